Background: an optimization exercise with open tools, aiming at small area, a short achievable clock period and few clock cycles. Do not read the settings as production practice. In this exercise RTL edits were held to simulation tests only and were not proved equivalent to the original. Runs are listed by start time; runs that overlapped did not see each other's results, and the first one shown may already differ from the original design. The series may have gaps, and a smaller design here may also do less where the tests do not look. Power figures rest on the tool's default switching activity, not on a simulated workload.

$ cat flow/constraint.sdc
create_clock -name core_clock -period 16.0 [get_ports {clk}]
set_input_delay 3.2000 -clock core_clock [delete_from_list [all_inputs] [get_ports {clk}]]
set_output_delay 3.2000 -clock core_clock [all_outputs]
set_load 0.01 [all_outputs]
$ cat flow/design.v
module rtl433_count (
    input  wire        clk,
    input  wire        rst,
    input  wire        start,
    input  wire [31:0] d,
    input  wire [31:0] w,
    input  wire [31:0] tol,
    output reg         done,
    output reg  [31:0] n,
    output reg         ok
);
    reg        busy;
    reg [5:0]  step;
    reg [33:0] dividend;    
    reg [33:0] rem;
    reg [33:0] quo;
    reg [32:0] divisor;
    reg [31:0] w_r;
    reg [31:0] tol_r;
    wire [34:0] rem_sh   = {rem, dividend[33]};
    wire [34:0] rem_sub  = rem_sh - {2'b00, divisor};
    wire        q_bit    = ~rem_sub[34];
    wire [33:0] rem_next = q_bit ? rem_sub[33:0] : rem_sh[33:0];
    wire [34:0] w_vs_rem = {3'b000, w_r} - {1'b0, rem_next};
    wire [33:0] diff2    = w_vs_rem[34] ? (rem_next - {2'b00, w_r}) : w_vs_rem[33:0];
    always @(posedge clk) begin
        if (rst) begin
            busy     <= 1'b0;
            done     <= 1'b0;
            step     <= 6'd0;
            dividend <= 34'd0;
            rem      <= 34'd0;
            quo      <= 34'd0;
            divisor  <= 33'd0;
            w_r      <= 32'd0;
            tol_r    <= 32'd0;
            n        <= 32'd0;
            ok       <= 1'b0;
        end else begin
            done <= 1'b0;
            if (start) begin
                if (w == 32'd0) begin
                    n    <= 32'd0;
                    ok   <= (d <= tol);
                    done <= 1'b1;
                end else begin
                    busy     <= 1'b1;
                    step     <= 6'd0;
                    dividend <= {1'b0, d, 1'b0} + {2'b00, w};
                    rem      <= 34'd0;
                    quo      <= 34'd0;
                    divisor  <= {w, 1'b0};
                    w_r      <= w;
                    tol_r    <= tol;
                end
            end else if (busy) begin
                rem      <= rem_next;
                quo      <= {quo[32:0], q_bit};
                dividend <= {dividend[32:0], 1'b0};
                step     <= step + 6'd1;
                if (step == 6'd33) begin
                    busy <= 1'b0;
                    done <= 1'b1;
                    n    <= {quo[30:0], q_bit};
                    ok   <= (diff2 <= {1'b0, tol_r, 1'b0});
                end
            end
        end
    end
endmodule
module rtl433_demod (
    input  wire        clk,
    input  wire        rst,
    input  wire        cmd_valid,
    output wire        cmd_ready,
    input  wire [31:0] cmd_word,
    input  wire [31:0] cmd_arg0,
    input  wire [31:0] cmd_arg1,
    input  wire [31:0] cmd_arg2,
    input  wire        pair_valid,
    output wire        pair_ready,
    input  wire [31:0] pair_pulse,
    input  wire [31:0] pair_gap,
    input  wire [2:0]  cfg_mode,
    input  wire [31:0] cfg_short_w,
    input  wire [31:0] cfg_long_w,
    input  wire [31:0] cfg_gap_limit,
    input  wire [31:0] cfg_reset_limit,
    input  wire [31:0] cfg_sync_w,
    input  wire [31:0] cfg_tol,
    output reg         rsp_valid,
    output reg  [31:0] rsp_result,
    output reg  [2:0]  rsp_code
);
    localparam ROWS = 8;           
    localparam BITS = 64;          
    localparam OP_NOP     = 8'h00;
    localparam OP_DEMOD   = 8'h10;
    localparam OP_ROWCMP  = 8'h20;
    localparam OP_ROWCMPX = 8'h21;
    localparam OP_FINDREP = 8'h22;
    localparam OP_INVERT  = 8'h23;
    localparam OP_SEARCH  = 8'h24;
    localparam OP_BBREAD  = 8'h30;
    localparam OP_BBNROWS = 8'h31;
    localparam RC_OK        = 3'd0;
    localparam RC_NOT_FOUND = 3'd2;
    localparam RC_BAD_OP    = 3'd3;
    localparam RC_ILLEGAL   = 3'd4;
    localparam C_SHORT = 2'd0;
    localparam C_LONG  = 2'd1;
    localparam C_OUT   = 2'd2;
    localparam F_DATA  = 2'd0;
    localparam F_NEWROW = 2'd1;
    localparam F_RESET = 2'd2;
    localparam S_IDLE    = 4'd0;
    localparam S_EXEC    = 4'd1;
    localparam S_FETCH   = 4'd2;
    localparam S_PULSE   = 4'd3;
    localparam S_PDIV    = 4'd4;
    localparam S_GAP     = 4'd5;
    localparam S_GDIV    = 4'd6;
    localparam S_FINDI   = 4'd7;
    localparam S_FINDJ   = 4'd8;
    localparam S_SEARCH  = 4'd9;
    reg [3:0]  state;
    reg [7:0]  op;
    reg [7:0]  opa;
    reg [7:0]  opb;
    reg [31:0] arg0, arg1, arg2;
    wire [ROWS*BITS-1:0] bb_bits;
    wire [ROWS*7-1:0]    bb_len;
    reg  [3:0]           nrows;
    reg                  bb_clear;      
    reg                  bb_invert;     
    reg [3:0]  cur;            
    reg [7:0]  pairs_left;
    reg        stopped;        
    reg [31:0] cur_pulse;
    reg [31:0] cur_gap;
    reg [3:0]  fi, fj;
    reg [3:0]  fcount;
    reg [31:0] spos;
    integer k;
    assign cmd_ready  = (state == S_IDLE);
    assign pair_ready = (state == S_FETCH) && (pairs_left != 8'd0);
    function [31:0] absdiff;
        input [31:0] a;
        input [31:0] b;
        begin
            absdiff = (a >= b) ? (a - b) : (b - a);
        end
    endfunction
    function [1:0] class2;
        input [31:0] dur;
        input [31:0] sw;
        input [31:0] lw;
        input [31:0] tol;
        reg   [31:0] ds, dl;
        begin
            ds = absdiff(dur, sw);
            dl = absdiff(dur, lw);
            if (ds <= dl) class2 = (ds <= tol) ? C_SHORT : C_OUT;
            else          class2 = (dl <= tol) ? C_LONG  : C_OUT;
        end
    endfunction
    function [1:0] frame;
        input [31:0] g;
        begin
            if (cfg_reset_limit != 32'd0 && g > cfg_reset_limit)
                frame = F_RESET;
            else if (cfg_sync_w != 32'd0 && absdiff(g, cfg_sync_w) <= cfg_tol)
                frame = F_NEWROW;
            else if (cfg_gap_limit != 32'd0 && g > cfg_gap_limit)
                frame = F_NEWROW;
            else
                frame = F_DATA;
        end
    endfunction
    wire [1:0] pulse_class = class2(cur_pulse, cfg_short_w, cfg_long_w, cfg_tol);
    wire [1:0] gap_class   = class2(cur_gap,   cfg_short_w, cfg_long_w, cfg_tol);
    wire [1:0] gap_frame   = frame(cur_gap);
    reg         cnt_start;
    reg  [31:0] cnt_d;
    reg  [31:0] cnt_w;
    wire        cnt_done;
    wire [31:0] cnt_n;
    wire        cnt_ok;
    rtl433_count u_count (
        .clk   (clk),
        .rst   (rst),
        .start (cnt_start),
        .d     (cnt_d),
        .w     (cnt_w),
        .tol   (cfg_tol),
        .done  (cnt_done),
        .n     (cnt_n),
        .ok    (cnt_ok)
    );
    reg         add_en;
    reg         add_val;
    reg  [31:0] add_num;
    reg         end_en;
    wire        cur_ok    = (cur < ROWS);
    wire [2:0]  cur_idx   = cur[2:0];
    wire [6:0]  cur_len   = bb_len[cur_idx*7 +: 7];
    wire [6:0]  cur_room  = 7'd64 - cur_len;
    wire [6:0]  add_cnt   = (add_num > {25'd0, cur_room}) ? cur_room : add_num[6:0];
    wire [7:0]  add_end   = {1'b0, cur_len} + {1'b0, add_cnt};
    reg  [BITS-1:0] add_mask;
    always @(*) begin
        for (k = 0; k < BITS; k = k + 1)
            add_mask[k] = (k >= cur_len) && (k < add_end);
    end
    reg  [2:0]  eq_a, eq_b;
    reg  [31:0] eq_oa, eq_ob, eq_l;
    wire [32:0] eq_enda = {1'b0, eq_oa} + {1'b0, eq_l};
    wire [32:0] eq_endb = {1'b0, eq_ob} + {1'b0, eq_l};
    wire        eq_fits = (eq_enda <= {26'd0, bb_len[eq_a*7 +: 7]}) &&
                          (eq_endb <= {26'd0, bb_len[eq_b*7 +: 7]});
    wire [BITS-1:0] eq_sha = bb_bits[eq_a*BITS +: BITS] >> eq_oa[6:0];
    wire [BITS-1:0] eq_shb = bb_bits[eq_b*BITS +: BITS] >> eq_ob[6:0];
    reg  [BITS-1:0] eq_mask;
    always @(*) begin
        for (k = 0; k < BITS; k = k + 1)
            eq_mask[k] = (k < eq_l);
    end
    wire        eq_bits = eq_fits && (((eq_sha ^ eq_shb) & eq_mask) == {BITS{1'b0}});
    always @(*) begin
        eq_a  = opa[2:0];
        eq_b  = opb[2:0];
        eq_oa = 32'd0;
        eq_ob = 32'd0;
        eq_l  = arg0;
        if (op == OP_ROWCMPX) begin
            eq_oa = arg1;
            eq_ob = arg2;
        end else if (op == OP_FINDREP) begin
            eq_a = fi[2:0];
            eq_b = fj[2:0];
        end
    end
    reg  [31:0] pattern;
    always @(*) begin
        for (k = 0; k < 32; k = k + 1)
            pattern[k] = arg2[31 - k];
    end
    wire [32:0] s_end     = {1'b0, spos} + {1'b0, arg0};
    wire        s_fits    = (s_end <= {26'd0, bb_len[opa[2:0]*7 +: 7]});
    wire [BITS-1:0] s_sh  = bb_bits[opa[2:0]*BITS +: BITS] >> spos[6:0];
    reg  [31:0] s_mask;
    always @(*) begin
        for (k = 0; k < 32; k = k + 1)
            s_mask[k] = (k < arg0);
    end
    wire        s_match   = ((s_sh[31:0] ^ pattern) & s_mask) == 32'd0;
    wire [7:0] w_op = cmd_word[31:24];
    wire [7:0] w_a  = cmd_word[23:16];
    wire [7:0] w_b  = cmd_word[15:8];
    wire [7:0] w_z  = cmd_word[7:0];
    reg        w_legal;
    always @(*) begin
        case (w_op)
            OP_NOP, OP_FINDREP, OP_INVERT, OP_BBNROWS:
                w_legal = (w_a == 8'd0) && (w_b == 8'd0) && (w_z == 8'd0);
            OP_DEMOD, OP_SEARCH:
                w_legal = (w_b == 8'd0) && (w_z == 8'd0);
            OP_ROWCMP, OP_ROWCMPX, OP_BBREAD:
                w_legal = (w_z == 8'd0);
            default:
                w_legal = 1'b0;
        endcase
    end
    wire [BITS-1:0] rd_row = bb_bits[opa[2:0]*BITS +: BITS];
    reg  [BITS-1:0] rd_bytes;
    always @(*) begin
        for (k = 0; k < BITS; k = k + 1)
            rd_bytes[(k / 8) * 8 + 7 - (k % 8)] = rd_row[k];
    end
    always @(*) begin
        bb_clear  = (state == S_IDLE) && cmd_valid && w_legal && (w_op == OP_DEMOD);
        bb_invert = (state == S_EXEC) && (op == OP_INVERT);
    end
    wire add_write = add_en && cur_ok && (cur_len < 7'd64);
    genvar gr;
    generate
        for (gr = 0; gr < ROWS; gr = gr + 1) begin : g_row
            reg [BITS-1:0] bits;
            reg [6:0]      len;
            reg [BITS-1:0] len_mask;     
            integer        b;
            always @(*) begin
                for (b = 0; b < BITS; b = b + 1)
                    len_mask[b] = (b < len);
            end
            always @(posedge clk) begin
                if (rst || bb_clear) begin
                    bits <= {BITS{1'b0}};
                    len  <= 7'd0;
                end else if (add_write && cur_idx == gr) begin
                    if (add_val)
                        bits <= bits | add_mask;
                    len <= add_end[6:0];
                end else if (bb_invert && gr < nrows) begin
                    bits <= bits ^ len_mask;
                end
            end
            assign bb_bits[gr*BITS +: BITS] = bits;
            assign bb_len[gr*7 +: 7]        = len;
        end
    endgenerate
    task respond;
        input [31:0] value;
        input [2:0]  code;
        begin
            rsp_valid  <= 1'b1;
            rsp_result <= value;
            rsp_code   <= code;
            state      <= S_IDLE;
        end
    endtask
    always @(*) begin
        add_en    = 1'b0;
        add_val   = 1'b0;
        add_num   = 32'd0;
        end_en    = 1'b0;
        cnt_start = 1'b0;
        cnt_d     = cur_pulse;
        cnt_w     = cfg_short_w;
        case (state)
            S_PULSE: begin
                case (cfg_mode)
                    3'd0, 3'd4: begin
                        if (pulse_class == C_SHORT) begin
                            add_en = 1'b1; add_val = 1'b1; add_num = 32'd1;
                        end else if (pulse_class == C_LONG) begin
                            add_en = 1'b1; add_val = 1'b0; add_num = 32'd1;
                        end else begin
                            end_en = 1'b1;
                        end
                    end
                    3'd2, 3'd3: begin
                        cnt_start = 1'b1;
                        cnt_d     = cur_pulse;
                        cnt_w     = cfg_short_w;
                    end
                    default: ;
                endcase
            end
            S_PDIV: begin
                if (cnt_done) begin
                    if (cnt_ok) begin
                        add_en = 1'b1; add_val = 1'b1; add_num = cnt_n;
                    end else begin
                        end_en = 1'b1;
                    end
                end
            end
            S_GAP: begin
                if (gap_frame != F_DATA) begin
                    end_en = 1'b1;
                end else begin
                    case (cfg_mode)
                        3'd1: begin
                            if (gap_class == C_SHORT) begin
                                add_en = 1'b1; add_val = 1'b0; add_num = 32'd1;
                            end else if (gap_class == C_LONG) begin
                                add_en = 1'b1; add_val = 1'b1; add_num = 32'd1;
                            end else begin
                                end_en = 1'b1;
                            end
                        end
                        3'd4: begin
                            if (gap_class == C_OUT) end_en = 1'b1;
                        end
                        3'd2, 3'd3: begin
                            cnt_start = 1'b1;
                            cnt_d     = cur_gap;
                            cnt_w     = (cfg_mode == 3'd2) ? cfg_long_w : cfg_short_w;
                        end
                        default: ;
                    endcase
                end
            end
            S_GDIV: begin
                if (cnt_done) begin
                    if (cnt_ok) begin
                        add_en = 1'b1; add_val = 1'b0; add_num = cnt_n;
                    end else begin
                        end_en = 1'b1;
                    end
                end
            end
            default: ;
        endcase
    end
    always @(posedge clk) begin
        if (rst) begin
            state      <= S_IDLE;
            op         <= 8'd0;
            opa        <= 8'd0;
            opb        <= 8'd0;
            arg0       <= 32'd0;
            arg1       <= 32'd0;
            arg2       <= 32'd0;
            nrows      <= 4'd0;
            cur        <= 4'd0;
            pairs_left <= 8'd0;
            stopped    <= 1'b0;
            cur_pulse  <= 32'd0;
            cur_gap    <= 32'd0;
            fi         <= 4'd0;
            fj         <= 4'd0;
            fcount     <= 4'd0;
            spos       <= 32'd0;
            rsp_valid  <= 1'b0;
            rsp_result <= 32'd0;
            rsp_code   <= 3'd0;
        end else begin
            rsp_valid <= 1'b0;
            if (end_en && cur_ok && cur_len != 7'd0)
                cur <= cur + 4'd1;
            case (state)
                S_IDLE: begin
                    if (cmd_valid) begin
                        op    <= cmd_word[31:24];
                        opa   <= cmd_word[23:16];
                        opb   <= cmd_word[15:8];
                        arg0  <= cmd_arg0;
                        arg1  <= cmd_arg1;
                        arg2  <= cmd_arg2;
                        if (!w_legal) begin
                            respond(32'd0, RC_ILLEGAL);
                        end else if (w_op == OP_DEMOD) begin
                            nrows      <= 4'd0;
                            cur        <= 4'd0;
                            stopped    <= 1'b0;
                            pairs_left <= w_a;
                            state <= S_FETCH;
                        end else begin
                            state <= S_EXEC;
                        end
                    end
                end
                S_EXEC: begin
                    case (op)
                        OP_NOP:
                            respond(32'd0, RC_OK);
                        OP_ROWCMP, OP_ROWCMPX: begin
                            if (opa >= {4'd0, nrows} || opb >= {4'd0, nrows})
                                respond(32'd0, RC_BAD_OP);
                            else
                                respond({31'd0, eq_bits}, RC_OK);
                        end
                        OP_FINDREP: begin
                            fi <= 4'd0;
                            state <= S_FINDI;
                        end
                        OP_INVERT:
                            respond(32'd0, RC_OK);
                        OP_SEARCH: begin
                            if (opa >= {4'd0, nrows} || arg0 < 32'd1 || arg0 > 32'd32) begin
                                respond(32'd0, RC_BAD_OP);
                            end else begin
                                spos  <= arg1;
                                state <= S_SEARCH;
                            end
                        end
                        OP_BBREAD: begin
                            if (opa >= ROWS || opb > 8'd2)
                                respond(32'd0, RC_BAD_OP);
                            else if (opb == 8'd0)
                                respond({25'd0, bb_len[opa[2:0]*7 +: 7]}, RC_OK);
                            else if (opb == 8'd1)
                                respond(rd_bytes[31:0], RC_OK);
                            else
                                respond(rd_bytes[63:32], RC_OK);
                        end
                        OP_BBNROWS:
                            respond({28'd0, nrows}, RC_OK);
                        default:
                            respond(32'd0, RC_ILLEGAL);
                    endcase
                end
                S_FETCH: begin
                    if (pairs_left == 8'd0) begin
                        if (cur_ok && cur_len != 7'd0) begin
                            nrows <= cur + 4'd1;
                            respond({28'd0, cur + 4'd1}, RC_OK);
                        end else begin
                            nrows <= cur;
                            respond({28'd0, cur}, RC_OK);
                        end
                    end else if (pair_valid) begin
                        pairs_left <= pairs_left - 8'd1;
                        cur_pulse  <= pair_pulse;
                        cur_gap    <= pair_gap;
                        if (!stopped)
                            state <= S_PULSE;
                    end
                end
                S_PULSE: begin
                    if (cfg_mode == 3'd2 || cfg_mode == 3'd3)
                        state <= S_PDIV;
                    else
                        state <= S_GAP;
                end
                S_PDIV: begin
                    if (cnt_done)
                        state <= S_GAP;
                end
                S_GAP: begin
                    if (gap_frame == F_RESET) begin
                        stopped <= 1'b1;
                        state   <= S_FETCH;
                    end else if (gap_frame == F_NEWROW) begin
                        state <= S_FETCH;
                    end else if (cfg_mode == 3'd2 || cfg_mode == 3'd3) begin
                        state <= S_GDIV;
                    end else begin
                        state <= S_FETCH;
                    end
                end
                S_GDIV: begin
                    if (cnt_done)
                        state <= S_FETCH;
                end
                S_FINDI: begin
                    if (fi >= nrows) begin
                        respond(32'hFFFFFFFF, RC_NOT_FOUND);
                    end else if ({25'd0, bb_len[fi[2:0]*7 +: 7]} == arg0) begin
                        fj     <= 4'd0;
                        fcount <= 4'd0;
                        state  <= S_FINDJ;
                    end else begin
                        fi <= fi + 4'd1;
                    end
                end
                S_FINDJ: begin
                    if (fj >= nrows) begin
                        if ({28'd0, fcount} >= arg1) begin
                            respond({28'd0, fi}, RC_OK);
                        end else begin
                            fi    <= fi + 4'd1;
                            state <= S_FINDI;
                        end
                    end else begin
                        if ({25'd0, bb_len[fj[2:0]*7 +: 7]} == arg0 && eq_bits)
                            fcount <= fcount + 4'd1;
                        fj <= fj + 4'd1;
                    end
                end
                S_SEARCH: begin
                    if (!s_fits)
                        respond(32'hFFFFFFFF, RC_NOT_FOUND);
                    else if (s_match)
                        respond(spos, RC_OK);
                    else
                        spos <= spos + 32'd1;
                end
                default:
                    state <= S_IDLE;
            endcase
        end
    end
endmodule
$ cat flow/config.mk
export PLATFORM = sky130hd
export DESIGN_NAME = rtl433_demod
export DESIGN_NICKNAME = rtl433_demod
export VERILOG_FILES = /design/flow/design.v
export SDC_FILE = /design/flow/constraint.sdc
export NUM_CORES = 4
export LEC_CHECK = 0
export CAP_MARGIN = 20
export CORE_MARGIN = 2
export CORE_UTILIZATION = 20
export PLACE_DENSITY = 0.3
export SLEW_MARGIN = 20
$ cat flow/run.sh
#!/bin/bash
# synth_recipe.tcl (not shown) runs the flow's synth.tcl, then flattens the netlist and writes it again
# the make line also repeats each setting of config.mk as NAME=value (left out here)
make -C /OpenROAD-flow-scripts/flow DESIGN_CONFIG=/design/flow/config.mk WORK_HOME=/design/flow/orfs CLKGATE_MAP_FILE= SYNTH_SCRIPT=/design/flow/synth_recipe.tcl finish
==> impl_metrics.ini, run 1 <==
[run_status]
run_status = complete, no violations

[global_route]
antenna_found_initial = 140
grt_pass1_wl_um = 1440000
grt_max_degree = 148
overflow = 0
grt_pass1_vias = 150000
grtUsageTotal_pct = 31.64

[cts]
htree_levels = 4
clk-insertion-delay-late_ns = 0.99
cts_buffer_depth = 4
cts_root_buffer = clkbuf_16
numClockSinks = 1057
cts_buffers = 165
cts_tree = built
path_clk_slew_ns = 0.06

[die]
die_area_um2 = 662800
io_pins = 429
die_w_um = 814.1
initial_core_util_pct = 20.07
core_um2 = 654000
die_y_um = 814.1
row_count = 297

[hold_path]
worstHoldPathType = flop to flop

[final_layout]
fill_cells = 73310
seq_area_um2 = 21200
area_growth_pct = 20.69
regMostFlops = g_row.bits
nets = 20010
largest_reg_flops = 512
drive_above_1_share_pct = 13.44
largestRegisters = g_row.bits x512, g_row.len x56
final_util_pct = 24.22
multi_input_area_um2 = 102500

[timing]
hold_violations = 0
rsz0062_at_grt = false
worst_slack_ns = 0.7459
fin_crit_ns = 15.25
maxSlewHeadroom_pct = 7.803
min_period_over_period_pct = 95.34
finClkSkew_ns = 0.1319
holdWs_ns = 0.4508
tightest_slew_ns = 1.381
slew_violations = 0
max_freq_ghz = 0.06556
finalSetupViolCount = 0

[routing]
wl_per_cell_um = 39.82
drt_iter0_drc = 21090
via_per_inst = 5.817
routed_wl_um = 1098000
vias = 160400
drc = 0
ant_nets = 0
drt-pass1-iter-count = 7

[setup_path]
crit_fanout = 9
cpPeakStageDelay_ns = 0.48
cp_data_arrival_time_ns = 16.00
cpLargestDelayFamily = compound AO/OA/AOI/OAI gates
startpoint_type = input port
critPathSlowestCell = clkdlybuf4s50_1
critPathKind = input port to flop
worstPathBufferInverterCount = 12
crit_top_cell = buf_4
critPathCaptureType = flop
cp.required_ns = 16.74

[place]
gp_congestion = 1.071
port_buffers = 428
dp_slack_ns = -1.269
dpl.hpwl_um = 853200

[power_and_ir_drop]
powerDensity_nw_per_um2 = 111.1
fin_total_pwr_w = 0.01761
ir_worst_vdd_mv = 0.2317
p_leak_nw = 58.48

[synthesis]
ys_seq_elements = 1057
synthTopCellsByArea = dfxtp_1, ha_1, a21oi_1, nand2_1, mux4_2
yosysTopAreaCell = dfxtp_1
syn-cell-area_um2 = 131300
async_reset_ff_share_pct = 0
syn_area_per_cell_um2 = 7.217
postSynthCellCount = 18190
ys_top_cells_by_count = nand2_1, a21oi_1, nor2_1
synth-seq-area-share_pct = 16.12
synth_cell_types = 110
synth_edf_count = 0
ys_warn_count = 2
yosysMostFrequentCell = nand2_1
yosys.area.top_type_share_pct = 16.12
syn-num-nets = 19560
ys.flop_type = dfxtp_1

[job]
drv_cap = 0
==> layer usage <==
layer	global-route usage [%]	share of wire, %
met5	0	0.068
met4	21.54	8.3
met3	7.748	8.8
met2	48.57	43
met1	39.02	40
==> timing repair <==
action                     in CTS  in global routing
setup endpoints to repair     169                480
hold buffers                    0                  0
pin swaps                       0                  4
setup buffers                   0                  2
resized for setup               2                 18
gates cloned                    0                  0
==> cell type report <==
class                   instances  area share, %
well taps                    8671          6.848
flip-flops and latches       1057          13.38
clock inverters                60         0.4510
inverters                     698          1.658
diodes                        129         0.2038
repair buffers               1810          9.694
clock buffers                 237          3.071
multi-input cells           14910          64.69
==> metrics by stage <==
step | instances | cell area (µm²) | setup TNS [ns]
finish | 27570 | 158400 | 0
global route | 27470 | 158200 | 0
CTS | 27430 | 158000 | 0
detailed placement | 27140 | 152400 | -371.58
global placement | 27130 | 152200 | -448.40
floorplan | 18190 | 131300 | 0
==> worst paths after layout <==
check | from | to | slack, ns | cells after the start
setup reg to reg | cur_gap[0]$_SDFFE_PP0P_ | g_row[0].bits[43]$_SDFFE_PP0P_ | 2.51 | 67
hold / removal | opb[7]$_SDFFE_PP0P_ | opb[7]$_SDFFE_PP0P_ | 0.45 | 2
setup / recovery | cfg_long_w[0] | g_row[0].bits[43]$_SDFFE_PP0P_ | 0.75 | 69
hold reg to reg | opb[7]$_SDFFE_PP0P_ | opb[7]$_SDFFE_PP0P_ | 0.45 | 2
==> power breakdown <==
| part | switching [W] | total, W | internal [W] |
|---|---|---|---|
| Clock | 0.00170 | 0.00398 | 0.00228 |
| Combinational | 0.00718 | 0.0106 | 0.00344 |
| Sequential | 0.000251 | 0.00300 | 0.00275 |
| Total | 0.00913 | 0.0176 | 0.00848 |
==> cells in the final DEF, fill, tap and decap left out, drive strengths merged, types with 298 or more instances in the layout <==
master and instances:
a2111oi 413, a211oi 663, a21o 431, a21oi 1996, a22oi 432, a31oi 298, buf 1381, clkdlybuf4s50 427
dfxtp 1057, ha 960, inv 700, mux2i 353, mux4 345, nand2 2292, nand2b 673, nand3 327
nor2 1422, nor3 299, o21ai 944, xnor2 345
==> logic make-up (layout without fill, tap and decap cells) <==
group / after synthesis / count (layout) / share of synthesized area [%]
xor gates and xnor gates: 535 / 535 / 3.570
muxes: 848 / 848 / 9.923
AOI/OAI and AO/OA: 6653 / 6653 / 33.71
and+or+nand+nor: 5890 / 5890 / 20.63
adders and majority gates: 979 / 979 / 9.433
other: 0 / 129 / 0
buffers and inverters: 2225 / 2805 / 6.618
DFF: 1057 / 1057 / 16.12
==> tightest hold or removal path, stage by stage (launching register included) <==
cell	delay (ns)
dfxtp_1	0.30
nand2_1	0.05
a21oi_1	0.05
Testbench counts, summed over its fixed seeds: cycles 227,485.
==> inputs of run 2 (changes only) <==
==> flow/design.v (replaced) <==
module rtl433_count (
    input  wire [31:0] rem_in,
    input  wire [1:0]  bits,
    input  wire [31:0] w,
    output wire [1:0]  q,
    output wire [31:0] rem_out
);
    wire [32:0] t1 = {rem_in, bits[1]};
    wire [33:0] s1 = {1'b0, t1} - {2'b00, w};
    wire        q1 = ~s1[33];
    wire [31:0] r1 = q1 ? s1[31:0] : t1[31:0];
    wire [32:0] t2 = {r1, bits[0]};
    wire [33:0] s2 = {1'b0, t2} - {2'b00, w};
    wire        q0 = ~s2[33];
    assign rem_out = q0 ? s2[31:0] : t2[31:0];
    assign q       = {q1, q0};
endmodule
module rtl433_demod (
    input  wire        clk,
    input  wire        rst,
    input  wire        cmd_valid,
    output wire        cmd_ready,
    input  wire [31:0] cmd_word,
    input  wire [31:0] cmd_arg0,
    input  wire [31:0] cmd_arg1,
    input  wire [31:0] cmd_arg2,
    input  wire        pair_valid,
    output wire        pair_ready,
    input  wire [31:0] pair_pulse,
    input  wire [31:0] pair_gap,
    input  wire [2:0]  cfg_mode,
    input  wire [31:0] cfg_short_w,
    input  wire [31:0] cfg_long_w,
    input  wire [31:0] cfg_gap_limit,
    input  wire [31:0] cfg_reset_limit,
    input  wire [31:0] cfg_sync_w,
    input  wire [31:0] cfg_tol,
    output reg         rsp_valid,
    output reg  [31:0] rsp_result,
    output reg  [2:0]  rsp_code
);
    localparam OP_NOP     = 8'h00;
    localparam OP_DEMOD   = 8'h10;
    localparam OP_ROWCMP  = 8'h20;
    localparam OP_ROWCMPX = 8'h21;
    localparam OP_FINDREP = 8'h22;
    localparam OP_INVERT  = 8'h23;
    localparam OP_SEARCH  = 8'h24;
    localparam OP_BBREAD  = 8'h30;
    localparam OP_BBNROWS = 8'h31;
    localparam RC_OK        = 3'd0;
    localparam RC_NOT_FOUND = 3'd2;
    localparam RC_BAD_OP    = 3'd3;
    localparam RC_ILLEGAL   = 3'd4;
    localparam C_SHORT = 2'd0;
    localparam C_LONG  = 2'd1;
    localparam C_OUT   = 2'd2;
    localparam F_DATA   = 2'd0;
    localparam F_NEWROW = 2'd1;
    localparam F_RESET  = 2'd2;
    localparam K_NONE = 2'd0;
    localparam K_ADD  = 2'd1;
    localparam K_END  = 2'd2;
    localparam S_IDLE   = 3'd0;
    localparam S_DEMOD  = 3'd1;
    localparam S_CMP    = 3'd2;
    localparam S_SEARCH = 3'd3;
    localparam S_FLOAD  = 3'd4;
    localparam S_FCMP   = 3'd5;
    integer k;
    reg  [2:0]  state;
    reg         cmd_ready_r;
    reg         pair_ready_r;
    assign cmd_ready  = cmd_ready_r;
    assign pair_ready = pair_ready_r;
    wire [511:0] bb_bits;       
    wire [55:0]  bb_len;        
    reg  [3:0]   cur;           
    reg  [6:0]   clen;          
    reg  [3:0]   nrows;
    reg          inv;           
    reg  [2:0]  c_mode;
    reg  [31:0] c_sw, c_lw, c_gl, c_rl, c_sy, c_tol;
    always @(posedge clk) begin
        c_mode <= cfg_mode;
        c_sw   <= cfg_short_w;
        c_lw   <= cfg_long_w;
        c_gl   <= cfg_gap_limit;
        c_rl   <= cfg_reset_limit;
        c_sy   <= cfg_sync_w;
        c_tol  <= cfg_tol;
    end
    wire [32:0] s_lo = {1'b0, c_sw} - {1'b0, c_tol};    
    wire [32:0] s_hi = {1'b0, c_sw} + {1'b0, c_tol};
    wire [32:0] l_lo = {1'b0, c_lw} - {1'b0, c_tol};
    wire [32:0] l_hi = {1'b0, c_lw} + {1'b0, c_tol};
    wire [32:0] mid  = {1'b0, c_sw} + {1'b0, c_lw};
    wire [32:0] y_lo = {1'b0, c_sy} - {1'b0, c_tol};
    wire [32:0] y_hi = {1'b0, c_sy} + {1'b0, c_tol};
    wire        sw_lt_lw = (c_sw < c_lw);
    wire        sw_gt_lw = (c_sw > c_lw);
    wire        is_pcm   = (c_mode == 3'd2) || (c_mode == 3'd3);
    wire        g_long   = (c_mode == 3'd2);         
    wire [31:0] wg       = g_long ? c_lw : c_sw;     
    wire        sw_z     = (c_sw == 32'd0);
    wire        wg_z     = (wg == 32'd0);
    reg  [31:0] p0_p, p0_g;
    reg         p0_fp, p0_mp, p0_fg, p0_mg;    
    reg         valid0;
    reg  [7:0]  pairs_left;
    wire        xfer      = pair_valid & pair_ready_r;
    wire        fp_in     = ({2'b00, pair_pulse} < {c_sw, 2'b00});
    wire        mp_in     = ({6'd0, pair_pulse} < {c_sw, 6'd0});
    wire        fg_in     = ({2'b00, pair_gap} < {wg, 2'b00});
    wire        mg_in     = ({6'd0, pair_gap} < {wg, 6'd0});
    wire        slow_in   = is_pcm & ((~sw_z & ~fp_in) | (~wg_z & ~fg_in));
    always @(posedge clk) begin
        if (pair_ready_r) begin
            p0_p  <= pair_pulse;
            p0_g  <= pair_gap;
            p0_fp <= fp_in;
            p0_mp <= mp_in;
            p0_fg <= fg_in;
            p0_mg <= mg_in;
        end
    end
    function [1:0] class2;
        input [31:0] d;
        reg near, in_s, in_l;
        begin
            near = sw_lt_lw ? ({d, 1'b0} <= mid) :
                   sw_gt_lw ? ({d, 1'b0} >= mid) : 1'b1;
            in_s = (s_lo[32] | (d >= s_lo[31:0])) & ({1'b0, d} <= s_hi);
            in_l = (l_lo[32] | (d >= l_lo[31:0])) & ({1'b0, d} <= l_hi);
            if (near) class2 = in_s ? C_SHORT : C_OUT;
            else      class2 = in_l ? C_LONG  : C_OUT;
        end
    endfunction
    wire [1:0] p_cls = class2(p0_p);
    wire [1:0] g_cls = class2(p0_g);
    wire g_rst  = (c_rl != 32'd0) & (p0_g > c_rl);
    wire g_sync = (c_sy != 32'd0) & (y_lo[32] | (p0_g >= y_lo[31:0])) & ({1'b0, p0_g} <= y_hi);
    wire g_gl   = (c_gl != 32'd0) & (p0_g > c_gl);
    wire [1:0] g_frame = g_rst ? F_RESET : (g_sync | g_gl) ? F_NEWROW : F_DATA;
    wire p_letol = ({1'b0, p0_p} <= s_hi);                    
    wire g_letol = ({1'b0, p0_g} <= (g_long ? l_hi : s_hi));  
    reg         busy1;          
    reg  [3:0]  it;             
    reg  [3:0]  sp_r, sg_r;     
    reg         stopped;        
    reg         v1;
    reg  [1:0]  r1_pcls, r1_gcls, r1_frame;
    reg         r1_pwz, r1_gwz, r1_pletol, r1_gletol;
    reg  [31:0] rr_p, rr_g;     
    reg  [7:0]  qq_p, qq_g;     
    wire [3:0] sp = (sw_z | p0_fp) ? 4'd0 : p0_mp ? 4'd2 : 4'd15;
    wire [3:0] sg = (wg_z | p0_fg) ? 4'd0 : p0_mg ? 4'd2 : 4'd15;
    wire       ld1  = valid0 & ~busy1;
    wire       slow = is_pcm & ((sp != 4'd0) | (sg != 4'd0));
    wire [3:0] smax = (sp > sg) ? sp : sg;
    wire [3:0]  ip = busy1 ? it : sp;
    wire [3:0]  ig = busy1 ? it : sg;
    wire [1:0]  bp = p0_p[2*ip +: 2];
    wire [1:0]  bg = p0_g[2*ig +: 2];
    wire [31:0] remp = busy1 ? rr_p :
                       (sp == 4'd0) ? {2'b00, p0_p[31:2]} :
                       (sp == 4'd2) ? {6'd0, p0_p[31:6]} : 32'd0;
    wire [31:0] remg = busy1 ? rr_g :
                       (sg == 4'd0) ? {2'b00, p0_g[31:2]} :
                       (sg == 4'd2) ? {6'd0, p0_g[31:6]} : 32'd0;
    wire [1:0]  qp, qg;
    wire [31:0] rp, rg;
    rtl433_count u_cp (.rem_in(remp), .bits(bp), .w(c_sw), .q(qp), .rem_out(rp));
    rtl433_count u_cg (.rem_in(remg), .bits(bg), .w(wg),   .q(qg), .rem_out(rg));
    wire act_p = (it < sp_r);
    wire act_g = (it < sg_r);
    always @(posedge clk) begin
        if (rst || state != S_DEMOD) begin
            busy1 <= 1'b0;
            v1    <= 1'b0;
        end else begin
            v1 <= 1'b0;
            if (ld1) begin
                r1_pcls   <= p_cls;
                r1_gcls   <= g_cls;
                r1_frame  <= g_frame;
                r1_pwz    <= sw_z;
                r1_gwz    <= wg_z;
                r1_pletol <= p_letol;
                r1_gletol <= g_letol;
                rr_p      <= sw_z ? 32'd0 : rp;
                qq_p      <= sw_z ? 8'd0 : {6'd0, qp};
                rr_g      <= wg_z ? 32'd0 : rg;
                qq_g      <= wg_z ? 8'd0 : {6'd0, qg};
                sp_r      <= sp;
                sg_r      <= sg;
                it        <= smax - 4'd1;
                if (slow && !stopped)
                    busy1 <= 1'b1;
                else
                    v1 <= ~stopped;
            end else if (busy1) begin
                if (act_p) begin
                    rr_p <= rp;
                    qq_p <= (qq_p[7:6] != 2'b00) ? 8'hFF : {qq_p[5:0], qp};
                end
                if (act_g) begin
                    rr_g <= rg;
                    qq_g <= (qq_g[7:6] != 2'b00) ? 8'hFF : {qq_g[5:0], qg};
                end
                it <= it - 4'd1;
                if (it == 4'd0) begin
                    busy1 <= 1'b0;
                    v1    <= 1'b1;
                end
            end
        end
    end
    wire       cp   = ~r1_pwz & ({rr_p, 1'b0} >= {1'b0, c_sw});
    wire [8:0] np   = {1'b0, qq_p} + {8'd0, cp};
    wire       okp  = r1_pwz ? r1_pletol :
                      cp ? (s_lo[32] | (rr_p >= s_lo[31:0])) : (rr_p <= c_tol);
    wire [32:0] wlo = g_long ? l_lo : s_lo;
    wire       cg   = ~r1_gwz & ({rr_g, 1'b0} >= {1'b0, wg});
    wire [8:0] ng   = {1'b0, qq_g} + {8'd0, cg};
    wire       okg  = r1_gwz ? r1_gletol :
                      cg ? (wlo[32] | (rr_g >= wlo[31:0])) : (rr_g <= c_tol);
    reg  [1:0] a_kind, b_kind;
    reg        a_one, b_one;
    reg  [8:0] a_cnt, b_cnt;
    always @(*) begin
        a_kind = K_NONE; a_one = 1'b0; a_cnt = 9'd1;
        b_kind = K_NONE; b_one = 1'b0; b_cnt = 9'd1;
        case (c_mode)
            3'd0, 3'd4: begin
                if (r1_pcls == C_SHORT)     begin a_kind = K_ADD; a_one = 1'b1; end
                else if (r1_pcls == C_LONG) begin a_kind = K_ADD; end
                else                        a_kind = K_END;
            end
            3'd2, 3'd3: begin
                if (okp) begin a_kind = K_ADD; a_one = 1'b1; a_cnt = np; end
                else     a_kind = K_END;
            end
            default: ;
        endcase
        if (r1_frame != F_DATA) begin
            b_kind = K_END;
        end else begin
            case (c_mode)
                3'd1: begin
                    if (r1_gcls == C_SHORT)     b_kind = K_ADD;
                    else if (r1_gcls == C_LONG) begin b_kind = K_ADD; b_one = 1'b1; end
                    else                        b_kind = K_END;
                end
                3'd2, 3'd3: begin
                    if (okg) begin b_kind = K_ADD; b_cnt = ng; end
                    else     b_kind = K_END;
                end
                3'd4: begin
                    if (r1_gcls == C_OUT) b_kind = K_END;
                end
                default: ;
            endcase
        end
    end
    wire       cur_ok = ~cur[3];
    wire [6:0] room0  = 7'd64 - clen;
    wire [6:0] a_n    = (a_cnt > {2'b00, room0}) ? room0 : a_cnt[6:0];
    wire       a_add  = (a_kind == K_ADD) & cur_ok;
    wire       a_end  = (a_kind == K_END) & cur_ok & (clen != 7'd0);
    wire [6:0] len1   = a_end ? 7'd0 : a_add ? (clen + a_n) : clen;
    wire [3:0] cur1   = cur + {3'd0, a_end};
    wire       cur1_ok = ~cur1[3];
    wire [6:0] room1  = 7'd64 - len1;
    wire [6:0] b_n    = (b_cnt > {2'b00, room1}) ? room1 : b_cnt[6:0];
    wire       b_add  = (b_kind == K_ADD) & cur1_ok;
    wire       b_end  = (b_kind == K_END) & cur1_ok & (len1 != 7'd0);
    wire [6:0] len2   = b_add ? (len1 + b_n) : len1;
    wire [3:0] cur2   = cur1 + {3'd0, b_end};
    wire [6:0] clen2  = b_end ? 7'd0 : len2;
    wire       ones_en = v1 & ((a_add & a_one) | (b_add & b_one));
    wire [8:0] ones_c  = a_one ? a_cnt : b_cnt;
    wire [9:0] ones_s  = {3'd0, clen} + {1'b0, ones_c};
    wire [6:0] ones_e  = (ones_s > 10'd64) ? 7'd64 : ones_s[6:0];
    reg  [63:0] ones_m;
    always @(*) begin
        for (k = 0; k < 64; k = k + 1)
            ones_m[k] = (k >= clen) && (k < ones_e);
    end
    reg        dclr;            
    wire       clr = rst | dclr;
    genvar gr;
    generate
        for (gr = 0; gr < 8; gr = gr + 1) begin : g_row
            reg [63:0] bits;
            reg [6:0]  len;
            wire       sel = ones_en & (cur == gr);
            always @(posedge clk) begin
                bits <= (bits & {64{~clr}}) | (ones_m & {64{sel}});
                if (clr)
                    len <= 7'd0;
                else if (v1 && cur1_ok && cur1[2:0] == gr)
                    len <= len2;
            end
            assign bb_bits[gr*64 +: 64] = bits;
            assign bb_len[gr*7 +: 7]    = len;
        end
    endgenerate
    wire [3:0] nrows_now = cur + {3'd0, cur_ok & (clen != 7'd0)};
    wire [3:0] nrows_app = cur2 + {3'd0, ~cur2[3] & (clen2 != 7'd0)};
    reg  [63:0] W;
    reg  [6:0]  ws;             
    reg  [6:0]  wl;             
    reg  [6:0]  ob7;
    reg         big;            
    reg  [6:0]  spos;           
    reg         sbig;
    reg  [2:0]  a_reg, b_reg;
    reg  [6:0]  lena;           
    reg  [7:0]  fmask, scan;
    reg  [3:0]  kk, fcnt;
    reg  [2:0]  leader;
    function [2:0] first8;
        input [7:0] m;
        begin
            first8 = m[0] ? 3'd0 : m[1] ? 3'd1 : m[2] ? 3'd2 : m[3] ? 3'd3 :
                     m[4] ? 3'd4 : m[5] ? 3'd5 : m[6] ? 3'd6 : 3'd7;
        end
    endfunction
    function [3:0] pop8;
        input [7:0] m;
        integer b;
        begin
            pop8 = 4'd0;
            for (b = 0; b < 8; b = b + 1)
                pop8 = pop8 + {3'd0, m[b]};
        end
    endfunction
    wire [2:0] f_i0 = first8(fmask);
    wire [2:0] f_j  = first8(scan);
    reg  [2:0] pa_sel;
    always @(*) begin
        case (state)
            S_IDLE:   pa_sel = cmd_word[18:16];
            S_CMP:    pa_sel = b_reg;
            S_SEARCH: pa_sel = a_reg;
            S_FLOAD:  pa_sel = f_i0;
            default:  pa_sel = f_j;
        endcase
    end
    wire [63:0]  pa  = bb_bits[pa_sel*64 +: 64];
    wire [127:0] pa2 = {pa, pa} >> spos[5:0];
    wire [63:0]  rot = pa2[63:0];
    wire [7:0] we = {1'b0, ws} + {1'b0, wl};
    reg  [63:0] wmask;
    always @(*) begin
        for (k = 0; k < 64; k = k + 1)
            wmask[k] = (k >= ws) && (k < we);
    end
    wire eq0 = ~|((rot ^ W) & wmask);
    wire eq1 = ~|((rot[32:1] ^ W[31:0]) & wmask[31:0]);
    wire eq2 = ~|((rot[33:2] ^ W[31:0]) & wmask[31:0]);
    wire eq3 = ~|((rot[34:3] ^ W[31:0]) & wmask[31:0]);
    wire [6:0] lenb   = bb_len[b_reg*7 +: 7];
    wire       c_fits = ~big & ({1'b0, ws} + {1'b0, wl} <= {1'b0, lena}) &
                               ({1'b0, ob7} + {1'b0, wl} <= {1'b0, lenb});
    wire [7:0] lastpos = {1'b0, lena} - {1'b0, wl};
    wire [7:0] pos0 = {1'b0, spos};
    wire [7:0] pos1 = pos0 + 8'd1;
    wire [7:0] pos2 = pos0 + 8'd2;
    wire [7:0] pos3 = pos0 + 8'd3;
    wire       lp_ok = ~sbig & ~lastpos[7];
    wire       fit0 = lp_ok & (pos0 <= lastpos);
    wire       fit1 = lp_ok & (pos1 <= lastpos);
    wire       fit2 = lp_ok & (pos2 <= lastpos);
    wire       fit3 = lp_ok & (pos3 <= lastpos);
    wire       hit0 = fit0 & eq0;
    wire       hit1 = fit1 & eq1;
    wire       hit2 = fit2 & eq2;
    wire       hit3 = fit3 & eq3;
    wire [7:0] hitpos = hit0 ? pos0 : hit1 ? pos1 : hit2 ? pos2 : pos3;
    wire [3:0] f_cntn = fcnt + {3'd0, eq0};
    wire [7:0] f_scan = scan & ~(8'd1 << f_j);
    wire [7:0] f_mask = eq0 ? (fmask & ~(8'd1 << f_j)) : fmask;
    wire [7:0] w_op = cmd_word[31:24];
    wire [7:0] w_a  = cmd_word[23:16];
    wire [7:0] w_b  = cmd_word[15:8];
    wire [7:0] w_z  = cmd_word[7:0];
    reg        w_legal;
    always @(*) begin
        case (w_op)
            OP_NOP, OP_FINDREP, OP_INVERT, OP_BBNROWS:
                w_legal = (w_a == 8'd0) && (w_b == 8'd0) && (w_z == 8'd0);
            OP_DEMOD, OP_SEARCH:
                w_legal = (w_b == 8'd0) && (w_z == 8'd0);
            OP_ROWCMP, OP_ROWCMPX, OP_BBREAD:
                w_legal = (w_z == 8'd0);
            default:
                w_legal = 1'b0;
        endcase
    end
    wire       accept = cmd_valid & cmd_ready_r;
    wire [6:0] len_in = bb_len[w_a[2:0]*7 +: 7];
    wire       a_bad  = (w_a >= {4'd0, nrows});
    wire       b_bad  = (w_b >= {4'd0, nrows});
    wire       big0   = |cmd_arg0[31:7];
    wire       big1   = |cmd_arg1[31:7];
    wire       big2   = |cmd_arg2[31:7];
    wire [31:0] rd_half = w_b[1] ? pa[63:32] : pa[31:0];
    reg  [31:0] rd_word;
    always @(*) begin
        for (k = 0; k < 32; k = k + 1)
            rd_word[(k / 8) * 8 + 7 - (k % 8)] =
                rd_half[k] ^ (inv & ({1'b0, len_in} > ({2'b00, w_b[1], 5'd0} + k)));
    end
    reg  [31:0] pat;
    always @(*) begin
        for (k = 0; k < 32; k = k + 1)
            pat[k] = cmd_arg2[31 - k] ^ inv;
    end
    reg  [7:0] cand;
    always @(*) begin
        for (k = 0; k < 8; k = k + 1)
            cand[k] = ~big0 & (cmd_arg0[6:0] != 7'd0) &
                      (bb_len[k*7 +: 7] == cmd_arg0[6:0]);
    end
    reg         n_rv;
    reg  [31:0] n_res;
    reg  [2:0]  n_code;
    always @(posedge clk) begin
        if (rst) begin
            state        <= S_IDLE;
            cmd_ready_r  <= 1'b1;
            pair_ready_r <= 1'b0;
            rsp_valid    <= 1'b0;
            rsp_result   <= 32'd0;
            rsp_code     <= 3'd0;
            nrows        <= 4'd0;
            inv          <= 1'b0;
            cur          <= 4'd0;
            clen         <= 7'd0;
            dclr         <= 1'b0;
            valid0       <= 1'b0;
            pairs_left   <= 8'd0;
            stopped      <= 1'b0;
        end else begin
            rsp_valid <= 1'b0;
            dclr      <= 1'b0;
            valid0    <= xfer;
            case (state)
                S_IDLE: begin
                    if (accept) begin
                        if (!w_legal) begin
                            rsp_valid  <= 1'b1;
                            rsp_result <= 32'd0;
                            rsp_code   <= RC_ILLEGAL;
                        end else begin
                            case (w_op)
                                OP_DEMOD: begin
                                    state        <= S_DEMOD;
                                    cmd_ready_r  <= 1'b0;
                                    dclr         <= 1'b1;
                                    pairs_left   <= w_a;
                                    pair_ready_r <= (w_a != 8'd0);
                                    stopped      <= 1'b0;
                                    inv          <= 1'b0;
                                end
                                OP_ROWCMP, OP_ROWCMPX: begin
                                    if (a_bad || b_bad) begin
                                        rsp_valid  <= 1'b1;
                                        rsp_result <= 32'd0;
                                        rsp_code   <= RC_BAD_OP;
                                    end else begin
                                        state       <= S_CMP;
                                        cmd_ready_r <= 1'b0;
                                    end
                                end
                                OP_SEARCH: begin
                                    if (a_bad || big0 || cmd_arg0[6:0] == 7'd0 ||
                                        cmd_arg0[6:0] > 7'd32) begin
                                        rsp_valid  <= 1'b1;
                                        rsp_result <= 32'd0;
                                        rsp_code   <= RC_BAD_OP;
                                    end else begin
                                        state       <= S_SEARCH;
                                        cmd_ready_r <= 1'b0;
                                    end
                                end
                                OP_FINDREP: begin
                                    state       <= S_FLOAD;
                                    cmd_ready_r <= 1'b0;
                                end
                                OP_INVERT: begin
                                    inv        <= ~inv;
                                    rsp_valid  <= 1'b1;
                                    rsp_result <= 32'd0;
                                    rsp_code   <= RC_OK;
                                end
                                OP_BBREAD: begin
                                    rsp_valid <= 1'b1;
                                    if (w_a >= 8'd8 || w_b > 8'd2) begin
                                        rsp_result <= 32'd0;
                                        rsp_code   <= RC_BAD_OP;
                                    end else begin
                                        rsp_result <= (w_b == 8'd0) ? {25'd0, len_in} : rd_word;
                                        rsp_code   <= RC_OK;
                                    end
                                end
                                OP_BBNROWS: begin
                                    rsp_valid  <= 1'b1;
                                    rsp_result <= {28'd0, nrows};
                                    rsp_code   <= RC_OK;
                                end
                                default: begin    
                                    rsp_valid  <= 1'b1;
                                    rsp_result <= 32'd0;
                                    rsp_code   <= RC_OK;
                                end
                            endcase
                        end
                    end
                end
                S_DEMOD: begin
                    if (dclr) begin
                        cur   <= 4'd0;
                        clen  <= 7'd0;
                        nrows <= 4'd0;
                    end else if (v1) begin
                        cur  <= cur2;
                        clen <= clen2;
                    end
                    if (ld1 && g_frame == F_RESET)
                        stopped <= 1'b1;
                    pairs_left   <= pairs_left - {7'd0, xfer};
                    pair_ready_r <= (pairs_left - {7'd0, xfer} != 8'd0) &&
                                    !(xfer && slow_in) &&
                                    !(ld1 && slow && !stopped && smax != 4'd1) &&
                                    !(busy1 && it > 4'd1);
                    if (pairs_left == 8'd0 && !valid0 && !busy1) begin
                        state       <= S_IDLE;
                        cmd_ready_r <= 1'b1;
                        rsp_valid   <= 1'b1;
                        rsp_code    <= RC_OK;
                        if (dclr) begin
                            rsp_result <= 32'd0;
                        end else if (v1) begin
                            rsp_result <= {28'd0, nrows_app};
                            nrows      <= nrows_app;
                        end else begin
                            rsp_result <= {28'd0, nrows_now};
                            nrows      <= nrows_now;
                        end
                    end
                end
                S_CMP: begin
                    state       <= S_IDLE;
                    cmd_ready_r <= 1'b1;
                    rsp_valid   <= 1'b1;
                    rsp_result  <= {31'd0, c_fits & eq0};
                    rsp_code    <= RC_OK;
                end
                S_SEARCH: begin
                    if (hit0 || hit1 || hit2 || hit3) begin
                        state       <= S_IDLE;
                        cmd_ready_r <= 1'b1;
                        rsp_valid   <= 1'b1;
                        rsp_result  <= {24'd0, hitpos};
                        rsp_code    <= RC_OK;
                    end else if (!fit3) begin
                        state       <= S_IDLE;
                        cmd_ready_r <= 1'b1;
                        rsp_valid   <= 1'b1;
                        rsp_result  <= 32'hFFFFFFFF;
                        rsp_code    <= RC_NOT_FOUND;
                    end
                end
                S_FLOAD: begin
                    if (fmask == 8'd0 || pop8(fmask) < kk) begin
                        state       <= S_IDLE;
                        cmd_ready_r <= 1'b1;
                        rsp_valid   <= 1'b1;
                        rsp_result  <= 32'hFFFFFFFF;
                        rsp_code    <= RC_NOT_FOUND;
                    end else if (kk <= 4'd1) begin
                        state       <= S_IDLE;
                        cmd_ready_r <= 1'b1;
                        rsp_valid   <= 1'b1;
                        rsp_result  <= {29'd0, f_i0};
                        rsp_code    <= RC_OK;
                    end else begin
                        state <= S_FCMP;
                    end
                end
                S_FCMP: begin
                    if (f_cntn >= kk) begin
                        state       <= S_IDLE;
                        cmd_ready_r <= 1'b1;
                        rsp_valid   <= 1'b1;
                        rsp_result  <= {29'd0, leader};
                        rsp_code    <= RC_OK;
                    end else if (f_scan == 8'd0 || f_cntn + pop8(f_scan) < kk) begin
                        state <= S_FLOAD;
                    end
                end
                default: state <= S_IDLE;
            endcase
        end
    end
    always @(posedge clk) begin
        if (state == S_IDLE && accept) begin
            if (w_op == OP_SEARCH)
                W[31:0] <= pat;
            else
                W <= pa;
        end else if (state == S_FLOAD) begin
            W <= pa;
        end
        if (state == S_IDLE && accept) begin
            a_reg <= w_a[2:0];
            b_reg <= w_b[2:0];
            lena  <= len_in;
            fmask <= cand;
            kk    <= (cmd_arg1[31:4] != 28'd0) ? 4'd15 : cmd_arg1[3:0];
            sbig  <= big1;
            case (w_op)
                OP_ROWCMPX: begin
                    ws   <= cmd_arg1[6:0];
                    wl   <= cmd_arg0[6:0];
                    ob7  <= cmd_arg2[6:0];
                    big  <= big0 | big1 | big2;
                    spos <= {1'b0, cmd_arg2[5:0] - cmd_arg1[5:0]};
                end
                OP_SEARCH: begin
                    ws   <= 7'd0;
                    wl   <= cmd_arg0[6:0];
                    ob7  <= 7'd0;
                    big  <= 1'b0;
                    spos <= cmd_arg1[6:0];
                end
                default: begin    
                    ws   <= 7'd0;
                    wl   <= cmd_arg0[6:0];
                    ob7  <= 7'd0;
                    big  <= big0;
                    spos <= 7'd0;
                end
            endcase
        end else if (state == S_SEARCH) begin
            spos <= spos + 7'd4;
        end else if (state == S_FLOAD) begin
            leader <= f_i0;
            fmask  <= fmask & ~(8'd1 << f_i0);
            scan   <= fmask & ~(8'd1 << f_i0);
            fcnt   <= 4'd1;
        end else if (state == S_FCMP) begin
            fcnt  <= f_cntn;
            scan  <= f_scan;
            fmask <= f_mask;
        end
    end
endmodule
==> impl_metrics.ini, run 2 <==
[synthesis]
ys_warn_count = 1
synth_edf_count = 300
syn-cell-area_um2 = 96650
synth_comb_area_leader = compound AO/OA/AOI/OAI gates
postSynthCellCount = 11440
syn-num-nets = 13180
synthTopCellsByArea = dfxtp_1, ha_1, edfxtp_1, o21ai_0, a21oi_1
synthMuxAreaShare_pct = 5.117
ys_top_cells_by_count = ha_1, nand2_1, o21ai_0
yosysTopAreaCell = dfxtp_1
yosysMostFrequentCell = ha_1
yosys.area.top_type_share_pct = 17.25
synth-seq-area-share_pct = 26.58
async_reset_ff_share_pct = 0
synth_fa_ha_area_share_pct = 17.75
synth_compound_area_share_pct = 22.37
synth_simple_gate_area_share_pct = 17.88
synth_xor_area_share_pct = 5.818
ys_seq_elements = 1133
ys.flop_type = dfxtp_1
syn_area_per_cell_um2 = 8.451
synth_cell_types = 106

[final_layout]
area_growth_pct = 20.41
regMostFlops = g_row.bits
nets = 13670
largestRegisters = g_row.bits x512, W x64, g_row.len x56
finalInstanceArea_um2 = 116400
drive_above_1_share_pct = 9.157
layout_commonest_cell = ha_1
final_cell_mix = ha_1, nand2_1, o21ai_0
largest_reg_flops = 512

[power_and_ir_drop]
powerDensity_nw_per_um2 = 85.70
ir_worst_vdd_mv = 0.07247
p_leak_nw = 48.49

[run_status]
run_status = finished with violations
so_faults = slew limit

[die]
core_um2 = 481800
io_pins = 429
row_count = 255
die_y_um = 699.2
die_w_um = 699.2
initial_core_util_pct = 20.06
die_area_um2 = 488800

[cts]
clk-insertion-delay-late_ns = 0.94
numClockSinks = 1133
cts_buffer_depth = 4
cts_buffers = 169
cts_tree = built
path_clk_slew_ns = 0.05
cts_root_buffer = clkbuf_16
htree_levels = 4

[setup_path]
critPathCaptureType = flop
cp_data_arrival_time_ns = 15.67
startpoint_type = flop
cpPeakStageDelay_ns = 0.65
cp.required_ns = 16.78
critPathSlowestCell = or4b_2
crit_fanout = 6
critPathKind = flop to flop
ff2ff_path_depth = 79

[timing]
fin_crit_ns = 14.89
tns_ns = 0
finalSetupViolCount = 0
min_period_over_period_pct = 93.04
finClkSkew_ns = 0.1022
maxSlewHeadroom_pct = -8.881
slew_violations = 92
rsz0062_at_grt = false
max_freq_ghz = 0.06718
hold_violations = 0
tightest_slew_ns = 1.633
holdWs_ns = 0.4418

[global_route]
grt_pass1_wl_um = 726600
overflow = 0
grt_pass1_vias = 90010
grtUsageTotal_pct = 20.67
grt_max_degree = 233
antenna_found_initial = 50

[place]
dpl.hpwl_um = 412000
gp_congestion = 0.8880
place_area_um2 = 110700
port_buffers = 428

[job]
drv_cap = 0

[routing]
drt-pass1-iter-count = 8
via_per_inst = 4.983
ant_nets = 0
drc = 0
wl_per_cell_um = 28.35
drt_iter0_drc = 7521
vias = 92180
routed_wl_um = 524500

[hold_path]
hold_depth = 2
worstHoldPathType = flop to flop
==> run 2: power breakdown <==
group	switching [W]	internal, W	leakage (nW)
Sequential	0.0000763	0.00300	9.57
Combinational	0.00191	0.00114	36.2
Clock	0.00160	0.00224	2.69
==> run 2: metal layers <==
metal	vias to the layer above	wire length (µm)	track usage [%]	part of all wire [%]
met5	-	13	0	0.0025
met4	2	15970	5.631	3.0
met3	613	25360	2.576	4.8
met2	2923	245300	34.80	47
met1	45420	237800	27.68	45
li1	43230	-	-	-
==> run 2: cell families (layout without fill, tap and decap cells) <==
group | count (synthesis) | in the layout
AND/OR/NAND/NOR | 3522 | 3522
AO/OA/AOI/OAI | 3342 | 3342
adder cells (fa/ha/maj) | 1355 | 1355
flip-flops | 1133 | 1133
buffers and inverters | 1117 | 1725
XOR/XNOR | 642 | 642
multiplexers | 324 | 324
other | 2 | 32
==> run 2: repair_timing <==
action                     4_1_cts  5_1_grt
setup endpoints to repair        0        8
hold buffers                     0        0
resized for setup                0       15
setup buffers                    0        2
==> run 2: final timing paths <==
| check | end | slack [ns] | startpoint |
|---|---|---|---|
| worst min register to register | g_row[5].bits[5]$_DFF_P_ | 0.44 | g_row[5].bits[5]$_DFF_P_ |
| worst min-delay path | g_row[5].bits[5]$_DFF_P_ | 0.44 | g_row[5].bits[5]$_DFF_P_ |
| worst max-delay path | rsp_result[1]$_SDFFE_PP0P_ | 1.11 | c_tol[2]$_DFF_P_ |
| worst max register to register | rsp_result[1]$_SDFFE_PP0P_ | 1.11 | c_tol[2]$_DFF_P_ |
==> run 2: cell type report <==
type                            instances  area, µm²
Antenna cell                           30      75.07
Clock buffer                          227       4742
Clock inverter                         68      743.2
Fill cell                           52350     365400
Inverter                              522       1959
Multi-Input combinational cell       9187      67030
Sequential cell                      1133      25690
Tap cell                             6425       8039
Timing Repair Buffer                  908       8092
==> run 2: worst max-delay path, delay by kind of cell, from the launching register on <==
family	cells	cell delay [ns]
flip-flops	1	0.33
multiplexers	1	0.17
AND/OR/NAND/NOR	27	4.05
buffers and inverters	4	0.62
adder cells (fa/ha/maj)	10	2.98
AO/OA/AOI/OAI	33	5.94
XOR/XNOR	4	0.73
==> run 2: through the flow <==
stage	std cells	setup slack, ns	total power [W]	util, %
2_1_floorplan	11440	1.838	0.004904	-
6_report	18500	1.114	0.009974	24.15
3_3_place_gp	18170	0.3852	0.006139	22.97
3_5_place_dp	18170	0.6878	0.006147	22.98
5_1_grt	18490	0.004205	0.01046	24.15
4_1_cts	18470	0.6424	0.01009	24.11
Testbench counts for the RTL of run 2, summed over its fixed seeds: cycles 37,522.
==> inputs of run 3 (changes only) <==
--- a/flow/design.v
+++ b/flow/design.v
@@ -2,16 +2,11 @@
     input  wire [31:0] rem_in,
-    input  wire [1:0]  bits,
+    input  wire        bit_in,
     input  wire [31:0] w,
-    output wire [1:0]  q,
+    output wire        q,
     output wire [31:0] rem_out
 );
-    wire [32:0] t1 = {rem_in, bits[1]};
-    wire [33:0] s1 = {1'b0, t1} - {2'b00, w};
-    wire        q1 = ~s1[33];
-    wire [31:0] r1 = q1 ? s1[31:0] : t1[31:0];
-    wire [32:0] t2 = {r1, bits[0]};
-    wire [33:0] s2 = {1'b0, t2} - {2'b00, w};
-    wire        q0 = ~s2[33];
-    assign rem_out = q0 ? s2[31:0] : t2[31:0];
-    assign q       = {q1, q0};
+    wire [32:0] t = {rem_in, bit_in};
+    wire [33:0] s = {1'b0, t} - {2'b00, w};
+    assign q       = ~s[33];
+    assign rem_out = q ? s[31:0] : t[31:0];
 endmodule
@@ -106,20 +101,39 @@
     wire        wg_z     = (wg == 32'd0);
+    function [31:0] below_msb;
+        input [31:0] w;
+        reg   [31:0] m;
+        integer b;
+        begin
+            m = w;
+            for (b = 30; b >= 0; b = b - 1)
+                m[b] = m[b] | m[b + 1];
+            below_msb = m >> 1;
+        end
+    endfunction
+    wire [31:0] bm_p = below_msb(c_sw);
+    wire [31:0] bm_g = below_msb(wg);
     reg  [31:0] p0_p, p0_g;
-    reg         p0_fp, p0_mp, p0_fg, p0_mg;    
     reg         valid0;
     reg  [7:0]  pairs_left;
-    wire        xfer      = pair_valid & pair_ready_r;
-    wire        fp_in     = ({2'b00, pair_pulse} < {c_sw, 2'b00});
-    wire        mp_in     = ({6'd0, pair_pulse} < {c_sw, 6'd0});
-    wire        fg_in     = ({2'b00, pair_gap} < {wg, 2'b00});
-    wire        mg_in     = ({6'd0, pair_gap} < {wg, 6'd0});
-    wire        slow_in   = is_pcm & ((~sw_z & ~fp_in) | (~wg_z & ~fg_in));
+    wire        xfer    = pair_valid & pair_ready_r;
+    function ge_top2;
+        input [31:0] x;
+        input [31:0] w;
+        input [31:0] bm;        
+        reg   [31:0] sm, at_m, at_m1;
+        begin
+            sm    = {bm[30:0], 1'b1} | bm;
+            at_m  = sm & ~bm;
+            at_m1 = bm & ~(bm >> 1);
+            ge_top2 = (|(x & ~sm)) |
+                      ((|(x & at_m)) & (~(|(w & at_m1)) | (|(x & at_m1))));
+        end
+    endfunction
+    wire        pred_in = is_pcm &
+                          ((~sw_z & ge_top2({2'b00, pair_pulse[31:2]}, c_sw, bm_p)) |
+                           (~wg_z & ge_top2({2'b00, pair_gap[31:2]},   wg,   bm_g)));
     always @(posedge clk) begin
         if (pair_ready_r) begin
-            p0_p  <= pair_pulse;
-            p0_g  <= pair_gap;
-            p0_fp <= fp_in;
-            p0_mp <= mp_in;
-            p0_fg <= fg_in;
-            p0_mg <= mg_in;
+            p0_p <= pair_pulse;
+            p0_g <= pair_gap;
         end
@@ -128,8 +142,10 @@
         input [31:0] d;
+        input        lt, gt;         
+        input [32:0] m, slo, shi, llo, lhi;
         reg near, in_s, in_l;
         begin
-            near = sw_lt_lw ? ({d, 1'b0} <= mid) :
-                   sw_gt_lw ? ({d, 1'b0} >= mid) : 1'b1;
-            in_s = (s_lo[32] | (d >= s_lo[31:0])) & ({1'b0, d} <= s_hi);
-            in_l = (l_lo[32] | (d >= l_lo[31:0])) & ({1'b0, d} <= l_hi);
+            near = lt ? ({d, 1'b0} <= m) :
+                   gt ? ({d, 1'b0} >= m) : 1'b1;
+            in_s = (slo[32] | (d >= slo[31:0])) & ({1'b0, d} <= shi);
+            in_l = (llo[32] | (d >= llo[31:0])) & ({1'b0, d} <= lhi);
             if (near) class2 = in_s ? C_SHORT : C_OUT;
@@ -138,4 +154,4 @@
     endfunction
-    wire [1:0] p_cls = class2(p0_p);
-    wire [1:0] g_cls = class2(p0_g);
+    wire [1:0] p_cls = class2(p0_p, sw_lt_lw, sw_gt_lw, mid, s_lo, s_hi, l_lo, l_hi);
+    wire [1:0] g_cls = class2(p0_g, sw_lt_lw, sw_gt_lw, mid, s_lo, s_hi, l_lo, l_hi);
     wire g_rst  = (c_rl != 32'd0) & (p0_g > c_rl);
@@ -144,72 +160,120 @@
     wire [1:0] g_frame = g_rst ? F_RESET : (g_sync | g_gl) ? F_NEWROW : F_DATA;
-    wire p_letol = ({1'b0, p0_p} <= s_hi);                    
-    wire g_letol = ({1'b0, p0_g} <= (g_long ? l_hi : s_hi));  
-    reg         busy1;          
-    reg  [3:0]  it;             
-    reg  [3:0]  sp_r, sg_r;     
+    wire p_le_s  = ({1'b0, p0_p} <= s_hi);
+    wire g_le_s  = ({1'b0, p0_g} <= s_hi);
+    wire g_le_l  = ({1'b0, p0_g} <= l_hi);
+    wire g_letol = g_long ? g_le_l : g_le_s;
+    wire p_fast = sw_z | ({2'b00, p0_p[31:2]} < c_sw);
+    wire g_fast = wg_z | ({2'b00, p0_g[31:2]} < wg);
+    wire p_med  = ~|({6'd0, p0_p[31:6]} & ~bm_p);
+    wire g_med  = ~|({6'd0, p0_g[31:6]} & ~bm_g);
+    wire p_m1   = ~|({4'd0, p0_p[31:4]} & ~bm_p);
+    wire g_m1   = ~|({4'd0, p0_g[31:4]} & ~bm_g);
+    wire [3:0] sp = p_fast ? 4'd0 : p_m1 ? 4'd1 : p_med ? 4'd2 : 4'd15;
+    wire [3:0] sg = (g_fast | ~g_cnt) ? 4'd0 : g_m1 ? 4'd1 : g_med ? 4'd2 : 4'd15;
     reg         stopped;        
+    reg         sbusy;          
+    reg         sph;            
+    reg  [3:0]  si;             
+    reg  [3:0]  sp_r, sg_r;     
+    reg         mv;
+    reg  [1:0]  m_pcls, m_gcls, m_frame;
+    reg         m_pletol, m_gletol;
+    reg  [31:0] m_rp, m_rg;
+    reg         m_qp, m_qg, m_dp, m_dg;
     reg         v1;
     reg  [1:0]  r1_pcls, r1_gcls, r1_frame;
-    reg         r1_pwz, r1_gwz, r1_pletol, r1_gletol;
+    reg         r1_pletol, r1_gletol;
     reg  [31:0] rr_p, rr_g;     
     reg  [7:0]  qq_p, qq_g;     
-    wire [3:0] sp = (sw_z | p0_fp) ? 4'd0 : p0_mp ? 4'd2 : 4'd15;
-    wire [3:0] sg = (wg_z | p0_fg) ? 4'd0 : p0_mg ? 4'd2 : 4'd15;
-    wire       ld1  = valid0 & ~busy1;
-    wire       slow = is_pcm & ((sp != 4'd0) | (sg != 4'd0));
-    wire [3:0] smax = (sp > sg) ? sp : sg;
-    wire [3:0]  ip = busy1 ? it : sp;
-    wire [3:0]  ig = busy1 ? it : sg;
-    wire [1:0]  bp = p0_p[2*ip +: 2];
-    wire [1:0]  bg = p0_g[2*ig +: 2];
-    wire [31:0] remp = busy1 ? rr_p :
-                       (sp == 4'd0) ? {2'b00, p0_p[31:2]} :
-                       (sp == 4'd2) ? {6'd0, p0_p[31:6]} : 32'd0;
-    wire [31:0] remg = busy1 ? rr_g :
-                       (sg == 4'd0) ? {2'b00, p0_g[31:2]} :
-                       (sg == 4'd2) ? {6'd0, p0_g[31:6]} : 32'd0;
-    wire [1:0]  qp, qg;
-    wire [31:0] rp, rg;
-    rtl433_count u_cp (.rem_in(remp), .bits(bp), .w(c_sw), .q(qp), .rem_out(rp));
-    rtl433_count u_cg (.rem_in(remg), .bits(bg), .w(wg),   .q(qg), .rem_out(rg));
-    wire act_p = (it < sp_r);
-    wire act_g = (it < sg_r);
+    wire        ld1   = valid0 & ~sbusy;
+    wire        g_cnt = (g_frame == F_DATA);    
+    wire        slow1 = ld1 & is_pcm & ~stopped & (~p_fast | (g_cnt & ~g_fast));
+    wire        act_p = ~sbusy | (si <= sp_r);
+    wire        act_g = ~sbusy | (si <= sg_r);
+    wire        fst_p = ~sbusy | (si == sp_r);
+    wire        fst_g = ~sbusy | (si == sg_r);
+    wire [31:0] init_p = (sp_r == 4'd0) ? {2'b00, p0_p[31:2]} :
+                         (sp_r == 4'd1) ? {4'd0, p0_p[31:4]} :
+                         (sp_r == 4'd2) ? {6'd0, p0_p[31:6]} : 32'd0;
+    wire [31:0] init_g = (sg_r == 4'd0) ? {2'b00, p0_g[31:2]} :
+                         (sg_r == 4'd1) ? {4'd0, p0_g[31:4]} :
+                         (sg_r == 4'd2) ? {6'd0, p0_g[31:6]} : 32'd0;
+    wire [31:0] rin_p  = ~sbusy ? {2'b00, p0_p[31:2]} : fst_p ? init_p : rr_p;
+    wire [31:0] rin_g  = ~sbusy ? {2'b00, p0_g[31:2]} : fst_g ? init_g : rr_g;
+    wire [3:0]  bi     = sbusy ? si : 4'd0;
+    wire        b1_p   = p0_p[2*bi + 1];
+    wire        b0_p   = p0_p[2*bi];
+    wire        b1_g   = p0_g[2*bi + 1];
+    wire        b0_g   = p0_g[2*bi];
+    wire        qa_p, qa_g, qb_p, qb_g;
+    wire [31:0] ra_p, ra_g, rb_p, rb_g;
+    rtl433_count u_ap (.rem_in(rin_p), .bit_in(b1_p), .w(c_sw), .q(qa_p), .rem_out(ra_p));
+    rtl433_count u_ag (.rem_in(rin_g), .bit_in(b1_g), .w(wg),   .q(qa_g), .rem_out(ra_g));
+    rtl433_count u_bp (.rem_in(m_rp), .bit_in(m_dp), .w(c_sw), .q(qb_p), .rem_out(rb_p));
+    rtl433_count u_bg (.rem_in(m_rg), .bit_in(m_dg), .w(wg),   .q(qb_g), .rem_out(rb_g));
+    always @(posedge clk) begin
+        m_pcls   <= p_cls;
+        m_gcls   <= g_cls;
+        m_frame  <= g_frame;
+        m_pletol <= p_le_s;
+        m_gletol <= g_letol;
+        m_rp     <= ra_p;
+        m_rg     <= ra_g;
+        m_qp     <= qa_p;
+        m_qg     <= qa_g;
+        m_dp     <= b0_p;
+        m_dg     <= b0_g;
+        if (mv) begin
+            r1_pcls   <= m_pcls;
+            r1_gcls   <= m_gcls;
+            r1_frame  <= m_frame;
+            r1_pletol <= m_pletol;
+            r1_gletol <= m_gletol;
+            if (act_p) begin
+                rr_p <= sw_z ? 32'd0 : rb_p;
+                qq_p <= sw_z ? 8'd0 :
+                        fst_p ? {6'd0, m_qp, qb_p} :
+                        (qq_p[7:6] != 2'b00) ? 8'hFF : {qq_p[5:0], m_qp, qb_p};
+            end
+            if (act_g) begin
+                rr_g <= wg_z ? 32'd0 : rb_g;
+                qq_g <= wg_z ? 8'd0 :
+                        fst_g ? {6'd0, m_qg, qb_g} :
+                        (qq_g[7:6] != 2'b00) ? 8'hFF : {qq_g[5:0], m_qg, qb_g};
+            end
+        end
+        if (slow1) begin
+            sp_r <= sp;
+            sg_r <= sg;
+        end
+    end
     always @(posedge clk) begin
         if (rst || state != S_DEMOD) begin
-            busy1 <= 1'b0;
+            mv    <= 1'b0;
             v1    <= 1'b0;
+            sbusy <= 1'b0;
+            sph   <= 1'b0;
         end else begin
+            mv <= 1'b0;
             v1 <= 1'b0;
-            if (ld1) begin
-                r1_pcls   <= p_cls;
-                r1_gcls   <= g_cls;
-                r1_frame  <= g_frame;
-                r1_pwz    <= sw_z;
-                r1_gwz    <= wg_z;
-                r1_pletol <= p_letol;
-                r1_gletol <= g_letol;
-                rr_p      <= sw_z ? 32'd0 : rp;
-                qq_p      <= sw_z ? 8'd0 : {6'd0, qp};
-                rr_g      <= wg_z ? 32'd0 : rg;
-                qq_g      <= wg_z ? 8'd0 : {6'd0, qg};
-                sp_r      <= sp;
-                sg_r      <= sg;
-                it        <= smax - 4'd1;
-                if (slow && !stopped)
-                    busy1 <= 1'b1;
-                else
-                    v1 <= ~stopped;
-            end else if (busy1) begin
-                if (act_p) begin
-                    rr_p <= rp;
-                    qq_p <= (qq_p[7:6] != 2'b00) ? 8'hFF : {qq_p[5:0], qp};
-                end
-                if (act_g) begin
-                    rr_g <= rg;
-                    qq_g <= (qq_g[7:6] != 2'b00) ? 8'hFF : {qq_g[5:0], qg};
-                end
-                it <= it - 4'd1;
-                if (it == 4'd0) begin
-                    busy1 <= 1'b0;
-                    v1    <= 1'b1;
+            if (sbusy) begin
+                sph <= ~sph;
+                if (!sph) begin
+                    mv <= 1'b1;                 
+                end else begin
+                    if (si == 4'd0) begin
+                        sbusy <= 1'b0;
+                        v1    <= 1'b1;
+                    end else begin
+                        si <= si - 4'd1;
+                    end
+                end
+            end else begin
+                if (mv) v1 <= 1'b1;
+                if (slow1) begin
+                    sbusy <= 1'b1;
+                    sph   <= 1'b0;
+                    si    <= (sp > sg) ? sp : sg;
+                end else if (ld1 && !stopped) begin
+                    mv <= 1'b1;
                 end
@@ -218,26 +282,22 @@
     end
-    wire       cp   = ~r1_pwz & ({rr_p, 1'b0} >= {1'b0, c_sw});
+    wire       cp   = ~sw_z & ({rr_p, 1'b0} >= {1'b0, c_sw});
     wire [8:0] np   = {1'b0, qq_p} + {8'd0, cp};
-    wire       okp  = r1_pwz ? r1_pletol :
-                      cp ? (s_lo[32] | (rr_p >= s_lo[31:0])) : (rr_p <= c_tol);
+    wire       okp  = sw_z ? r1_pletol : (rr_p <= c_tol) | s_lo[32] | (rr_p >= s_lo[31:0]);
     wire [32:0] wlo = g_long ? l_lo : s_lo;
-    wire       cg   = ~r1_gwz & ({rr_g, 1'b0} >= {1'b0, wg});
+    wire       cg   = ~wg_z & ({rr_g, 1'b0} >= {1'b0, wg});
     wire [8:0] ng   = {1'b0, qq_g} + {8'd0, cg};
-    wire       okg  = r1_gwz ? r1_gletol :
-                      cg ? (wlo[32] | (rr_g >= wlo[31:0])) : (rr_g <= c_tol);
-    reg  [1:0] a_kind, b_kind;
-    reg        a_one, b_one;
-    reg  [8:0] a_cnt, b_cnt;
+    wire       okg  = wg_z ? r1_gletol : (rr_g <= c_tol) | wlo[32] | (rr_g >= wlo[31:0]);
+    reg        e_endA, e_onesA, e_endB;
+    reg  [8:0] e_cA, e_cB;
     always @(*) begin
-        a_kind = K_NONE; a_one = 1'b0; a_cnt = 9'd1;
-        b_kind = K_NONE; b_one = 1'b0; b_cnt = 9'd1;
+        e_endA = 1'b0; e_onesA = 1'b0; e_endB = 1'b0;
+        e_cA = 9'd0; e_cB = 9'd0;
         case (c_mode)
             3'd0, 3'd4: begin
-                if (r1_pcls == C_SHORT)     begin a_kind = K_ADD; a_one = 1'b1; end
-                else if (r1_pcls == C_LONG) begin a_kind = K_ADD; end
-                else                        a_kind = K_END;
+                if (r1_pcls == C_OUT) e_endA = 1'b1;
+                else begin e_cA = 9'd1; e_onesA = (r1_pcls == C_SHORT); end
             end
             3'd2, 3'd3: begin
-                if (okp) begin a_kind = K_ADD; a_one = 1'b1; a_cnt = np; end
-                else     a_kind = K_END;
+                if (okp) begin e_cA = np; e_onesA = 1'b1; end
+                else     e_endA = 1'b1;
             end
@@ -246,3 +306,3 @@
         if (r1_frame != F_DATA) begin
-            b_kind = K_END;
+            e_endB = 1'b1;
         end else begin
@@ -250,12 +310,11 @@
                 3'd1: begin
-                    if (r1_gcls == C_SHORT)     b_kind = K_ADD;
-                    else if (r1_gcls == C_LONG) begin b_kind = K_ADD; b_one = 1'b1; end
-                    else                        b_kind = K_END;
+                    if (r1_gcls == C_OUT) e_endB = 1'b1;
+                    else begin e_cA = 9'd1; e_onesA = (r1_gcls == C_LONG); end
                 end
                 3'd2, 3'd3: begin
-                    if (okg) begin b_kind = K_ADD; b_cnt = ng; end
-                    else     b_kind = K_END;
+                    if (okg) e_cB = ng;
+                    else     e_endB = 1'b1;
                 end
                 3'd4: begin
-                    if (r1_gcls == C_OUT) b_kind = K_END;
+                    if (r1_gcls == C_OUT) e_endB = 1'b1;
                 end
@@ -265,20 +324,25 @@
     end
-    wire       cur_ok = ~cur[3];
-    wire [6:0] room0  = 7'd64 - clen;
-    wire [6:0] a_n    = (a_cnt > {2'b00, room0}) ? room0 : a_cnt[6:0];
-    wire       a_add  = (a_kind == K_ADD) & cur_ok;
-    wire       a_end  = (a_kind == K_END) & cur_ok & (clen != 7'd0);
-    wire [6:0] len1   = a_end ? 7'd0 : a_add ? (clen + a_n) : clen;
-    wire [3:0] cur1   = cur + {3'd0, a_end};
-    wire       cur1_ok = ~cur1[3];
-    wire [6:0] room1  = 7'd64 - len1;
-    wire [6:0] b_n    = (b_cnt > {2'b00, room1}) ? room1 : b_cnt[6:0];
-    wire       b_add  = (b_kind == K_ADD) & cur1_ok;
-    wire       b_end  = (b_kind == K_END) & cur1_ok & (len1 != 7'd0);
-    wire [6:0] len2   = b_add ? (len1 + b_n) : len1;
-    wire [3:0] cur2   = cur1 + {3'd0, b_end};
-    wire [6:0] clen2  = b_end ? 7'd0 : len2;
-    wire       ones_en = v1 & ((a_add & a_one) | (b_add & b_one));
-    wire [8:0] ones_c  = a_one ? a_cnt : b_cnt;
-    wire [9:0] ones_s  = {3'd0, clen} + {1'b0, ones_c};
+    reg        rv;
+    reg        q_endA, q_onesA, q_endB;
+    reg  [8:0] q_cA, q_cB;
+    always @(posedge clk) begin
+        q_endA  <= e_endA;
+        q_onesA <= e_onesA;
+        q_endB  <= e_endB;
+        q_cA    <= e_cA;
+        q_cB    <= e_cB;
+        rv      <= ~rst & (state == S_DEMOD) & v1;
+    end
+    wire       cur_ok  = ~cur[3];
+    wire       endA_e  = q_endA & cur_ok & (clen != 7'd0);
+    wire [6:0] lenA    = q_endA ? 7'd0 : clen;
+    wire [3:0] curA    = cur + {3'd0, endA_e};
+    wire       curA_ok = ~curA[3];
+    wire [9:0] sumB    = {3'd0, lenA} + {1'b0, q_cA} + {1'b0, q_cB};
+    wire [6:0] lenB    = (sumB > 10'd64) ? 7'd64 : sumB[6:0];
+    wire       endB_e  = q_endB & curA_ok & (lenB != 7'd0);
+    wire [3:0] cur2    = curA + {3'd0, endB_e};
+    wire [6:0] clen2   = endB_e ? 7'd0 : lenB;
+    wire       ones_en = rv & q_onesA & ~q_endA & cur_ok;
+    wire [9:0] ones_s  = {3'd0, clen} + {1'b0, q_cA};
     wire [6:0] ones_e  = (ones_s > 10'd64) ? 7'd64 : ones_s[6:0];
@@ -291,2 +355,3 @@
     wire       clr = rst | dclr;
+    reg  [7:0] bclr;
     genvar gr;
@@ -296,9 +361,9 @@
             reg [6:0]  len;
-            wire       sel = ones_en & (cur == gr);
+            wire       sel = ones_en & (cur[2:0] == gr);
             always @(posedge clk) begin
-                bits <= (bits & {64{~clr}}) | (ones_m & {64{sel}});
+                bits <= (bits & {64{~bclr[gr]}}) | (ones_m & {64{sel}});
                 if (clr)
                     len <= 7'd0;
-                else if (v1 && cur1_ok && cur1[2:0] == gr)
-                    len <= len2;
+                else if (rv && curA_ok && curA[2:0] == gr)
+                    len <= lenB;
             end
@@ -338,15 +403,5 @@
     endfunction
-    wire [2:0] f_i0 = first8(fmask);
-    wire [2:0] f_j  = first8(scan);
-    reg  [2:0] pa_sel;
-    always @(*) begin
-        case (state)
-            S_IDLE:   pa_sel = cmd_word[18:16];
-            S_CMP:    pa_sel = b_reg;
-            S_SEARCH: pa_sel = a_reg;
-            S_FLOAD:  pa_sel = f_i0;
-            default:  pa_sel = f_j;
-        endcase
-    end
-    wire [63:0]  pa  = bb_bits[pa_sel*64 +: 64];
+    reg  [2:0] psel;
+    wire [63:0]  pa  = bb_bits[psel*64 +: 64];
+    wire [63:0]  rowr = bb_bits[cmd_word[18:16]*64 +: 64];
     wire [127:0] pa2 = {pa, pa} >> spos[5:0];
@@ -381,5 +436,15 @@
     wire [7:0] hitpos = hit0 ? pos0 : hit1 ? pos1 : hit2 ? pos2 : pos3;
-    wire [3:0] f_cntn = fcnt + {3'd0, eq0};
-    wire [7:0] f_scan = scan & ~(8'd1 << f_j);
-    wire [7:0] f_mask = eq0 ? (fmask & ~(8'd1 << f_j)) : fmask;
+    wire [7:0] f_lmask = fmask & ~(8'd1 << psel);     
+    wire [7:0] f_scan  = scan & ~(8'd1 << psel);      
+    wire [7:0] f_mask1 = fmask & ~(8'd1 << psel);     
+    wire [3:0] f_rest  = pop8(f_scan);
+    wire       f_hit0  = (fcnt >= kk);
+    wire       f_hit1  = (fcnt + 4'd1 >= kk);
+    wire       f_stop0 = (f_scan == 8'd0) || ({1'b0, fcnt} + {1'b0, f_rest} < {1'b0, kk});
+    wire       f_stop1 = (f_scan == 8'd0) || ({1'b0, fcnt} + {1'b0, f_rest} + 5'd1 < {1'b0, kk});
+    wire       f_hit   = eq0 ? f_hit1 : f_hit0;
+    wire       f_stop  = eq0 ? f_stop1 : f_stop0;
+    wire [2:0] f_nj    = first8(f_scan);
+    wire [2:0] f_nl0   = first8(fmask);
+    wire [2:0] f_nl1   = first8(f_mask1);
     wire [7:0] w_op = cmd_word[31:24];
@@ -408,3 +473,3 @@
     wire       big2   = |cmd_arg2[31:7];
-    wire [31:0] rd_half = w_b[1] ? pa[63:32] : pa[31:0];
+    wire [31:0] rd_half = w_b[1] ? rowr[63:32] : rowr[31:0];
     reg  [31:0] rd_word;
@@ -413,3 +478,3 @@
             rd_word[(k / 8) * 8 + 7 - (k % 8)] =
-                rd_half[k] ^ (inv & ({1'b0, len_in} > ({2'b00, w_b[1], 5'd0} + k)));
+                (rd_half[k] ^ inv) & ({1'b0, len_in} > ({2'b00, w_b[1], 5'd0} + k));
     end
@@ -527,3 +592,3 @@
                         nrows <= 4'd0;
-                    end else if (v1) begin
+                    end else if (rv) begin
                         cur  <= cur2;
@@ -535,6 +600,5 @@
                     pair_ready_r <= (pairs_left - {7'd0, xfer} != 8'd0) &&
-                                    !(xfer && slow_in) &&
-                                    !(ld1 && slow && !stopped && smax != 4'd1) &&
-                                    !(busy1 && it > 4'd1);
-                    if (pairs_left == 8'd0 && !valid0 && !busy1) begin
+                                    (sbusy ? (!sph && si == 4'd0)
+                                           : (!(xfer && pred_in) && !slow1));
+                    if (pairs_left == 8'd0 && !valid0 && !sbusy && !mv && !v1) begin
                         state       <= S_IDLE;
@@ -545,8 +609,5 @@
                             rsp_result <= 32'd0;
-                        end else if (v1) begin
-                            rsp_result <= {28'd0, nrows_app};
-                            nrows      <= nrows_app;
                         end else begin
-                            rsp_result <= {28'd0, nrows_now};
-                            nrows      <= nrows_now;
+                            rsp_result <= {28'd0, rv ? nrows_app : nrows_now};
+                            nrows      <= rv ? nrows_app : nrows_now;
                         end
@@ -587,3 +648,3 @@
                         rsp_valid   <= 1'b1;
-                        rsp_result  <= {29'd0, f_i0};
+                        rsp_result  <= {29'd0, psel};
                         rsp_code    <= RC_OK;
@@ -594,3 +655,3 @@
                 S_FCMP: begin
-                    if (f_cntn >= kk) begin
+                    if (f_hit) begin
                         state       <= S_IDLE;
@@ -600,3 +661,3 @@
                         rsp_code    <= RC_OK;
-                    end else if (f_scan == 8'd0 || f_cntn + pop8(f_scan) < kk) begin
+                    end else if (f_stop) begin
                         state <= S_FLOAD;
@@ -608,2 +669,4 @@
     end
+    always @(posedge clk)
+        bclr <= {8{rst | (state == S_IDLE && accept && w_legal && w_op == OP_DEMOD)}};
     always @(posedge clk) begin
@@ -613,3 +676,3 @@
             else
-                W <= pa;
+                W <= rowr;
         end else if (state == S_FLOAD) begin
@@ -620,2 +683,4 @@
             b_reg <= w_b[2:0];
+            psel  <= (w_op == OP_FINDREP) ? first8(cand) :
+                     (w_op == OP_SEARCH)  ? w_a[2:0] : w_b[2:0];
             lena  <= len_in;
@@ -650,10 +715,12 @@
         end else if (state == S_FLOAD) begin
-            leader <= f_i0;
-            fmask  <= fmask & ~(8'd1 << f_i0);
-            scan   <= fmask & ~(8'd1 << f_i0);
+            leader <= psel;
+            fmask  <= f_lmask;
+            scan   <= f_lmask;
             fcnt   <= 4'd1;
+            psel   <= first8(f_lmask);
         end else if (state == S_FCMP) begin
-            fcnt  <= f_cntn;
+            fcnt  <= fcnt + {3'd0, eq0};
             scan  <= f_scan;
-            fmask <= f_mask;
+            if (eq0) fmask <= f_mask1;
+            psel  <= !f_stop ? f_nj : eq0 ? f_nl1 : f_nl0;
         end
--- a/flow/config.mk
+++ b/flow/config.mk
@@ -7,6 +7,6 @@
 export LEC_CHECK = 0
-export CAP_MARGIN = 20
+export CAP_MARGIN = 35
 export CORE_MARGIN = 2
-export CORE_UTILIZATION = 20
-export PLACE_DENSITY = 0.3
-export SLEW_MARGIN = 20
+export CORE_UTILIZATION = 50
+export PLACE_DENSITY = 0.65
+export SLEW_MARGIN = 35
==> impl_metrics.ini, run 3 <==
[run_status]
run_status = complete, no violations

[synthesis]
yosys.area.top_type_share_pct = 17.22
synth_compound_area_share_pct = 23.03
ys_warn_count = 1
ys_seq_elements = 1230
yosysTopAreaCell = dfxtp_1
synthTopCellsByArea = dfxtp_1, ha_1, edfxtp_1, a21oi_1, mux4_2
synth_comb_area_leader = compound AO/OA/AOI/OAI gates
syn-num-nets = 14770
synth-seq-area-share_pct = 25.40
synth_fa_ha_area_share_pct = 14.89
ys.flop_type = dfxtp_1
syn_area_per_cell_um2 = 8.289
ys_top_cells_by_count = ha_1, nor2_1, inv_1
yosysMostFrequentCell = ha_1
synth_simple_gate_area_share_pct = 16.81
async_reset_ff_share_pct = 0
syn-cell-area_um2 = 108600
synth_cell_types = 107
synth_edf_count = 296
synthMuxAreaShare_pct = 8.257
postSynthCellCount = 13100
synth_xor_area_share_pct = 5.508

[timing]
fin_crit_ns = 9.911
tightest_slew_ns = 1.052
finalSetupViolCount = 0
min_period_over_period_pct = 61.94
max_freq_ghz = 0.1009
holdWs_ns = 0.3734
finClkSkew_ns = 0.06988
hold_violations = 0
maxSlewHeadroom_pct = 27.85
slew_violations = 0
rsz0062_at_grt = false
tns_ns = 0
worst_slack_ns = 6.089

[routing]
vias = 115600
via_per_inst = 7.070
met2_length_um = 245400
drt_iter0_drc = 16510
top_layer = met5
wl_per_cell_um = 34.99
wl_met3_um = 61710
routed_wl_um = 571900
ant_nets = 0
m1WireLength_um = 193200
drt-pass1-iter-count = 17
drc = 0

[hold_path]
worstHoldPathType = flop to flop

[setup_path]
startpoint_type = flop
critPathCapture = si[0]$_DFFE_PP_
cp-startpoint = c_tol[1]$_DFF_P_
critPathSlowestCell = o311ai_0
ff2ff_path_depth = 32
crit_top_cell = o21ai_0
reg2reg_from = c_tol[1]$_DFF_P_
cp_data_arrival_time_ns = 10.50
crit_fanout = 8
timing.rr.end = si[0]$_DFFE_PP_
rrSetupSlack_ns = 6.09
critPathCaptureType = flop
cp.required_ns = 16.59
cpPeakStageDelay_ns = 0.85
critPathKind = flop to flop

[die]
die_w_um = 470.1
core_um2 = 216500
die_area_um2 = 221000
initial_core_util_pct = 50.16
io_pins = 429
die_y_um = 470.1
row_count = 171

[final_layout]
drive_above_1_share_pct = 8.445
largest_reg_flops = 512
finalInstanceArea_um2 = 122300
regMostFlops = g_row.bits
largestRegisters = g_row.bits x512, W x64, g_row.len x56
layout_commonest_cell = ha_1
area_growth_pct = 12.63
fill_cells = 19100
final_cell_mix = ha_1, inv_1, nor2_1
nets = 15010

[global_route]
overflow = 0
antenna_found_initial = 42
grt_max_degree = 237
grt_pass1_vias = 110800
grtUsageTotal_pct = 49.42
grt_pass1_wl_um = 797100

[power_and_ir_drop]
internal-power_w = 0.006492
p_seq_share_pct = 32.6
power_frac_comb_pct = 33.0
p_leak_nw = 49.63
ir_worst_vdd_mv = 0.1124
powerDensity_nw_per_um2 = 85.16
swShare_pct = 37.68
power_switching_w = 0.003926
pwr-share-clk_pct = 34.4

[place]
port_buffers = 428
gp_congestion = 1.118
dpl.hpwl_um = 441000
place_area_um2 = 116900
dp_slack_ns = 6.457

[cts]
clk-insertion-delay-late_ns = 0.86
htree_levels = 4
cts_root_buffer = clkbuf_16
cts_setup_buffers = 0
cts_buffer_depth = 3
cts-resized-gates = 0
numClockSinks = 1230
path_clk_slew_ns = 0.06
cts_tree = built
cts_buffers = 144
postCtsHoldBufs = 0

[job]
drv_cap = 0
run 3: critical path: cells and delay by family, from the launching register on:
family / cells / cell delay [ns]
xor gates and xnor gates: 1 / 0.37
and+or+nand+nor: 8 / 1.62
AOI/OAI and AO/OA: 19 / 5.60
adders and majority gates: 3 / 0.91
buffers and inverters: 1 / 0.45
DFF: 1 / 0.68
run 3: through the flow:
stage / total power (W) / std cells / util (%)
3_5_place_dp: 0.006694 / 16050 / 54.00
3_3_place_gp: 0.006618 / 16030 / 53.81
2_1_floorplan: 0.005415 / 13100 / -
5_1_grt: 0.01066 / 16320 / 56.47
4_1_cts: 0.01021 / 16310 / 56.33
6_report: 0.01042 / 16350 / 56.50
run 3: kinds of logic (layout without fill, tap and decap cells):
kind of cell / Yosys count / in the layout
AND/OR/NAND/NOR: 3731 / 3731
AO/OA/AOI/OAI: 3834 / 3834
other: 0 / 29
multiplexers: 657 / 657
XOR/XNOR: 683 / 683
buffers and inverters: 1696 / 2055
flip-flops: 1230 / 1230
adder cells (fa/ha/maj): 1273 / 1273
run 3: how the worst min path moves through the flow:
stage	from	cells after the start	slack, ns	end
after floorplan	m_frame[0]$_DFF_P_	0	0.39	r1_frame[0]$_DFFE_PP_
after global placement	m_pcls[0]$_SDFF_PN0_	0	0.39	r1_pcls[0]$_DFFE_PP_
after detailed placement	m_frame[0]$_DFF_P_	0	0.39	r1_frame[0]$_DFFE_PP_
after CTS	m_gletol$_DFF_P_	0	0.38	r1_gletol$_DFFE_PP_
after global routing	m_gletol$_DFF_P_	0	0.39	r1_gletol$_DFFE_PP_
final	m_gletol$_DFF_P_	0	0.37	r1_gletol$_DFFE_PP_
run 3: routing by layer:
| layer | vias up | global-route usage (%) |
|---|---|---|
| li1 | 49160 | - |
| met1 | 54440 | 54.51 |
| met2 | 8973 | 76.19 |
| met3 | 2949 | 12.83 |
| met4 | 34 | 49.35 |
| met5 | - | 0.02163 |
run 3: power by group through the flow:
stage               sequential (W)  combinational, W  clock (W)
floorplan                  0.00337           0.00205          0
global placement           0.00345           0.00317          0
detailed placement         0.00345           0.00324          0
CTS                        0.00338           0.00327    0.00356
global route               0.00339           0.00359    0.00368
finish                     0.00339           0.00344    0.00358
run 3: cell type report:
| type | count | area, µm² | area share (%) |
|---|---|---|---|
| multi-input cells | 10180 | 75120 | 61.41 |
| flip-flops and latches | 1230 | 27600 | 22.56 |
| repair buffers | 781 | 7108 | 5.811 |
| clock buffers | 204 | 4302 | 3.516 |
| inverters | 1011 | 3797 | 3.104 |
| well taps | 2854 | 3571 | 2.919 |
| clock inverters | 59 | 755.7 | 0.6178 |
| diodes | 29 | 72.57 | 0.05932 |
Testbench counts for the RTL of run 3, summed over its fixed seeds: cycles 38,190.
==> inputs of run 4 (changes only) <==
--- a/flow/design.v
+++ b/flow/design.v
@@ -118,3 +118,3 @@
     wire        xfer    = pair_valid & pair_ready_r;
-    function ge_top2;
+    function ge_top3;
         input [31:0] x;
@@ -122,3 +122,4 @@
         input [31:0] bm;        
-        reg   [31:0] sm, at_m, at_m1;
+        reg   [31:0] sm, at_m, at_m1, at_m2;
+        reg          x1, x2, w1, w2;
         begin
@@ -127,4 +128,7 @@
             at_m1 = bm & ~(bm >> 1);
-            ge_top2 = (|(x & ~sm)) |
-                      ((|(x & at_m)) & (~(|(w & at_m1)) | (|(x & at_m1))));
+            at_m2 = (bm >> 1) & ~(bm >> 2);
+            x1 = |(x & at_m1);  x2 = |(x & at_m2);
+            w1 = |(w & at_m1);  w2 = |(w & at_m2);
+            ge_top3 = (|(x & ~sm)) |
+                      ((|(x & at_m)) & ((x1 & ~w1) | ((x1 == w1) & (x2 | ~w2))));
         end
@@ -132,4 +136,4 @@
     wire        pred_in = is_pcm &
-                          ((~sw_z & ge_top2({2'b00, pair_pulse[31:2]}, c_sw, bm_p)) |
-                           (~wg_z & ge_top2({2'b00, pair_gap[31:2]},   wg,   bm_g)));
+                          ((~sw_z & ge_top3({2'b00, pair_pulse[31:2]}, c_sw, bm_p)) |
+                           (~wg_z & ge_top3({2'b00, pair_gap[31:2]},   wg,   bm_g)));
     always @(posedge clk) begin
@@ -276,3 +280,3 @@
                     si    <= (sp > sg) ? sp : sg;
-                end else if (ld1 && !stopped) begin
+                end else if (ld1 && !stopped && is_pcm) begin
                     mv <= 1'b1;
@@ -289,2 +293,5 @@
     wire       okg  = wg_z ? r1_gletol : (rr_g <= c_tol) | wlo[32] | (rr_g >= wlo[31:0]);
+    wire [1:0] x_pcls  = p_cls;     
+    wire [1:0] x_gcls  = g_cls;
+    wire [1:0] x_frame = is_pcm ? r1_frame : g_frame;
     reg        e_endA, e_onesA, e_endB;
@@ -296,4 +303,4 @@
             3'd0, 3'd4: begin
-                if (r1_pcls == C_OUT) e_endA = 1'b1;
-                else begin e_cA = 9'd1; e_onesA = (r1_pcls == C_SHORT); end
+                if (x_pcls == C_OUT) e_endA = 1'b1;
+                else begin e_cA = 9'd1; e_onesA = (x_pcls == C_SHORT); end
             end
@@ -305,3 +312,3 @@
         endcase
-        if (r1_frame != F_DATA) begin
+        if (x_frame != F_DATA) begin
             e_endB = 1'b1;
@@ -310,4 +317,4 @@
                 3'd1: begin
-                    if (r1_gcls == C_OUT) e_endB = 1'b1;
-                    else begin e_cA = 9'd1; e_onesA = (r1_gcls == C_LONG); end
+                    if (x_gcls == C_OUT) e_endB = 1'b1;
+                    else begin e_cA = 9'd1; e_onesA = (x_gcls == C_LONG); end
                 end
@@ -318,3 +325,3 @@
                 3'd4: begin
-                    if (r1_gcls == C_OUT) e_endB = 1'b1;
+                    if (x_gcls == C_OUT) e_endB = 1'b1;
                 end
@@ -333,3 +340,3 @@
         q_cB    <= e_cB;
-        rv      <= ~rst & (state == S_DEMOD) & v1;
+        rv      <= ~rst & (state == S_DEMOD) & (is_pcm ? v1 : (ld1 & ~stopped));
     end
@@ -404,3 +411,9 @@
     reg  [2:0] psel;
-    wire [63:0]  pa  = bb_bits[psel*64 +: 64];
+    reg  [7:0] psel1;           
+    reg  [63:0] pa;
+    always @(*) begin
+        pa = 64'd0;
+        for (k = 0; k < 8; k = k + 1)
+            pa = pa | (bb_bits[k*64 +: 64] & {64{psel1[k]}});
+    end
     wire [63:0]  rowr = bb_bits[cmd_word[18:16]*64 +: 64];
@@ -486,2 +499,4 @@
     reg  [7:0] cand;
+    wire [7:0] cand0 = {cand[7:1], 1'b0};
+    reg        ffirst;          
     always @(*) begin
@@ -554,3 +569,3 @@
                                 OP_FINDREP: begin
-                                    state       <= S_FLOAD;
+                                    state       <= cand[0] ? S_FCMP : S_FLOAD;
                                     cmd_ready_r <= 1'b0;
@@ -655,3 +670,15 @@
                 S_FCMP: begin
-                    if (f_hit) begin
+                    if (ffirst && kk <= 4'd1) begin
+                        state       <= S_IDLE;
+                        cmd_ready_r <= 1'b1;
+                        rsp_valid   <= 1'b1;
+                        rsp_result  <= 32'd0;
+                        rsp_code    <= RC_OK;
+                    end else if (ffirst && {1'b0, pop8(fmask)} + 5'd1 < {1'b0, kk}) begin
+                        state       <= S_IDLE;
+                        cmd_ready_r <= 1'b1;
+                        rsp_valid   <= 1'b1;
+                        rsp_result  <= 32'hFFFFFFFF;
+                        rsp_code    <= RC_NOT_FOUND;
+                    end else if (f_hit) begin
                         state       <= S_IDLE;
@@ -683,6 +710,12 @@
             b_reg <= w_b[2:0];
-            psel  <= (w_op == OP_FINDREP) ? first8(cand) :
+            psel  <= (w_op == OP_FINDREP) ? first8(cand0) :
                      (w_op == OP_SEARCH)  ? w_a[2:0] : w_b[2:0];
+            psel1 <= 8'd1 << ((w_op == OP_FINDREP) ? first8(cand0) :
+                              (w_op == OP_SEARCH)  ? w_a[2:0] : w_b[2:0]);
+            fmask  <= cand0;
+            scan   <= cand0;
+            leader <= 3'd0;
+            fcnt   <= 4'd1;
+            ffirst <= cand[0];
             lena  <= len_in;
-            fmask <= cand;
             kk    <= (cmd_arg1[31:4] != 28'd0) ? 4'd15 : cmd_arg1[3:0];
@@ -715,2 +748,3 @@
         end else if (state == S_FLOAD) begin
+            ffirst <= 1'b0;
             leader <= psel;
@@ -720,3 +754,5 @@
             psel   <= first8(f_lmask);
+            psel1  <= 8'd1 << first8(f_lmask);
         end else if (state == S_FCMP) begin
+            ffirst <= 1'b0;
             fcnt  <= fcnt + {3'd0, eq0};
@@ -725,2 +761,3 @@
             psel  <= !f_stop ? f_nj : eq0 ? f_nl1 : f_nl0;
+            psel1 <= 8'd1 << (!f_stop ? f_nj : eq0 ? f_nl1 : f_nl0);
         end
--- a/flow/config.mk
+++ b/flow/config.mk
@@ -9,4 +9,4 @@
 export CORE_MARGIN = 2
-export CORE_UTILIZATION = 50
-export PLACE_DENSITY = 0.65
+export CORE_UTILIZATION = 40
+export PLACE_DENSITY = 0.5
 export SLEW_MARGIN = 35
==> impl_metrics.ini, run 4 <==
[run_status]
run_status = complete, no violations

[cts]
cts_buffer_depth = 4
cts_setup_buffers = 0
clk-insertion-delay-late_ns = 0.88
numClockSinks = 1231
cts_root_buffer = clkbuf_16
cts_buffers = 158
htree_levels = 4
postCtsHoldBufs = 0
cts_tree = built
path_clk_slew_ns = 0.06
cts-resized-gates = 0

[setup_path]
critPathKind = flop to flop
cp_data_arrival_time_ns = 8.94
crit_top_cell = a21oi_1
critPathSlowestCell = dfxtp_1
ff2ff_path_depth = 33
cpPeakStageDelay_ns = 0.94
rrSetupSlack_ns = 7.75
timing.rr.end = rsp_result[1]$_SDFFE_PP0P_
crit_fanout = 56
cp.required_ns = 16.68
critPathCaptureType = flop
startpoint_type = flop
reg2reg_from = clen[1]$_SDFFE_PP0P_

[die]
row_count = 188
core_um2 = 261800
io_pins = 429
die_area_um2 = 266900
die_w_um = 516.6
initial_core_util_pct = 40.15
die_y_um = 516.6

[power_and_ir_drop]
internal-power_w = 0.006515
ir_worst_vdd_mv = 0.08581
powerDensity_nw_per_um2 = 82.64
power_switching_w = 0.003383
swShare_pct = 34.18
p_seq_share_pct = 33.8
p_leak_nw = 47.94
power_frac_comb_pct = 28.5
pwr-share-clk_pct = 37.7

[timing]
max_freq_ghz = 0.1212
finClkSkew_ns = 0.09019
slew_violations = 0
tightest_slew_ns = 1.016
finalSetupViolCount = 0
tns_ns = 0
maxSlewHeadroom_pct = 30.30
min_period_over_period_pct = 51.58
rsz0062_at_grt = false
fin_crit_ns = 8.252
hold_violations = 0

[place]
dpl.hpwl_um = 407300
gp_congestion = 1.015
place_area_um2 = 114300
port_buffers = 428

[synthesis]
yosys.area.top_type_share_pct = 17.89
synth_edf_count = 292
ys.flop_type = dfxtp_1
synthTopCellsByArea = dfxtp_1, ha_1, edfxtp_1, mux4_2, o22ai_1
postSynthCellCount = 12210
yosysTopAreaCell = dfxtp_1
synth-seq-area-share_pct = 26.23
ys_warn_count = 1
syn-cell-area_um2 = 105100
syn-num-nets = 13880
synth_cell_types = 102
async_reset_ff_share_pct = 0
ys_seq_elements = 1231
syn_area_per_cell_um2 = 8.610
yosysMostFrequentCell = ha_1
ys_top_cells_by_count = ha_1, nor2_1, inv_1

[routing]
drc = 0
wl_per_cell_um = 32.78
drt-pass1-iter-count = 7
routed_wl_um = 530000
via_per_inst = 6.402
ant_nets = 0
vias = 103500
drt_iter0_drc = 11850

[final_layout]
area_growth_pct = 13.96
largestRegisters = g_row.bits x512, W x64, g_row.len x56
multi_input_area_um2 = 71630
layout_commonest_cell = ha_1
nets = 14180
drive_above_1_share_pct = 9.408
final_cell_mix = ha_1, nor2_1, inv_1
finalInstanceArea_um2 = 119800
regMostFlops = g_row.bits
seq_area_um2 = 27580
largest_reg_flops = 512
fill_cells = 25480

[global_route]
overflow = 0
antenna_found_initial = 20
grt_max_degree = 195
grt_pass1_vias = 98980
grtUsageTotal_pct = 38.34
grt_pass1_wl_um = 739300

[hold_path]
hold_depth = 0
worstHoldStart = m_gletol$_DFF_P_
worstHoldPathType = flop to flop
whs_endpoint = r1_gletol$_DFFE_PP_

[job]
drv_cap = 0
-- run 4: cell types whose count changed in the layout (fill, tap and decap cells not counted), sizes merged, moves of 55 or more --
cell,change
mux4,+130
a22oi,+142
nand2,-256
o21ai,-96
a21oi,-106
o211ai,-55
nand3,-127
mux2i,-175
-- run 4: critical path: cells and delay by family, from the launching register on --
family                   cells  cell delay (ns)
AO/OA/AOI/OAI               14             2.47
XOR/XNOR                     2             0.49
AND/OR/NAND/NOR              6             0.76
flip-flops                   1             0.94
buffers and inverters        4             1.23
multiplexers                 1             0.55
adder cells (fa/ha/maj)      6             1.63
-- run 4: cell type report --
| type | instances | area share (%) |
|---|---|---|
| sequential | 1231 | 23.02 |
| timing repair buffer | 766 | 5.807 |
| antenna | 14 | 0.02925 |
| tap | 3515 | 3.672 |
| inverter | 1033 | 3.241 |
| multi-input combinational | 9321 | 59.81 |
| clock inverter | 64 | 0.6268 |
| clock buffer | 223 | 3.794 |
-- run 4: routing by layer --
layer  wire (µm)  track usage [%]  share of wire, %
met1      202700            45.52                38
met2      238900            61.50                45
met3       37980            5.849               7.2
met4       50270            31.07               9.5
met5          80                0             0.015
-- run 4: worst max path at each step --
stage,from,to,slack [ns]
2_1_floorplan,cmd_word[16],rsp_result[1]$_SDFFE_PP0P_,7.31
3_3_place_gp,cmd_word[22],rsp_result[27]$_SDFFE_PP0P_,7.60
3_5_place_dp,pair_gap[29],pair_ready_r$_SDFFE_PP0P_,7.80
4_1_cts,clen[1]$_SDFFE_PP0P_,rsp_result[1]$_SDFFE_PP0P_,7.89
5_1_grt,c_tol[1]$_DFF_P_,si[0]$_DFFE_PP_,7.38
6_report,clen[1]$_SDFFE_PP0P_,rsp_result[1]$_SDFFE_PP0P_,7.75
-- run 4: stage by stage --
stage / std cells / power [W] / setup WS [ns] / hold slack [ns] / util (%)
6_report: 16170 / 0.009898 / 7.748 / 0.4020 / 45.75
2_1_floorplan: 12210 / 0.005156 / 7.309 / 0.3855 / -
4_1_cts: 16150 / 0.009891 / 7.885 / 0.4031 / 45.68
3_5_place_dp: 15860 / 0.006154 / 7.803 / 0.3919 / 43.66
5_1_grt: 16150 / 0.01027 / 7.379 / 0.4047 / 45.74
3_3_place_gp: 15840 / 0.006124 / 7.602 / 0.3898 / 43.48
-- run 4: logic make-up (layout without fill, tap and decap cells) --
logic type / count (synthesis) / in the layout / share of synthesized area (%)
AOI/OAI and AO/OA: 3616 / 3616 / 22.53
xor gates and xnor gates: 583 / 583 / 4.858
adders and majority gates: 1280 / 1280 / 15.47
buffers and inverters: 1655 / 2086 / 6.177
DFF: 1231 / 1231 / 26.23
muxes: 603 / 603 / 9.556
other: 0 / 14 / 0
and+or+nand+nor: 3239 / 3239 / 15.18
-- run 4: power groups by stage --
stage | Sequential [W] | Clock [W] | Combinational, W
CTS | 0.00335 | 0.00379 | 0.00276
floorplan | 0.00336 | 0 | 0.00179
finish | 0.00335 | 0.00373 | 0.00282
global route | 0.00335 | 0.00390 | 0.00303
global placement | 0.00341 | 0 | 0.00271
detailed placement | 0.00341 | 0 | 0.00274
Testbench counts for the RTL of run 4, summed over its fixed seeds: cycles 37,611.
==> inputs of run 5 (changes only) <==
==> flow/flow/run.sh (new file) <==
#!/bin/bash
set -e
export SETUP_SLACK_MARGIN=9.5
bash standard.sh > standard.log 2>&1
==> flow/standard.sh (new file) <==
#!/bin/bash
# synth_recipe.tcl (not shown) runs the flow's synth.tcl, then flattens the netlist and writes it again
# the make line also repeats each setting of config.mk as NAME=value (left out here)
make -C /OpenROAD-flow-scripts/flow DESIGN_CONFIG=/design/flow/config.mk WORK_HOME=/design/flow/orfs CLKGATE_MAP_FILE= SYNTH_SCRIPT=/design/flow/synth_recipe.tcl "${@:-finish}"
removed: flow/run.sh
==> impl_metrics.ini, run 5 <==
[run_status]
run_status = complete, no violations

[power_and_ir_drop]
powerDensity_nw_per_um2 = 81.55
pwr-share-clk_pct = 37.2
p_leak_nw = 48.97
internal-power_w = 0.006594
ir_worst_vdd_mv = 0.09210
fin_total_pwr_w = 0.01001
p_seq_share_pct = 33.5
swShare_pct = 34.15
power_switching_w = 0.003420
power_frac_comb_pct = 29.3

[synthesis]
synth_edf_count = 292
ys.flop_type = dfxtp_1
synth-seq-area-share_pct = 26.23
syn_area_per_cell_um2 = 8.610
synthTopCellsByArea = dfxtp_1, ha_1, edfxtp_1, mux4_2, o22ai_1
synth_cell_types = 102
yosysMostFrequentCell = ha_1
syn-num-nets = 13880
yosys.area.top_type_share_pct = 17.89
ys_top_cells_by_count = ha_1, nor2_1, inv_1
syn-cell-area_um2 = 105100
postSynthCellCount = 12210
ys_seq_elements = 1231
ys_warn_count = 1
yosysTopAreaCell = dfxtp_1
async_reset_ff_share_pct = 0

[place]
dpl.hpwl_um = 390500
port_buffers = 428
gp_congestion = 1.045

[timing]
finalSetupViolCount = 0
slew_violations = 0
rsz0062_at_grt = true
finClkSkew_ns = 0.09440
tightest_slew_ns = 1.118
min_period_over_period_pct = 41.33
fin_crit_ns = 6.614
maxSlewHeadroom_pct = 24.99
max_freq_ghz = 0.1512
hold_violations = 0
tns_ns = 0

[setup_path]
timing.rr.end = si[0]$_DFFE_PP_
cp.required_ns = 16.60
crit_fanout = 3
startpoint_type = flop
worstPathBufferInverterCount = 2
ff2ff_path_depth = 33
reg2reg_from = c_sy[0]$_DFF_P_
rrSetupSlack_ns = 9.39
critPathSlowestCell = or3b_4
cpPeakStageDelay_ns = 0.45
cp_data_arrival_time_ns = 7.21
critPathKind = flop to flop
cpLargestDelayFamily = compound AO/OA/AOI/OAI gates
critPathCaptureType = flop

[cts]
cts_tree = built
numClockSinks = 1231
cts_root_buffer = clkbuf_16
htree_levels = 4
clk-insertion-delay-late_ns = 0.90
cts_buffers = 160
cts_buffer_depth = 4
postCtsHoldBufs = 0
path_clk_slew_ns = 0.07

[hold_path]
whs_endpoint = r1_pletol$_DFFE_PP_
worstHoldPathType = flop to flop
hold_depth = 0
worstHoldStart = m_pletol$_DFF_P_

[die]
die_w_um = 516.6
die_y_um = 516.6
core_um2 = 261800
io_pins = 429
initial_core_util_pct = 40.15
die_area_um2 = 266900
row_count = 188

[global_route]
grtUsageMet3_pct = 6.171
grt_use_met1_pct = 44.84
grt_pass1_vias = 99770
antenna_found_initial = 24
overflow = 0
grt_max_degree = 221
grt-busiest-layer = met2
grtUsageMet2_pct = 59.71
grt_pass1_wl_um = 726000
grtUsageTotal_pct = 37.39

[routing]
drt_iter0_drc = 12030
ant_nets = 0
vias = 104500
wl_per_cell_um = 32.05
routed_wl_um = 521600
drc = 0
drt-pass1-iter-count = 8
via_per_inst = 6.418

[final_layout]
drive_above_1_share_pct = 12.37
largest_reg_flops = 512
nets = 14300
area_growth_pct = 16.84
final_cell_mix = ha_1, nor2_1, inv_1
regMostFlops = g_row.bits
layout_commonest_cell = ha_1
largestRegisters = g_row.bits x512, W x64, g_row.len x56

[job]
drv_cap = 0
-- run 5: changes by cell type in the layout (fill, tap and decap cells not counted), sizes merged, moves of 5 or more --
cell      before   now
clkbuf       226   231
buf          340   444
clkinvlp       8    18
inv         1025  1017
-- run 5: cells by family after synthesis --
logic type | after synthesis | share of synthesized area [%]
adder cells (fa/ha/maj) | 1280 | 15.47
AO/OA/AOI/OAI | 3616 | 22.53
buffers and inverters | 1655 | 6.177
XOR/XNOR | 583 | 4.858
multiplexers | 603 | 9.556
AND/OR/NAND/NOR | 3239 | 15.18
flip-flops | 1231 | 26.23
-- run 5: power groups by stage --
| stage | Combinational [W] | Sequential, W | Clock (W) |
|---|---|---|---|
| 6_report | 0.00293 | 0.00335 | 0.00373 |
| 5_1_grt | 0.00314 | 0.00335 | 0.00390 |
| 4_1_cts | 0.00278 | 0.00335 | 0.00378 |
| 3_5_place_dp | 0.00270 | 0.00342 | 0 |
| 3_3_place_gp | 0.00266 | 0.00342 | 0 |
| 2_1_floorplan | 0.00180 | 0.00336 | 0 |
-- run 5: worst max-delay path by stage --
stage / startpoint / endpoint / slack [ns] / depth (start not counted)
6_report: c_sy[0]$_DFF_P_ / si[0]$_DFFE_PP_ / 9.39 / 33
5_1_grt: c_sy[0]$_DFF_P_ / si[0]$_DFFE_PP_ / 9.10 / 33
4_1_cts: psel[0]$_DFFE_PP_ / psel1[3]$_SDFFCE_PP0P_ / 9.45 / 25
3_5_place_dp: pair_gap[29] / pair_ready_r$_SDFFE_PP0P_ / 7.94 / 21
3_3_place_gp: cmd_word[23] / rsp_result[27]$_SDFFE_PP0P_ / 7.70 / 11
2_1_floorplan: cmd_word[16] / rsp_result[1]$_SDFFE_PP0P_ / 9.44 / 20
-- run 5: stage by stage --
stage | hold WS (ns) | std cells | utilization [%] | worst slack [ns] | instance area, µm²
CTS | 0.4083 | 16180 | 46.15 | 9.455 | 120800
finish | 0.4111 | 16280 | 46.91 | 9.386 | 122800
detailed placement | 0.3947 | 15830 | 43.54 | 7.940 | 114000
global route | 0.4088 | 16270 | 46.90 | 9.098 | 122800
floorplan | 0.3855 | 12210 | - | 9.442 | 105300
global placement | 0.3892 | 15810 | 43.41 | 7.702 | 113600
-- run 5: timing repair --
action,4_1_cts,5_1_grt
gates resized for setup,243,237
endpoints found under the setup margin,208,179
cloned,1,9
setup buffers,62,75
pin swaps,63,103
-- run 5: cell type report --
| class | count | area, µm² |
|---|---|---|
| well taps | 3515 | 4398 |
| diodes | 12 | 30.03 |
| repair buffers | 880 | 8459 |
| multi-input cells | 9321 | 73050 |
| clock inverters | 65 | 664.4 |
| flip-flops and latches | 1231 | 27620 |
| inverters | 1033 | 3950 |
| clock buffers | 219 | 4627 |
| fillers | 25290 | 139000 |
-- run 5: worst register-to-register path, delay by kind of cell (launching register included) --
| family | cells | cell delay, ns |
|---|---|---|
| adder cells (fa/ha/maj) | 4 | 1.01 |
| flip-flops | 1 | 0.36 |
| AND/OR/NAND/NOR | 8 | 1.47 |
| XOR/XNOR | 1 | 0.14 |
| multiplexers | 2 | 0.30 |
| buffers and inverters | 2 | 0.09 |
| AO/OA/AOI/OAI | 16 | 3.06 |
-- run 5: layer usage --
metal  up-vias  part of all wire, %
li1      46430                    -
met1     50970                   38
met3      1485                  7.9
met4        16                  9.3
met5         -                0.019
met2      5558                   45
==> inputs of run 6 (changes only) <==
--- a/flow/config.mk
+++ b/flow/config.mk
@@ -12 +12,2 @@
 export SLEW_MARGIN = 35
+export TNS_END_PERCENT = 10
==> impl_metrics.ini, run 6 <==
[cts]
htree_levels = 4
cts_buffer_depth = 4
path_clk_slew_ns = 0.07
cts_buffers = 160
numClockSinks = 1231
cts_root_buffer = clkbuf_16
cts_tree = built
clk-insertion-delay-late_ns = 0.88

[setup_path]
crit_path_cell_trace = nor3b_2 -> buf_12 -> mux2i_1 -> buf_4 -> inv_1 -> nand4_1 -> nor4_1 -> nand4_1 -> nor3_2 -> nand3_1 -> nor2_1 -> nor3_1 -> ha_1 -> a2111oi_2 -> and3_1 -> o2111ai_1 -> a221oi_1 -> a31oi_1 -> nor2_2 -> o21ai_4 -> a311oi_1 -> o21ai_0 -> a31oi_1
critPathCaptureType = flop
cpPeakStageDelay_ns = 0.53
cpLargestDelayFamily = simple AND/OR/NAND/NOR gates
critPathSlowestCell = dfxtp_1
critPathKind = flop to flop
crit_fanout = 67
worstPathBufferInverterCount = 3
rrSetupSlack_ns = 9.30
cp.required_ns = 16.76
startpoint_type = flop
cp_data_arrival_time_ns = 7.46

[power_and_ir_drop]
ir_worst_vdd_mv = 0.07533
power_switching_w = 0.003425
swShare_pct = 34.66
powerDensity_nw_per_um2 = 81.16
p_seq_share_pct = 33.9
internal-power_w = 0.006457
power_frac_comb_pct = 29.4
pwr-share-clk_pct = 36.7
p_leak_nw = 48.53
fin_total_pwr_w = 0.009882

[global_route]
grt_pass1_wl_um = 737200
grt_max_degree = 206
antenna_found_initial = 16
overflow = 0
grtUsageTotal_pct = 38.16
grt_pass1_vias = 99670

[synthesis]
syn-cell-area_um2 = 105100
syn-num-nets = 13880
synth-seq-area-share_pct = 26.23
postSynthCellCount = 12210
ys_seq_elements = 1231
synthTopCellsByArea = dfxtp_1, ha_1, edfxtp_1, mux4_2, o22ai_1
ys_warn_count = 1
synth_edf_count = 292
ys.flop_type = dfxtp_1
ys_top_cells_by_count = ha_1, nor2_1, inv_1
yosysMostFrequentCell = ha_1
yosysTopAreaCell = dfxtp_1
async_reset_ff_share_pct = 0
synth_cell_types = 102
syn_area_per_cell_um2 = 8.610
yosys.area.top_type_share_pct = 17.89

[place]
port_buffers = 428
dp_slack_ns = 7.945
gp_congestion = 1.021
dpl.hpwl_um = 398200

[hold_path]
worstHoldPathType = flop to flop

[final_layout]
area_growth_pct = 15.85
largest_reg_flops = 512
nets = 14280
seq_area_um2 = 27610
largestRegisters = g_row.bits x512, W x64, g_row.len x56
drive_above_1_share_pct = 11.81
layout_commonest_cell = ha_1
multi_input_area_um2 = 72720
fill_cells = 25450
final_cell_mix = ha_1, nor2_1, inv_1
regMostFlops = g_row.bits

[routing]
wl_per_cell_um = 32.46
drt-pass1-iter-count = 9
vias = 103800
via_per_inst = 6.389
ant_nets = 0
drc = 0
drt_iter0_drc = 11130
routed_wl_um = 527600

[job]
drv_cap = 0

[timing]
max_freq_ghz = 0.1492
finClkSkew_ns = 0.09230
worst_slack_ns = 9.300
rsz0062_at_grt = true
min_period_over_period_pct = 41.88
slew_violations = 0
tns_ns = 0
finalSetupViolCount = 0
tightest_slew_ns = 1.016
fin_crit_ns = 6.700
maxSlewHeadroom_pct = 30.36
hold_violations = 0

[die]
row_count = 188
die_w_um = 516.6
core_um2 = 261800
die_y_um = 516.6
initial_core_util_pct = 40.15
die_area_um2 = 266900
io_pins = 429

[run_status]
run_status = complete, no violations
==> run 6: per-layer routing <==
layer / vias to the layer above / track usage [%] / part of all wire [%]
li1: 46330 / - / -
met1: 50620 / 45.31 / 38
met2: 5420 / 61.15 / 45
met3: 1460 / 6.137 / 7.3
met4: 6 / 30.54 / 9.6
met5: - / 0 / 0.0081
==> run 6: cell type report <==
class                   instances  share of cell area (%)
inverters                    1033                   3.244
clock inverters                67                  0.4861
diodes                          8                 0.01644
repair buffers                865                   6.545
flip-flops and latches       1231                   22.68
multi-input cells            9321                   59.72
clock buffers                 214                   3.697
well taps                    3515                   3.612
==> run 6: power by group through the flow <==
stage / Sequential (W) / Combinational [W] / Clock, W
floorplan: 0.00336 / 0.00180 / 0
global placement: 0.00342 / 0.00269 / 0
detailed placement: 0.00342 / 0.00272 / 0
CTS: 0.00335 / 0.00280 / 0.00368
global route: 0.00335 / 0.00313 / 0.00378
finish: 0.00335 / 0.00291 / 0.00362
==> run 6: kinds of logic (layout without fill, tap and decap cells) <==
| group | count (synthesis) | after routing | share of synthesized area (%) |
|---|---|---|---|
| AOI/OAI and AO/OA | 3616 | 3616 | 22.53 |
| DFF | 1231 | 1231 | 26.23 |
| other | 0 | 8 | 0 |
| adders and majority gates | 1280 | 1280 | 15.47 |
| muxes | 603 | 603 | 9.556 |
| and+or+nand+nor | 3239 | 3239 | 15.18 |
| buffers and inverters | 1655 | 2179 | 6.177 |
| xor gates and xnor gates | 583 | 583 | 4.858 |
==> run 6: repair_timing <==
action / in CTS / in global routing
cloned: 0 / 1
pin swaps: 61 / 68
hold buffers: 0 / 0
gates resized for setup: 227 / 127
endpoints found under the setup margin: 206 / 182
setup buffers: 55 / 56
==> run 6: path summary, 6_finish.rpt <==
check	start	end	depth (start not counted)
worst max-delay path	c_mode[0]$_DFF_P_	pair_ready_r$_SDFFE_PP0P_	23
worst min-delay path	m_pletol$_DFF_P_	r1_pletol$_DFFE_PP_	0
worst max register to register	c_mode[0]$_DFF_P_	pair_ready_r$_SDFFE_PP0P_	23
worst min register to register	m_pletol$_DFF_P_	r1_pletol$_DFFE_PP_	0
==> run 6: stage by stage <==
| stage | hold WS [ns] | area (µm²) | std cells | util (%) |
|---|---|---|---|---|
| after floorplan | 0.3855 | 105300 | 12210 | - |
| after global placement | 0.3942 | 113800 | 15840 | 43.47 |
| after detailed placement | 0.3976 | 114200 | 15850 | 43.61 |
| after CTS | 0.4248 | 120700 | 16190 | 46.08 |
| after global routing | 0.4267 | 121700 | 16250 | 46.50 |
| final | 0.4233 | 121800 | 16250 | 46.51 |
==> inputs of run 7 (changes only) <==
--- a/flow/config.mk
+++ b/flow/config.mk
@@ -9,5 +9,4 @@
 export CORE_MARGIN = 2
-export CORE_UTILIZATION = 40
-export PLACE_DENSITY = 0.5
+export CORE_UTILIZATION = 45
+export PLACE_DENSITY = 0.6
 export SLEW_MARGIN = 35
-export TNS_END_PERCENT = 10
==> impl_metrics.ini, run 7 <==
[die]
io_pins = 429
die_area_um2 = 237400
initial_core_util_pct = 45.24
die_y_um = 487.3
die_w_um = 487.3
row_count = 177
core_um2 = 232300

[final_layout]
final_cell_mix = ha_1, nor2_1, inv_1
drive_above_1_share_pct = 12.23
layout_commonest_cell = ha_1
finalInstanceArea_um2 = 121700
largestRegisters = g_row.bits x512, W x64, g_row.len x56
nets = 14270
area_growth_pct = 15.83
regMostFlops = g_row.bits
largest_reg_flops = 512

[global_route]
antenna_found_initial = 22
grt_pass1_wl_um = 719400
grt_max_degree = 188
grt_pass1_vias = 101400
grtUsageTotal_pct = 41.35
overflow = 0

[setup_path]
timing.rr.end = si[0]$_DFFE_PP_
reg2reg_from = c_sy[0]$_DFF_P_
crit_fanout = 5
ff2ff_path_depth = 34
cpPeakStageDelay_ns = 0.47
critPathKind = flop to flop
critPathSlowestCell = a221o_2
startpoint_type = flop
cp.required_ns = 16.57
critPathCaptureType = flop
rrSetupSlack_ns = 9.28
cp_data_arrival_time_ns = 7.29
cp-startpoint = c_sy[0]$_DFF_P_

[routing]
wl_per_cell_um = 32.39
routed_wl_um = 511200
drc = 0
via_per_inst = 6.664
drt-pass1-iter-count = 8
vias = 105200
ant_nets = 0
drt_iter0_drc = 11780

[hold_path]
worstHoldPathType = flop to flop
worstHoldStart = m_frame[1]$_DFF_P_
hold_depth = 0
whs_endpoint = r1_frame[1]$_DFFE_PP_

[cts]
clk-insertion-delay-late_ns = 0.85
numClockSinks = 1231
cts_root_buffer = clkbuf_16
cts_tree = built
htree_levels = 4
path_clk_slew_ns = 0.07
postCtsHoldBufs = 0
cts_buffer_depth = 3
cts_buffers = 144

[synthesis]
ys_seq_elements = 1231
yosysMostFrequentCell = ha_1
yosys.area.top_type_share_pct = 17.89
synth_cell_types = 102
syn-cell-area_um2 = 105100
syn-num-nets = 13880
ys_top_cells_by_count = ha_1, nor2_1, inv_1
synthTopCellsByArea = dfxtp_1, ha_1, edfxtp_1, mux4_2, o22ai_1
synth_edf_count = 292
ys_warn_count = 1
syn_area_per_cell_um2 = 8.610
ys.flop_type = dfxtp_1
synth-seq-area-share_pct = 26.23
postSynthCellCount = 12210
yosysTopAreaCell = dfxtp_1
async_reset_ff_share_pct = 0

[timing]
finClkSkew_ns = 0.05766
finalSetupViolCount = 0
hold_violations = 0
tightest_slew_ns = 1.127
max_freq_ghz = 0.1488
min_period_over_period_pct = 42.00
slew_violations = 0
rsz0062_at_grt = true
maxSlewHeadroom_pct = 24.14
fin_crit_ns = 6.720
tns_ns = 0

[place]
dpl.hpwl_um = 387200
gp_congestion = 1.085
place_area_um2 = 113300
port_buffers = 428

[run_status]
run_status = complete, no violations

[power_and_ir_drop]
ir_worst_vdd_mv = 0.07788
p_leak_nw = 48.73
powerDensity_nw_per_um2 = 80.52

[job]
drv_cap = 0
==> run 7: cell counts after synthesis <==
No cell type changed its count.
==> run 7: critical path: cells and delay by family (launching register included) <==
kind,cells,cell delay (ns)
buffers and inverters,3,0.28
AO/OA/AOI/OAI,16,2.86
AND/OR/NAND/NOR,8,1.48
multiplexers,2,0.31
XOR/XNOR,1,0.14
flip-flops,1,0.34
adder cells (fa/ha/maj),4,1.03
==> run 7: area by class of cell <==
type	count	area (µm²)
Antenna cell	15	37.54
Clock buffer	209	4177
Clock inverter	58	812.0
Fill cell	21710	110600
Inverter	1033	3931
Multi-Input combinational cell	9321	73150
Sequential cell	1231	27610
Tap cell	3043	3807
Timing Repair Buffer	872	8205
==> run 7: metal layers <==
metal	global-route usage [%]	wire (µm)	part of all wire (%)	up-vias
li1	-	-	-	46370
met1	47.83	187000	37	50970
met2	64.94	224100	44	6069
met3	9.000	45770	9.0	1751
met4	35.50	54250	11	22
met5	0	117	0.023	-
==> run 7: report_power, final <==
| part | switching [W] | internal [W] | total, W |
|---|---|---|---|
| Sequential | 0.0000979 | 0.00325 | 0.00335 |
| Combinational | 0.00178 | 0.00116 | 0.00295 |
| Clock | 0.00152 | 0.00198 | 0.00350 |
| Total | 0.00340 | 0.00640 | 0.00980 |
==> run 7: stage by stage <==
stage	hold slack, ns	power, W	worst slack [ns]	instances	util [%]
detailed placement	0.3910	0.006129	7.867	15350	48.79
global placement	0.3876	0.006087	7.668	15340	48.66
finish	0.4055	0.009802	9.280	15780	52.40
CTS	0.4056	0.009661	9.441	15670	51.56
global route	0.4077	0.01015	9.092	15770	52.39
floorplan	0.3855	0.005161	9.442	12210	-
==> run 7: worst max-delay path by stage <==
stage,to,slack [ns],depth (start not counted)
floorplan,rsp_result[1]$_SDFFE_PP0P_,9.44,20
global placement,rsp_result[21]$_SDFFE_PP0P_,7.67,11
detailed placement,pair_ready_r$_SDFFE_PP0P_,7.87,21
CTS,si[0]$_DFFE_PP_,9.44,34
global route,si[0]$_DFFE_PP_,9.09,35
finish,si[0]$_DFFE_PP_,9.28,34
==> run 7: kinds of logic (layout without fill, tap and decap cells) <==
| kind of cell | after synthesis | in the layout | synth area share [%] |
|---|---|---|---|
| buf+inv | 1655 | 2172 | 6.177 |
| mux | 603 | 603 | 9.556 |
| compound gates | 3616 | 3616 | 22.53 |
| flops | 1231 | 1231 | 26.23 |
| xor+xnor | 583 | 583 | 4.858 |
| simple gates | 3239 | 3239 | 15.18 |
| fa+ha+maj | 1280 | 1280 | 15.47 |
| other cells | 0 | 15 | 0 |
==> run 7: what timing repair did <==
action | CTS | global route
cloned | 1 | 4
pin swaps | 53 | 114
resized for setup | 244 | 245
setup buffers | 55 | 84
endpoints found under the setup margin | 209 | 185
==> inputs of run 8 (changes only) <==
--- a/flow/config.mk
+++ b/flow/config.mk
@@ -9,4 +9,5 @@
 export CORE_MARGIN = 2
-export CORE_UTILIZATION = 45
-export PLACE_DENSITY = 0.6
+export CORE_UTILIZATION = 40
+export CTS_BUF_LIST = sky130_fd_sc_hd__clkbuf_8 sky130_fd_sc_hd__clkbuf_4
+export PLACE_DENSITY = 0.5
 export SLEW_MARGIN = 35
==> impl_metrics.ini, run 8 <==
[run_status]
run_status = complete, no violations

[timing]
hold_violations = 0
finalSetupViolCount = 0
finClkSkew_ns = 0.1791
tns_ns = 0
maxSlewHeadroom_pct = 25.68
min_period_over_period_pct = 42.08
tightest_slew_ns = 1.107
max_freq_ghz = 0.1485
worst_slack_ns = 9.267
fin_crit_ns = 6.733
slew_violations = 0
rsz0062_at_grt = true

[power_and_ir_drop]
p_leak_nw = 49.05
ir_worst_vdd_mv = 0.06559
powerDensity_nw_per_um2 = 79.89
fin_total_pwr_w = 0.009786

[synthesis]
async_reset_ff_share_pct = 0
synth_cell_types = 102
synthTopCellsByArea = dfxtp_1, ha_1, edfxtp_1, mux4_2, o22ai_1
ys_seq_elements = 1231
synth_edf_count = 292
ys.flop_type = dfxtp_1
ys_warn_count = 1
syn-num-nets = 13880
postSynthCellCount = 12210
synth-seq-area-share_pct = 26.23
yosys.area.top_type_share_pct = 17.89
syn-cell-area_um2 = 105100
syn_area_per_cell_um2 = 8.610
ys_top_cells_by_count = ha_1, nor2_1, inv_1
yosysMostFrequentCell = ha_1
yosysTopAreaCell = dfxtp_1

[routing]
vias = 104600
wl_per_cell_um = 31.82
ant_nets = 0
drt_iter0_drc = 12040
drc = 0
routed_wl_um = 521900
via_per_inst = 6.381
drt-pass1-iter-count = 8

[cts]
cts_tree = built
cts_buffer_depth = 4
clk-insertion-delay-late_ns = 1.13
htree_levels = 4
path_clk_slew_ns = 0.06
cts_root_buffer = clkbuf_8
numClockSinks = 1231
cts_buffers = 231

[place]
dpl.hpwl_um = 390500
port_buffers = 428
dp_slack_ns = 7.940
gp_congestion = 1.045
dpl.cell_count = 15830

[final_layout]
largestRegisters = g_row.bits x512, W x64, g_row.len x56
finalNonFillerCells = 16400
fill_cells = 25460
drive_above_1_share_pct = 13.48
area_growth_pct = 16.55
nets = 14360
final_cell_mix = ha_1, nor2_1, inv_1
final_util_pct = 46.79
largest_reg_flops = 512
layout_commonest_cell = ha_1
regMostFlops = g_row.bits

[hold_path]
worstHoldPathType = flop to flop

[setup_path]
cp.required_ns = 16.70
worstPathBufferInverterCount = 2
crit_fanout = 4
critPathCaptureType = flop
startpoint_type = flop
cp_data_arrival_time_ns = 7.44
cpLargestDelayFamily = compound AO/OA/AOI/OAI gates
crit_top_cell = a21oi_2
cpPeakStageDelay_ns = 0.45
critPathKind = flop to flop
critPathSlowestCell = or3b_4

[die]
die_w_um = 516.6
core_um2 = 261800
die_y_um = 516.6
row_count = 188
initial_core_util_pct = 40.15
io_pins = 429
die_area_um2 = 266900

[global_route]
antenna_found_initial = 22
overflow = 0
grtUsageTotal_pct = 37.54
grt_pass1_vias = 100200
grt_max_degree = 221
grt_pass1_wl_um = 728800

[job]
drv_cap = 0
## run 8: cell counts after synthesis
Identical to the previous run, type by type.
## run 8: worst reg2reg max path, delay by kind of cell (launching register included)
family / cells / cell delay [ns]
AOI/OAI and AO/OA: 17 / 3.24
and+or+nand+nor: 7 / 1.21
adders and majority gates: 4 / 1.08
DFF: 1 / 0.36
muxes: 2 / 0.30
xor gates and xnor gates: 1 / 0.14
buffers and inverters: 2 / 0.09
## run 8: what timing repair did
action | in CTS | in global routing
setup endpoints to repair | 209 | 179
cloned | 5 | 4
pin swaps | 70 | 88
hold buffers | 0 | 0
resized for setup | 244 | 224
setup buffers | 63 | 63
## run 8: power breakdown
group / switching, W / internal, W
combinational: 0.00176 / 0.00116
sequential: 0.000101 / 0.00325
clock: 0.00154 / 0.00197
## run 8: routing by layer
layer	global-route usage (%)	up-vias	routed length, µm
li1	-	46570	-
met1	45.22	51050	200400
met2	59.80	5531	232800
met3	6.183	1485	40470
met4	28.84	14	48110
met5	0	-	93
## run 8: final timing paths
kind	from	endpoint	slack [ns]	cells past startpoint
setup / recovery	c_sy[0]$_DFF_P_	si[0]$_DFFE_PP_	9.27	33
hold / removal	m_pletol$_DFF_P_	r1_pletol$_DFFE_PP_	0.41	0
setup reg to reg	c_sy[0]$_DFF_P_	si[0]$_DFFE_PP_	9.27	33
hold reg to reg	m_pletol$_DFF_P_	r1_pletol$_DFFE_PP_	0.41	0
## run 8: cell type report
type / instances / area, µm² / area share (%)
inverters: 1033 / 3959 / 3.232
clock buffers: 365 / 4548 / 3.713
repair buffers: 867 / 8330 / 6.801
well taps: 3515 / 4398 / 3.590
clock inverters: 56 / 606.8 / 0.4954
multi-input cells: 9321 / 73010 / 59.60
diodes: 12 / 30.03 / 0.02451
flip-flops and latches: 1231 / 27620 / 22.55
## run 8: cells by family (layout without fill, tap and decap cells)
group           count (synthesis)  count (layout)  share of synthesized area (%)
compound gates               3616            3616                          22.53
xor+xnor                      583             583                          4.858
fa+ha+maj                    1280            1280                          15.47
buf+inv                      1655            2321                          6.177
flops                        1231            1231                          26.23
mux                           603             603                          9.556
other cells                     0              12                              0
simple gates                 3239            3239                          15.18
## run 8: stage by stage
stage,cell area [µm²],hold slack (ns)
finish,122500,0.4102
global route,122500,0.4149
CTS,120900,0.4100
detailed placement,114000,0.3947
global placement,113600,0.3892
floorplan,105300,0.3855

-- port drivers added, routing unchanged --
No port has a modelled driver above. Below, the same layouts with a new extraction and two added sets of constraints.
Step 1, drivers: a clkbuf_16 drives clk and a buf_2 each remaining input, both assumed.
Step 2, shift: input delay + t, output delay - t, t = (earliest + latest rising clock arrival at the registers) / 2. This alone moves slack from input paths to output paths.
Three values: no drivers, after step 1, after step 2; two values: the first two.
| run | t, ns | setup WS [ns] | hold WS [ns] |
|---|---|---|---|
| run 1 | 1.073 | 0.746 / 0.862 / -0.211 | 0.451 / 0.451 / 0.451 |
| run 2 | 0.996 | 1.114 / 1.114 / 1.114 | 0.442 / 0.442 / 0.442 |
| run 3 | 0.935 | 6.089 / 6.089 / 6.089 | 0.373 / 0.373 / 0.373 |
| run 4 | 0.947 | 7.748 / 7.748 / 7.501 | 0.402 / 0.402 / 0.402 |
| run 5 | 0.950 | 9.386 / 9.386 / 8.678 | 0.411 / 0.411 / 0.411 |
| run 6 | 0.946 | 9.300 / 9.300 / 8.496 | 0.423 / 0.423 / 0.423 |
| run 7 | 0.930 | 9.280 / 9.280 / 8.675 | 0.406 / 0.406 / 0.406 |
| run 8 | 1.144 | 9.267 / 9.267 / 8.521 | 0.410 / 0.410 / 0.410 |
Met with ideal ports but missed after step 2: setup timing in run 1. The setup slack of run 1, which loses most, moves by +0.116 ns with the drivers and by -0.957 ns with both steps.
